From an optimization exercise on the open Yosys and OpenROAD flow, aimed at small area, a short achievable clock period and few clock cycles; shortcuts taken in it are not production practice. Only simulation tests tie the RTL to the original design; equivalence was not proved. Runs are listed by start time; runs that overlapped did not see each other's results, and the first one shown may already differ from the original design. Not every run is shown, and edits may drop behaviour that the tests do not exercise. Power figures rest on the tool's default switching activity, not on a simulated workload.

--- flow/design.v ---
module tim_decoder (
    input  wire        clk,
    input  wire        rst,
    input  wire        start,
    input  wire [31:0] slen,
    input  wire [31:0] maxres,
    input  wire        cfg_allow_oob,
    input  wire        cfg_ignore_version,
    input  wire        cfg_first_row_only,
    output wire        idle,
    input  wire        s_valid,
    input  wire [7:0]  s_data,
    output reg         s_ready,
    output reg         p_valid,
    input  wire        p_ready,
    output reg  [31:0] p_argb,
    output reg         p_mask,
    output reg         done,
    output reg  [5:0]  reason,
    output reg  [1:0]  fmt,
    output reg  [17:0] width,
    output reg  [15:0] height,
    output reg  [4:0]  page,
    output reg  [7:0]  x_off,
    output reg  [7:0]  y_off,
    output reg         pal_stp
);
    localparam [5:0] R_OK          = 6'd0;
    localparam [5:0] R_TAG         = 6'd1;
    localparam [5:0] R_VERSION     = 6'd2;
    localparam [5:0] R_FMT_CODE    = 6'd3;
    localparam [5:0] R_CLUT_W      = 6'd4;
    localparam [5:0] R_CLUT_H      = 6'd5;
    localparam [5:0] R_PAL_MISSING = 6'd6;
    localparam [5:0] R_STRIDE_ZERO = 6'd7;
    localparam [5:0] R_HEIGHT_ZERO = 6'd8;
    localparam [5:0] R_WIDTH_LARGE = 6'd10;
    localparam [5:0] R_PAGE_RANGE  = 6'd11;
    localparam [5:0] R_HDR_TRUNC   = 6'd16;
    localparam [5:0] R_PAL_TRUNC   = 6'd17;
    localparam [5:0] R_IMG_TRUNC   = 6'd18;
    localparam [5:0] R_STREAM_END  = 6'd32;
    localparam [1:0] F_I4  = 2'd0;
    localparam [1:0] F_I8  = 2'd1;
    localparam [1:0] F_D16 = 2'd2;
    localparam [1:0] F_D24 = 2'd3;
    localparam [3:0] S_IDLE      = 4'd0;
    localparam [3:0] S_READ      = 4'd1;
    localparam [3:0] S_CHK_TAG   = 4'd2;
    localparam [3:0] S_CHK_VER   = 4'd3;
    localparam [3:0] S_CHK_FLAGS = 4'd4;
    localparam [3:0] S_CHK_CLUT  = 4'd5;
    localparam [3:0] S_PAL       = 4'd6;
    localparam [3:0] S_CHK_IMG   = 4'd7;
    localparam [3:0] S_PIX       = 4'd8;
    localparam [3:0] S_PAD       = 4'd9;
    localparam [3:0] S_FIN       = 4'd10;
    reg [3:0]  state;
    reg [3:0]  rd_next;       
    reg [3:0]  rd_left;       
    reg [95:0] fld;           
    reg [32:0] cur;           
    reg [1:0]  code;          
    reg [15:0] pal [0:255];
    reg [8:0]  pal_k;         
    reg [8:0]  pal_cw;        
    reg [8:0]  pal_ch;        
    reg [8:0]  pal_n;         
    reg [8:0]  pc;            
    reg [8:0]  pr;            
    reg        pb;            
    reg [7:0]  lo;            
    reg        stp_any;
    reg [15:0] img_h;
    reg [17:0] img_w;
    reg [1:0]  pad_n;         
    reg [1:0]  pad_left;
    reg [17:0] px;
    reg [15:0] py;
    reg [1:0]  sb;            
    reg        nib;           
    reg [3:0]  hi_nib;
    reg [7:0]  r24, g24;
    assign idle = (state == S_IDLE);
    wire        at_end = (cur >= {1'b0, slen});
    wire [32:0] remain = at_end ? 33'd0 : ({1'b0, slen} - cur);
    wire [15:0] f_hi16  = fld[95:80];
    wire [31:0] f_hi32  = fld[95:64];
    wire [15:0] f_w16   = fld[79:64];    
    wire [15:0] f_h16   = fld[95:80];    
    wire [15:0] f_ox    = fld[47:32];
    wire [15:0] f_oy    = fld[63:48];
    wire [1:0]  clut_fmt = (code[1] == 1'b1) ? ((f_w16 >= 16'd256) ? F_I8 : F_I4) : code[1:0];
    wire        cw_bad   = (f_w16 == 16'd0) || (f_w16 > 16'd256);
    wire        ch_bad   = (f_h16 == 16'd0) || (f_h16 > 16'd256);
    wire [33:0] pal_span = 34'd2 * f_w16 * f_h16;
    wire [16:0] s2     = {f_w16, 1'b0};
    reg  [17:0] w_calc;
    reg  [7:0]  x_calc;
    reg  [1:0]  pad_calc;
    reg  [16:0] pad_tmp;
    always @(*) begin
        case (fmt)
            F_I4:    begin w_calc = {f_w16, 2'b00};  x_calc = {f_ox[5:0], 2'b00}; end
            F_I8:    begin w_calc = {1'b0, f_w16, 1'b0}; x_calc = {1'b0, f_ox[5:0], 1'b0}; end
            F_D16:   begin w_calc = {2'b00, f_w16};  x_calc = {2'b00, f_ox[5:0]}; end
            default: begin w_calc = {1'b0, s2 / 17'd3}; x_calc = {1'b0, f_ox[5:0], 1'b0} / 8'd3; end
        endcase
        pad_tmp  = s2 - 17'd3 * w_calc[16:0];
        pad_calc = (fmt == F_D24) ? pad_tmp[1:0] : 2'd0;
    end
    wire [33:0] img_span = {f_w16, 1'b0} * f_h16;
    wire        can_emit = !p_valid || p_ready;
    wire        need_byte = !(fmt == F_I4 && nib);
    wire [7:0]  pidx = (fmt == F_I4) ? (nib ? {4'd0, hi_nib} : {4'd0, s_data[3:0]}) : s_data;
    wire [15:0] pal_raw = ({1'b0, pidx} < pal_k) ? pal[pidx] : 16'd0;
    wire [15:0] d16_raw = {s_data, lo};
    wire [15:0] exp_raw = (fmt == F_D16) ? d16_raw : pal_raw;
    wire [31:0] exp_argb = (exp_raw == 16'd0) ? 32'd0 :
                           {8'hFF, exp_raw[4:0], 3'b000, exp_raw[9:5], 3'b000, exp_raw[14:10], 3'b000};
    always @(*) begin
        case (state)
            S_READ:  s_ready = !at_end;
            S_PAL:   s_ready = !at_end;
            S_PAD:   s_ready = !at_end;
            S_PIX:   s_ready = !at_end && need_byte && can_emit;
            default: s_ready = 1'b0;
        endcase
    end
    wire take = s_valid && s_ready;
    always @(posedge clk) begin
        if (rst) begin
            state   <= S_IDLE;
            p_valid <= 1'b0;
            done    <= 1'b0;
        end else begin
            done <= 1'b0;
            if (p_valid && p_ready)
                p_valid <= 1'b0;
            if (take) begin
                cur <= cur + 33'd1;
            end
            case (state)
                S_IDLE: begin
                    if (start) begin
                        cur     <= 33'd0;
                        rd_left <= 4'd2;
                        rd_next <= S_CHK_TAG;
                        state   <= S_READ;
                    end
                end
                S_READ: begin
                    if (at_end) begin
                        reason <= cfg_allow_oob ? R_HDR_TRUNC : R_STREAM_END;
                        state  <= S_FIN;
                    end else if (take) begin
                        fld     <= {s_data, fld[95:8]};
                        rd_left <= rd_left - 4'd1;
                        if (rd_left == 4'd1)
                            state <= rd_next;
                    end
                end
                S_CHK_TAG: begin
                    if (f_hi16 != 16'h0010) begin
                        reason <= R_TAG;
                        state  <= S_FIN;
                    end else begin
                        rd_left <= 4'd2;
                        rd_next <= S_CHK_VER;
                        state   <= S_READ;
                    end
                end
                S_CHK_VER: begin
                    if (f_hi16 != 16'h0000 && !cfg_ignore_version) begin
                        reason <= R_VERSION;
                        state  <= S_FIN;
                    end else begin
                        rd_left <= 4'd4;
                        rd_next <= S_CHK_FLAGS;
                        state   <= S_READ;
                    end
                end
                S_CHK_FLAGS: begin
                    code    <= f_hi32[1:0];
                    fmt     <= f_hi32[1:0];
                    if (f_hi32[2]) begin
                        reason <= R_FMT_CODE;
                        state  <= S_FIN;
                    end else if (!f_hi32[3] && !f_hi32[1]) begin
                        reason <= R_PAL_MISSING;
                        state  <= S_FIN;
                    end else begin
                        rd_left <= 4'd12;
                        rd_next <= f_hi32[3] ? S_CHK_CLUT : S_CHK_IMG;
                        state   <= S_READ;
                    end
                end
                S_CHK_CLUT: begin
                    fmt <= clut_fmt;
                    if (cw_bad) begin
                        reason <= R_CLUT_W;
                        state  <= S_FIN;
                    end else if (ch_bad) begin
                        reason <= R_CLUT_H;
                        state  <= S_FIN;
                    end else if (cfg_allow_oob && (pal_span > {1'b0, remain})) begin
                        reason <= R_PAL_TRUNC;
                        state  <= S_FIN;
                    end else begin
                        pal_cw  <= f_w16[8:0];
                        pal_ch  <= f_h16[8:0];
                        pal_n   <= cfg_first_row_only ? 9'd1 : f_h16[8:0];
                        pal_k   <= (clut_fmt == F_I8 || f_w16 < 16'd16) ? f_w16[8:0] : 9'd16;
                        pc      <= 9'd0;
                        pr      <= 9'd0;
                        pb      <= 1'b0;
                        stp_any <= 1'b0;
                        state   <= S_PAL;
                    end
                end
                S_PAL: begin
                    if (at_end) begin
                        if (pr < pal_n) begin
                            reason <= R_STREAM_END;
                            state  <= S_FIN;
                        end else begin
                            rd_left <= 4'd12;
                            rd_next <= S_CHK_IMG;
                            state   <= S_READ;
                        end
                    end else if (take) begin
                        pb <= ~pb;
                        if (!pb) begin
                            lo <= s_data;
                        end else begin
                            if (pr < pal_n && pc < pal_k)
                                stp_any <= stp_any | s_data[7];
                            if (pr == 9'd0 && pc < pal_k)
                                pal[pc[7:0]] <= {s_data, lo};
                            if (pc == pal_cw - 9'd1) begin
                                pc <= 9'd0;
                                pr <= pr + 9'd1;
                                if (pr == pal_ch - 9'd1) begin
                                    rd_left <= 4'd12;
                                    rd_next <= S_CHK_IMG;
                                    state   <= S_READ;
                                end
                            end else begin
                                pc <= pc + 9'd1;
                            end
                        end
                    end
                end
                S_CHK_IMG: begin
                    if (f_w16 == 16'd0) begin
                        reason <= R_STRIDE_ZERO;
                        state  <= S_FIN;
                    end else if (f_h16 == 16'd0) begin
                        reason <= R_HEIGHT_ZERO;
                        state  <= S_FIN;
                    end else if ({14'd0, w_calc} > maxres) begin
                        reason <= R_WIDTH_LARGE;
                        state  <= S_FIN;
                    end else if (f_ox >= 16'd1024 || f_oy >= 16'd512) begin
                        reason <= R_PAGE_RANGE;
                        state  <= S_FIN;
                    end else if (cfg_allow_oob && (img_span > {1'b0, remain})) begin
                        reason <= R_IMG_TRUNC;
                        state  <= S_FIN;
                    end else begin
                        width    <= w_calc;
                        height   <= f_h16;
                        page     <= {f_oy[8], f_ox[9:6]};
                        x_off    <= x_calc;
                        y_off    <= f_oy[7:0];
                        pal_stp  <= stp_any;
                        img_w    <= w_calc;
                        img_h    <= f_h16;
                        pad_n    <= pad_calc;
                        pad_left <= pad_calc;
                        px       <= 18'd0;
                        py       <= 16'd0;
                        sb       <= 2'd0;
                        nib      <= 1'b0;
                        state    <= (w_calc == 18'd0) ? S_PAD : S_PIX;
                    end
                end
                S_PIX: begin
                    if (need_byte && at_end) begin
                        reason <= R_STREAM_END;
                        state  <= S_FIN;
                    end else if (can_emit && (take || !need_byte)) begin
                        case (fmt)
                            F_I4, F_I8: begin
                                p_valid <= 1'b1;
                                p_argb  <= exp_argb;
                                p_mask  <= pal_raw[15];
                                if (fmt == F_I4) begin
                                    nib    <= ~nib;
                                    hi_nib <= s_data[7:4];
                                end
                            end
                            F_D16: begin
                                if (sb == 2'd0) begin
                                    lo <= s_data;
                                    sb <= 2'd1;
                                end else begin
                                    sb      <= 2'd0;
                                    p_valid <= 1'b1;
                                    p_argb  <= exp_argb;
                                    p_mask  <= d16_raw[15];
                                end
                            end
                            default: begin
                                if (sb == 2'd0) begin
                                    r24 <= s_data;
                                    sb  <= 2'd1;
                                end else if (sb == 2'd1) begin
                                    g24 <= s_data;
                                    sb  <= 2'd2;
                                end else begin
                                    sb      <= 2'd0;
                                    p_valid <= 1'b1;
                                    p_argb  <= {8'hFF, r24, g24, s_data};
                                    p_mask  <= 1'b0;
                                end
                            end
                        endcase
                        if ((fmt == F_I4) || (fmt == F_I8) ||
                            (fmt == F_D16 && sb == 2'd1) || (fmt == F_D24 && sb == 2'd2)) begin
                            if (px == img_w - 18'd1) begin
                                px <= 18'd0;
                                if (pad_n != 2'd0) begin
                                    pad_left <= pad_n;
                                    state    <= S_PAD;
                                end else if (py == img_h - 16'd1) begin
                                    reason <= R_OK;
                                    state  <= S_FIN;
                                end else begin
                                    py <= py + 16'd1;
                                end
                            end else begin
                                px <= px + 18'd1;
                            end
                        end
                    end
                end
                S_PAD: begin
                    if (at_end || (take && pad_left == 2'd1)) begin
                        pad_left <= pad_n;
                        if (py == img_h - 16'd1 || (at_end && img_w == 18'd0)) begin
                            reason <= R_OK;
                            state  <= S_FIN;
                        end else begin
                            py    <= py + 16'd1;
                            state <= (img_w == 18'd0) ? S_PAD : S_PIX;
                        end
                    end else if (take) begin
                        pad_left <= pad_left - 2'd1;
                    end
                end
                S_FIN: begin
                    if (!p_valid || p_ready) begin
                        done  <= 1'b1;
                        state <= S_IDLE;
                    end
                end
                default: state <= S_IDLE;
            endcase
        end
    end
endmodule
--- flow/run.sh ---
#!/bin/bash
# synth_recipe.tcl (not shown) runs the flow's synth.tcl, then flattens the netlist and writes it again
# the make line also repeats each setting of config.mk as NAME=value (left out here)
make -C /OpenROAD-flow-scripts/flow DESIGN_CONFIG=/design/flow/config.mk WORK_HOME=/design/flow/orfs CLKGATE_MAP_FILE= SYNTH_SCRIPT=/design/flow/synth_recipe.tcl finish
--- flow/config.mk ---
export PLATFORM = sky130hd
export DESIGN_NAME = tim_decoder
export DESIGN_NICKNAME = tim_decoder
export VERILOG_FILES = /design/flow/design.v
export SDC_FILE = /design/flow/constraint.sdc
export NUM_CORES = 4
export LEC_CHECK = 0
export CAP_MARGIN = 20
export CORE_MARGIN = 2
export CORE_UTILIZATION = 30
export PLACE_DENSITY = 0.5
export SLEW_MARGIN = 20
export SYNTH_MEMORY_MAX_BITS = 8192
--- flow/constraint.sdc ---
create_clock -name core_clock -period 14.0 [get_ports {clk}]
set_input_delay 2.8000 -clock core_clock [delete_from_list [all_inputs] [get_ports {clk}]]
set_output_delay 2.8000 -clock core_clock [all_outputs]
set_load 0.01 [all_outputs]
==> results of run 1 <==
## registers in the layout, summed over array words and instances (netlist names), 9 cells and up
signal	cells
cur	33
pal_n	9
p_argb	25
py	16
pc	9
img_h	16
pal_k	9
img_w	18
fld	64
pal	4096
px	18
pr	9
pal_ch	9
pal_cw	9
## timing repair
item,4_1_cts,5_1_grt
endpoints found under the setup margin,0,104
setup buffers,0,6
resized for setup,0,18
## through the flow
| step | instance area, µm² | hold slack, ps | util, % |
|---|---|---|---|
| after floorplan | 195000 | 400 | - |
| after global placement | 208000 | 407 | 32.2 |
| after detailed placement | 208000 | 411 | 32.2 |
| after CTS | 223000 | 425 | 34.5 |
| after global routing | 223000 | 442 | 34.5 |
| final | 223000 | 424 | 34.5 |
## routing by layer
metal / vias up / share of wire, %
met2: 4883 / 46
met5: - / 0.015
met1: 66420 / 44
met3: 840 / 7.1
met4: 16 / 3.1
li1: 59015 / -
## worst paths after layout
kind / from / end / cells after the start
max: fld[78] / state[0] / 58
min: fld[39] / page[1] / 0
max reg2reg: fld[78] / state[0] / 58
min reg2reg: fld[39] / page[1] / 0
## cell usage in the layout, fill, tap and decap left out, types with 123 or more instances in the layout
master,Yosys,routed
xnor2_1,132,132
nand3_1,2128,2128
a311oi_1,709,708
edfxtp_1,4417,4417
ha_1,228,227
and3_1,289,288
clkdlybuf4s50_1,0,172
nor3_1,135,133
clkinv_1,3,123
clkbuf_16,0,479
o21ai_0,153,152
fa_1,195,195
buf_4,10,487
nor2_1,522,495
inv_1,371,370
a21oi_1,231,229
nand2_1,4520,4500
## power breakdown
group          switching (mW)  internal, mW
sequential             0.0702          14.6
clock                    5.42          6.92
combinational            1.88         0.740
## logic make-up (layout without fill, tap and decap cells)
logic type / after synthesis / in the layout / synth area share, %
adder cells (fa/ha/maj): 423 / 423 / 3.47
AND/OR/NAND/NOR: 8044 / 8045 / 18.1
XOR/XNOR: 204 / 204 / 0.922
multiplexers: 50 / 50 / 0.329
buffers and inverters: 1480 / 1977 / 2.90
AO/OA/AOI/OAI: 1548 / 1548 / 6.06
other: 0 / 5 / 0
flip-flops: 4423 / 4423 / 68.2
## worst max-delay path, delay by kind of cell, from the launching register on
family,cells,cell delay (ps)
AOI/OAI and AO/OA,29,6100
adders and majority gates,3,770
buffers and inverters,1,360
DFF,1,350
muxes,1,380
and+or+nand+nor,24,4750
## layout make-up
cell class / count / area, µm² / share of cell area (%)
clock buffer: 594 / 12400 / 5.58
inverter: 375 / 1430 / 0.641
multi-input combinational: 10270 / 56600 / 25.4
antenna: 5 / 12.5 / 0.00561
timing repair buffer: 716 / 6470 / 2.90
tap: 8613 / 10800 / 4.83
clock inverter: 292 / 2600 / 1.17
sequential: 4423 / 133000 / 59.5
==> impl_metrics.json, run 1 <==
{
  "h-tree-depth": 5,
  "grt_pass1_wl_um": 902000,
  "grtUsageMet3_pct": 2.66,
  "layout-drive-gt1-share_pct": 8.42,
  "fin_crit_sh_pct": 91.8,
  "leakage_nw": 76.3,
  "overflow": 0,
  "status": "timing/DRC/antenna clean",
  "clk_pin_slew_ps": 60,
  "via_per_inst": 5.19,
  "max_cap_viol_count": 0,
  "cts_buffers": 475,
  "numPortBuffers": 180,
  "post_synth.cell_area_avg_um2": 12.0,
  "synth_ff_type": "edfxtp_1",
  "synth_area_leader_cell": "edfxtp_1",
  "start_util_pct": 30.1,
  "yosysMostFrequentCell": "nand2_1",
  "cp-start-kind": "flip-flop",
  "synth_top_area_share_pct": 68.2,
  "place_ws_ps": 661,
  "peakVddDrop_mv": 0.118,
  "drt.antenna.violating_nets": 0,
  "synth_common_cells": "nand2_1 (4520), edfxtp_1 (4417), nand3_1 (2128)",
  "grt-busiest-layer": "met2",
  "synth_edf_count": 4417,
  "final_max_slew_viol_count": 0,
  "insertion_delay_ps": 1060,
  "clockBufferDepth": 4,
  "vias": 131174,
  "cpMostUsedCell": "a21oi_1",
  "place_congestion": 0.846,
  "die_area_um2": 655000,
  "std_cell_rows": 295,
  "yosysSeqAreaShare_pct": 68.2,
  "wl_per_cell_um": 24.8,
  "worstPathArrival_ps": 13770,
  "path_class": "flip-flop to flip-flop",
  "synth_cells": 16172,
  "tns_ps": 0,
  "post-route-min-period_ps": 12850,
  "ys_ff_latch": 4423,
  "cts_hold_buf": 0,
  "yosys_warnings": 1,
  "clock_sinks": 4423,
  "hold_class": "flip-flop to flip-flop",
  "antenna_found_initial": 35,
  "fin_ws_ps": 1150,
  "tightest_slew_ps": 1300,
  "area_growth_pct": 14.7,
  "grt_pass1_vias": 124255,
  "die_x_um": 809,
  "syn-num-nets": 16675,
  "cp.required_ps": 14920,
  "die_y_um": 809,
  "final_nets": 16764,
  "grt_max_degree": 155,
  "met2_usage_pct": 29.0,
  "fill_cells": 63470,
  "critPathMaxFanout": 43,
  "routed_wl_um": 628000,
  "final-setup-viol-count": 0,
  "root_buffer": "clkbuf_16",
  "total_power_mw": 29.6,
  "finClkSkew_ps": 109,
  "rrSetupSlack_ps": 1150,
  "drc": 0,
  "drtIter0Drc": 14906,
  "grt_util_all_layers_pct": 18.3,
  "cts_tree": "done",
  "dp_hpwl_um": 367000,
  "ys_types": 124,
  "place_inst": 24390,
  "max_slew_margin_pct": 13.3,
  "netlist_area_um2": 195000,
  "synth-async-reset-ratio_pct": 0,
  "cellPowerDensity_nw_per_um2": 133,
  "drt_first_pass_iters": 8,
  "hold_viol_final": 0,
  "slowest_delay_ps": 520,
  "core-area_um2": 646000,
  "gr-usage-met1_pct": 26.2,
  "synth.area.top_cells": "edfxtp_1 (68%), nand2_1 (8.7%), nand3_1 (5.5%), a311oi_1 (3.2%), fa_1 (2.0%)",
  "end_kind": "flip-flop",
  "ios": 181,
  "max_clock_freq_mhz": 77.8,
  "layoutNonFillerInstCount": 25288,
  "rsz0062_at_grt": "no",
  "crit_path_top_delay_cell": "or4b_4"
}
Testbench counts, summed over its fixed seeds: cycles 251,151.
==> run 2, diff against run 1 <==
==> flow/design.v (replaced) <==
module tim_decoder (
    input  wire        clk,
    input  wire        rst,
    input  wire        start,
    input  wire [31:0] slen,
    input  wire [31:0] maxres,
    input  wire        cfg_allow_oob,
    input  wire        cfg_ignore_version,
    input  wire        cfg_first_row_only,
    output wire        idle,
    input  wire        s_valid,
    input  wire [7:0]  s_data,
    output reg         s_ready,
    output reg         p_valid,
    input  wire        p_ready,
    output reg  [31:0] p_argb,
    output reg         p_mask,
    output reg         done,
    output reg  [5:0]  reason,
    output reg  [1:0]  fmt,
    output reg  [17:0] width,
    output reg  [15:0] height,
    output reg  [4:0]  page,
    output reg  [7:0]  x_off,
    output reg  [7:0]  y_off,
    output reg         pal_stp
);
    localparam [5:0] R_OK          = 6'd0;
    localparam [5:0] R_TAG         = 6'd1;
    localparam [5:0] R_VERSION     = 6'd2;
    localparam [5:0] R_FMT_CODE    = 6'd3;
    localparam [5:0] R_CLUT_W      = 6'd4;
    localparam [5:0] R_CLUT_H      = 6'd5;
    localparam [5:0] R_PAL_MISSING = 6'd6;
    localparam [5:0] R_STRIDE_ZERO = 6'd7;
    localparam [5:0] R_HEIGHT_ZERO = 6'd8;
    localparam [5:0] R_WIDTH_LARGE = 6'd10;
    localparam [5:0] R_PAGE_RANGE  = 6'd11;
    localparam [5:0] R_HDR_TRUNC   = 6'd16;
    localparam [5:0] R_PAL_TRUNC   = 6'd17;
    localparam [5:0] R_IMG_TRUNC   = 6'd18;
    localparam [5:0] R_STREAM_END  = 6'd32;
    localparam [1:0] F_I4  = 2'd0;
    localparam [1:0] F_I8  = 2'd1;
    localparam [1:0] F_D16 = 2'd2;
    localparam [1:0] F_D24 = 2'd3;
    localparam [2:0] P_IDLE = 3'd0;
    localparam [2:0] P_HDR  = 3'd1;
    localparam [2:0] P_PHDR = 3'd2;
    localparam [2:0] P_PAL  = 3'd3;
    localparam [2:0] P_IHDR = 3'd4;
    localparam [2:0] P_MUL  = 3'd5;
    localparam [2:0] P_IMG  = 3'd6;
    localparam [2:0] P_FIN  = 3'd7;
    localparam [2:0] Q_HDR  = 3'd0;
    localparam [2:0] Q_PHDR = 3'd1;
    localparam [2:0] Q_PAL  = 3'd2;
    localparam [2:0] Q_IHDR = 3'd3;
    localparam [2:0] Q_IMG  = 3'd4;
    localparam [2:0] Q_STOP = 3'd5;
    reg  [2:0]  ps;           
    reg  [3:0]  hb;           
    reg         idle_r;
    reg  [7:0]  f0d, f1d;     
    reg  [1:0]  f0t, f1t;     
    reg  [1:0]  n;            
    reg  [31:0] rem;          
    reg         tol_ok;       
    reg  [2:0]  rq;           
    reg  [16:0] q;            
    reg  [15:0] rows;         
    reg         oob_q, ign_q, first_q;
    reg  [17:0] maxres_q;
    reg         maxres_big;
    reg         haspal, hdr_ok, code_bad;
    reg  [7:0]  lo;           
    reg  [7:0]  g24;
    reg  [8:0]  cw9;          
    reg         cw_bad;
    reg  [15:0] s16;          
    reg         xy_bad;
    reg  [15:0] W;            
    reg         W_pend;
    reg  [3:0]  Wct;
    reg  [3:0]  Wr;
    reg  [3:0]  c;            
    reg  [7:0]  pc;           
    reg         row0;
    reg         stp;
    reg  [1:0]  sb;           
    reg         nib;          
    reg         v2;           
    reg  [3:0]  a2r, a2p;
    reg         in2;
    reg  [4095:0] ring;
    assign idle = idle_r;
    function [3:0] ct;        
        input [3:0] g;
        begin
            ct = g[3] ? {g[2:0] + 3'd1, 1'b0} : {g[2:0], 1'b1};
        end
    endfunction
    function [18:0] div3;
        input [16:0] x;
        integer i;
        reg [1:0] r;
        reg [2:0] t;
        reg [16:0] qq;
        begin
            r = 2'd0;
            for (i = 16; i >= 0; i = i - 1) begin
                t = {r, x[i]};
                if (t >= 3'd3) begin
                    qq[i] = 1'b1;
                    t = t - 3'd3;
                end else begin
                    qq[i] = 1'b0;
                end
                r = t[1:0];
            end
            div3 = {r, qq};
        end
    endfunction
    function [31:0] expand;
        input [15:0] raw;
        begin
            expand = (raw == 16'd0) ? 32'd0 :
                     {8'hFF, raw[4:0], 3'b000, raw[9:5], 3'b000, raw[14:10], 3'b000};
        end
    endfunction
    wire [7:0] hd   = f0d;
    wire       avail = (n != 2'd0);
    wire       t_last = f0t[1];
    wire       t_tail = f0t[0];
    wire       exhausted = (n == 2'd0) && (rem == 32'd0) && !tol_ok;
    wire       stall = p_valid & ~p_ready;
    wire       fmt_pal = ~fmt[1];
    wire       w_fire = W_pend && (c == Wct);
    wire       pal_hi   = sb[0];
    wire       pal_kept = (fmt == F_I8) || (pc[7:4] == 4'd0);
    wire       pal_st   = row0 && pal_kept;
    wire       pal_blk  = pal_hi && pal_st && W_pend && !w_fire;
    reg        pop;
    always @(*) begin
        case (ps)
            P_HDR, P_PHDR: pop = avail;
            P_IHDR:        pop = avail && !(hb == 4'd11 && W_pend);
            P_PAL:         pop = avail && !pal_blk;
            P_IMG:         pop = avail && !stall && !(fmt == F_I4 && !nib);
            default:       pop = 1'b0;
        endcase
    end
    wire push = s_valid & s_ready;
    wire       img_go = (ps == P_IMG) && avail && !stall;
    wire [7:0] idx    = (fmt == F_I4) ? {4'd0, nib ? hd[7:4] : hd[3:0]} : hd;
    wire       pix_pal = img_go && fmt_pal;
    wire       d24_pad = (sb == 2'd0) && t_tail;
    wire       pix_dir = img_go && !fmt_pal &&
                         ((fmt == F_D16) ? sb[0] : (sb == 2'd2));
    wire [15:0] d16raw = {hd, lo};
    wire [31:0] dir_argb = (fmt == F_D16) ? expand(d16raw) : {8'hFF, lo, g24, hd};
    wire        dir_mask = (fmt == F_D16) ? hd[7] : 1'b0;
    wire [15:0] raw2 = ring[{a2r, a2p} * 16 +: 16];
    wire [15:0] praw = in2 ? raw2 : 16'd0;
    wire [18:0] d3   = div3({s16, 1'b0});
    reg  [17:0] w_calc;
    always @(*) begin
        case (fmt)
            F_I4:    w_calc = {s16, 2'b00};
            F_I8:    w_calc = {1'b0, s16, 1'b0};
            F_D16:   w_calc = {2'b00, s16};
            default: w_calc = {1'b0, d3[16:0]};
        endcase
    end
    wire [6:0]  ox2  = {hd[5:0], 1'b0};
    wire [8:0]  xd3  = div3({10'd0, ox2}) ;
    reg  [7:0]  x_calc;
    always @(*) begin
        case (fmt)
            F_I4:    x_calc = {hd[5:0], 2'b00};
            F_I8:    x_calc = {1'b0, hd[5:0], 1'b0};
            F_D16:   x_calc = {2'b00, hd[5:0]};
            default: x_calc = {2'b00, xd3[5:0]};
        endcase
    end
    wire [15:0] h16   = {hd, lo};
    wire        w_big = maxres_big ? 1'b0 : (width > maxres_q);
    wire [32:0] rsub  = {1'b0, rem} - {16'd0, (ps == P_MUL) ? {s16, 1'b0} : {16'd0, pop}};
    wire [1:0]  n_next = n + {1'b0, push} - {1'b0, pop};
    wire        rem_ge1 = (rem != 32'd0);
    wire        rem_ge2 = (rem[31:1] != 31'd0);
    wire        rem_ge3 = (rem[31:2] != 30'd0) || (rem[1:0] == 2'd3);
    wire        rem_ge4 = (rem[31:2] != 30'd0);
    reg         u_ge1, u_ge2;
    always @(*) begin
        case (n)
            2'd0:    begin u_ge1 = rem_ge1; u_ge2 = rem_ge2; end
            2'd1:    begin u_ge1 = rem_ge2; u_ge2 = rem_ge3; end
            default: begin u_ge1 = rem_ge3; u_ge2 = rem_ge4; end
        endcase
    end
    wire        u_ok_next = tol_ok || (push ? u_ge2 : u_ge1);
    reg         reload_nz;
    always @(*) begin
        case (rq)
            Q_HDR:   reload_nz = hdr_ok;
            Q_PHDR:  reload_nz = (cw9 != 9'd0);
            Q_PAL:   reload_nz = 1'b1;
            Q_IHDR:  reload_nz = (s16 != 16'd0);
            Q_IMG:   reload_nz = (rows > 16'd1);
            default: reload_nz = 1'b0;
        endcase
    end
    wire        q_is1 = (q == 17'd1);
    wire        q_nz  = (q != 17'd0);
    wire        q_next_nz = push ? (!q_is1 || reload_nz) : q_nz;
    reg         fin;         
    reg         fin_px;      
    reg  [5:0]  fin_reason;
    always @(*) begin
        fin = 1'b0;
        fin_px = 1'b0;
        fin_reason = R_OK;
        case (ps)
            P_HDR: begin
                if (exhausted) begin
                    fin = 1'b1; fin_reason = oob_q ? R_HDR_TRUNC : R_STREAM_END;
                end else if (avail) begin
                    if (hb == 4'd1 && {hd, lo} != 16'h0010) begin
                        fin = 1'b1; fin_reason = R_TAG;
                    end else if (hb == 4'd3 && {hd, lo} != 16'h0000 && !ign_q) begin
                        fin = 1'b1; fin_reason = R_VERSION;
                    end else if (hb == 4'd7 && code_bad) begin
                        fin = 1'b1; fin_reason = R_FMT_CODE;
                    end else if (hb == 4'd7 && !hdr_ok) begin
                        fin = 1'b1; fin_reason = R_PAL_MISSING;
                    end
                end
            end
            P_PHDR: begin
                if (exhausted) begin
                    fin = 1'b1; fin_reason = oob_q ? R_HDR_TRUNC : R_STREAM_END;
                end else if (avail && hb == 4'd11) begin
                    if (cw_bad) begin
                        fin = 1'b1; fin_reason = R_CLUT_W;
                    end else if (h16 == 16'd0 || h16 > 16'd256) begin
                        fin = 1'b1; fin_reason = R_CLUT_H;
                    end
                end
            end
            P_PAL: begin
                if (exhausted) begin
                    fin = 1'b1; fin_reason = oob_q ? R_PAL_TRUNC : R_STREAM_END;
                end
            end
            P_IHDR: begin
                if (exhausted) begin
                    fin = 1'b1; fin_reason = oob_q ? R_HDR_TRUNC : R_STREAM_END;
                end else if (pop && hb == 4'd11) begin
                    if (s16 == 16'd0) begin
                        fin = 1'b1; fin_reason = R_STRIDE_ZERO;
                    end else if (h16 == 16'd0) begin
                        fin = 1'b1; fin_reason = R_HEIGHT_ZERO;
                    end else if (w_big) begin
                        fin = 1'b1; fin_reason = R_WIDTH_LARGE;
                    end else if (xy_bad) begin
                        fin = 1'b1; fin_reason = R_PAGE_RANGE;
                    end
                end
            end
            P_MUL: begin
                if (W != 16'd0 && rsub[32]) begin
                    fin = 1'b1; fin_reason = R_IMG_TRUNC;
                end
            end
            P_IMG: begin
                if (exhausted && !nib) begin
                    fin_px = 1'b1;
                    if (fmt == F_D24 && sb == 2'd0 && q <= 17'd2 &&
                        (rows == 16'd1 || width == 18'd0))
                        fin_reason = R_OK;
                    else
                        fin_reason = R_STREAM_END;
                end else if (pop && t_last) begin
                    fin_px = 1'b1; fin_reason = R_OK;
                end
            end
            default: ;
        endcase
    end
    wire start_acc = idle_r && start;
    genvar gr;
    generate
        for (gr = 0; gr < 16; gr = gr + 1) begin : g_ring
            wire wr = w_fire && (Wr == gr);
            always @(posedge clk) begin
                ring[gr*256 + 16 +: 240] <= ring[gr*256 +: 240];
                ring[gr*256 +: 16] <= wr ? W : ring[gr*256 + 240 +: 16];
            end
        end
    endgenerate
    always @(posedge clk) begin
        oob_q      <= cfg_allow_oob;
        ign_q      <= cfg_ignore_version;
        first_q    <= cfg_first_row_only;
        maxres_q   <= maxres[17:0];
        maxres_big <= (maxres[31:18] != 14'd0);
        c <= c + 4'd1;
        if (rst) begin
            ps      <= P_IDLE;
            idle_r  <= 1'b1;
            s_ready <= 1'b0;
            n       <= 2'd0;
            p_valid <= 1'b0;
            v2      <= 1'b0;
            done    <= 1'b0;
            W_pend  <= 1'b0;
        end else begin
            done <= 1'b0;
            if (push && (n == 2'd0 || (n == 2'd1 && pop))) begin
                f0d <= s_data;
                f0t <= {q_is1 && (rq == Q_PAL || rq == Q_IMG) && rows == 16'd1, q <= 17'd2};
            end else if (pop && n == 2'd2) begin
                f0d <= f1d;
                f0t <= f1t;
            end
            if (push && n == 2'd1 && !pop) begin
                f1d <= s_data;
                f1t <= {q_is1 && (rq == Q_PAL || rq == Q_IMG) && rows == 16'd1, q <= 17'd2};
            end
            n <= n_next;
            if (push) begin
                if (q_is1) begin
                    case (rq)
                        Q_HDR: begin
                            if (hdr_ok) begin
                                rq <= haspal ? Q_PHDR : Q_IHDR; q <= 17'd12;
                            end else begin
                                rq <= Q_STOP; q <= 17'd0;
                            end
                        end
                        Q_PHDR: begin rq <= Q_PAL; q <= {7'd0, cw9, 1'b0}; end
                        Q_PAL: begin
                            if (rows > 16'd1) begin
                                rows <= rows - 16'd1; q <= {7'd0, cw9, 1'b0};
                            end else begin
                                rq <= Q_IHDR; q <= 17'd12;
                            end
                        end
                        Q_IHDR: begin rq <= Q_IMG; q <= {s16, 1'b0}; end
                        Q_IMG: begin
                            if (rows > 16'd1) begin
                                rows <= rows - 16'd1; q <= {s16, 1'b0};
                            end else begin
                                rq <= Q_STOP; q <= 17'd0;
                            end
                        end
                        default: ;
                    endcase
                end else begin
                    q <= q - 17'd1;
                end
            end
            s_ready <= (ps != P_IDLE) && (ps != P_FIN) && !fin && !fin_px &&
                       (n_next != 2'd2) && u_ok_next && q_next_nz;
            if (ps == P_MUL) begin
                if (W != 16'd0 && !rsub[32]) rem <= rsub[31:0];
            end else if (pop) begin
                rem <= rsub[31:0];
            end
            if (w_fire) W_pend <= 1'b0;
            case (ps)
                P_IDLE: begin
                    if (start) begin
                        ps      <= P_HDR;
                        idle_r  <= 1'b0;
                        hb      <= 4'd0;
                        rem     <= slen;
                        tol_ok  <= 1'b0;
                        rq      <= Q_HDR;
                        q       <= 17'd8;
                        s_ready <= 1'b1;
                        n       <= 2'd0;
                        W_pend  <= 1'b0;
                        stp     <= 1'b0;
                    end
                end
                P_HDR: begin
                    if (pop) begin
                        hb <= hb + 4'd1;
                        lo <= hd;
                        if (hb == 4'd4) begin
                            fmt      <= hd[1:0];
                            haspal   <= hd[3];
                            code_bad <= hd[2];
                            hdr_ok   <= !hd[2] && (hd[3] || hd[1]);
                        end
                        if (hb == 4'd7) begin
                            hb <= 4'd0;
                            ps <= haspal ? P_PHDR : P_IHDR;
                        end
                    end
                end
                P_PHDR: begin
                    if (pop) begin
                        hb <= hb + 4'd1;
                        lo <= hd;
                        if (hb == 4'd9) begin
                            cw9    <= {hd == 8'd1, lo};
                            cw_bad <= ({hd, lo} == 16'd0) || ({hd, lo} > 16'd256);
                            if (fmt[1]) fmt <= (hd != 8'd0) ? F_I8 : F_I4;
                        end
                        if (hb == 4'd11) begin
                            ps   <= P_PAL;
                            rows <= h16;
                            pc   <= 8'd0;
                            row0 <= 1'b1;
                            sb   <= 2'd0;
                            c    <= 4'd15;
                        end
                    end
                end
                P_PAL: begin
                    if (pop) begin
                        sb[0] <= ~sb[0];
                        if (!pal_hi) begin
                            lo <= hd;
                        end else begin
                            if ((row0 || !first_q) && pal_kept)
                                stp <= stp | hd[7];
                            if (pal_st) begin
                                W      <= {hd, lo};
                                W_pend <= 1'b1;
                                Wct    <= ct(pc[3:0]);
                                Wr     <= pc[7:4];
                            end
                            if ({1'b0, pc} == cw9 - 9'd1) begin
                                pc   <= 8'd0;
                                row0 <= 1'b0;
                            end else begin
                                pc <= pc + 8'd1;
                            end
                            if (t_last) begin
                                ps <= P_IHDR;
                                hb <= 4'd0;
                            end
                        end
                    end
                end
                P_IHDR: begin
                    if (pop) begin
                        hb <= hb + 4'd1;
                        lo <= hd;
                        case (hb)
                            4'd4: x_off <= x_calc;
                            4'd5: begin
                                page[3:0] <= {hd[1:0], lo[7:6]};
                                xy_bad    <= (hd[7:2] != 6'd0);
                            end
                            4'd6: y_off <= hd;
                            4'd7: begin
                                page[4] <= hd[0];
                                if (hd[7:1] != 7'd0) xy_bad <= 1'b1;
                            end
                            4'd9: s16 <= {hd, lo};
                            4'd10: width <= w_calc;
                            4'd11: begin
                                height  <= h16;
                                rows    <= h16;
                                W       <= h16;
                                pal_stp <= stp;
                                sb      <= 2'd0;
                                nib     <= 1'b0;
                                ps      <= oob_q ? P_MUL : P_IMG;
                            end
                            default: ;
                        endcase
                    end
                end
                P_MUL: begin
                    if (W == 16'd0) begin
                        tol_ok <= 1'b1;
                        ps     <= P_IMG;
                    end else if (!rsub[32]) begin
                        W <= W - 16'd1;
                    end
                end
                P_IMG: begin
                    if (img_go) begin
                        case (fmt)
                            F_I4: nib <= ~nib;
                            F_I8: ;
                            F_D16: begin
                                sb[0] <= ~sb[0];
                                if (!sb[0]) lo <= hd;
                            end
                            default: begin
                                if (sb == 2'd0) begin
                                    if (!t_tail) begin
                                        lo <= hd;
                                        sb <= 2'd1;
                                    end
                                end else if (sb == 2'd1) begin
                                    g24 <= hd;
                                    sb  <= 2'd2;
                                end else begin
                                    sb <= 2'd0;
                                end
                            end
                        endcase
                    end
                end
                P_FIN: begin
                    if (!v2 && (!p_valid || p_ready)) begin
                        done   <= 1'b1;
                        idle_r <= 1'b1;
                        ps     <= P_IDLE;
                    end
                end
                default: ps <= P_IDLE;
            endcase
            if (fin || fin_px) begin
                reason  <= fin_reason;
                rq      <= Q_STOP;
                q       <= 17'd0;
                s_ready <= 1'b0;
                if (fin) begin
                    done   <= 1'b1;
                    idle_r <= 1'b1;
                    ps     <= P_IDLE;
                end else begin
                    ps <= P_FIN;
                end
            end
            if (stall) begin
                a2p <= a2p + 4'd1;    
            end else begin
                v2  <= pix_pal;
                a2r <= idx[7:4];
                a2p <= c - ct(idx[3:0]);
                in2 <= ({1'b0, idx} < cw9);
                if (fmt_pal) begin
                    p_valid <= v2;
                    p_argb  <= expand(praw);
                    p_mask  <= praw[15];
                end else begin
                    p_valid <= pix_dir;
                    p_argb  <= dir_argb;
                    p_mask  <= dir_mask;
                end
            end
        end
    end
endmodule
==> run 2 against run 1 <==
Still clean on timing, DRC and antenna; sequential power decreased by 12%; sequential share of layout area decreased by 2.5 points; cell area fell by 28%; fmax decreased by 2.5%; non-clock buffer count is 356 lower; clock skew decreased by 30 ps; die area fell by 30%; synthesized area is 30% lower; via count down 48%; first-iteration DRC count down 73%; clock power is 4% lower; global-route usage fell by 5.0 points; critical path type unchanged; critical endpoint is now width[0].
==> impl_metrics.json, run 2 <==
{
  "synth_ff_type": "dfxtp_1",
  "cp_top_family": "compound AO/OA/AOI/OAI gates",
  "tightest_slew_ps": 1090,
  "place_congestion": 0.843,
  "clk_pin_slew_ps": 60,
  "yosysSeqAreaShare_pct": 67.1,
  "r2r_start": "s16[14]",
  "finClkSkew_ps": 78.6,
  "final_max_slew_viol_count": 0,
  "grt_pass1_vias": 75157,
  "wl_per_cell_um": 21.0,
  "layout-drive-gt1-share_pct": 29.9,
  "synth_area_leader_cell": "dfxtp_1",
  "grt_pass1_wl_um": 476000,
  "cp.required_ps": 14710,
  "final-setup-viol-count": 0,
  "cpMostUsedCell": "ha_2",
  "cts_tree": "done",
  "overflow": 0,
  "cp-start-kind": "flip-flop",
  "hold_viol_final": 0,
  "layout_common_cells": "dfxtp_1 (4133), mux4_2 (1366), clkbuf_16 (435)",
  "synth_edf_count": 275,
  "ys_types": 83,
  "hold_class": "flip-flop to flip-flop",
  "rrSetupSlack_ps": 820,
  "drtIter0Drc": 4098,
  "reg2reg_depth": 70,
  "slowest_delay_ps": 370,
  "r2r_end": "width[0]",
  "crit_path_top_delay_cell": "edfxtp_1",
  "die_y_um": 676,
  "grt_util_all_layers_pct": 13.3,
  "hp-start": "ring[2699]",
  "cts_hold_buf": 0,
  "path_class": "flip-flop to flip-flop",
  "fill_cells": 41756,
  "max_clock_freq_mhz": 75.9,
  "ys_ff_latch": 4408,
  "drt.antenna.violating_nets": 0,
  "cellPowerDensity_nw_per_um2": 168,
  "clockBufferDepth": 4,
  "dp_hpwl_um": 186000,
  "start_util_pct": 30.2,
  "die_x_um": 676,
  "final_common_cell": "dfxtp_1",
  "grt_max_degree": 131,
  "leakage_nw": 58.6,
  "synth_cells": 8009,
  "fin_crit_sh_pct": 94.1,
  "max_cap_viol_count": 0,
  "final_nets": 8505,
  "vias": 67967,
  "via_per_inst": 4.64,
  "ios": 181,
  "synth_top_area_share_pct": 61.0,
  "drc": 0,
  "place_area_um2": 145000,
  "syn-num-nets": 8173,
  "area_growth_pct": 17.7,
  "numPortBuffers": 180,
  "post_synth.cell_area_avg_um2": 16.9,
  "h-tree-depth": 5,
  "max_slew_margin_pct": 26.9,
  "root_buffer": "clkbuf_16",
  "netlist_area_um2": 136000,
  "synth-async-reset-ratio_pct": 0,
  "drt_first_pass_iters": 6,
  "post-route-min-period_ps": 13180,
  "std_cell_rows": 246,
  "layoutNonFillerInstCount": 14644,
  "end_kind": "flip-flop",
  "routed_wl_um": 308000,
  "worstPathArrival_ps": 13880,
  "synth.area.top_cells": "dfxtp_1 (61%), mux4_2 (23%), edfxtp_1 (6.1%), mux2_2 (2.3%), clkbuf_1 (0.84%)",
  "core-area_um2": 450000,
  "final_cell_area_um2": 160000,
  "largest_register_ffs": 4096,
  "die_area_um2": 457000,
  "min_delay_worst_endpoint": "ring[2715]",
  "yosys_warnings": 1,
  "antenna_found_initial": 11,
  "synth_common_cells": "dfxtp_1 (4133), mux4_2 (1366), clkbuf_1 (305)",
  "hold_depth": 0,
  "yosysMostFrequentCell": "dfxtp_1",
  "peakVddDrop_mv": 0.122,
  "place_inst": 13857,
  "status": "timing/DRC/antenna clean",
  "clock_sinks": 4408,
  "cts_buffers": 427,
  "path_buf_inv": 2,
  "critPathMaxFanout": 6,
  "insertion_delay_ps": 970
}
==> run 2: cell count changes after synthesis, sizes merged, moves of 283 or more <==
cell    delta
nor2     -322
mux4    +1357
edfxtp  -4142
clkbuf   -648
dfxtp   +4127
a311oi   -709
nand2   -4309
nand3   -2089
inv      -283
==> run 2: logic make-up (layout without fill, tap and decap cells) <==
family	count (synthesis)	in the layout	share of synthesized area, %
flops	4408	4408	67.1
mux	1665	1665	25.2
simple gates	734	734	2.59
buf+inv	547	1224	1.54
compound gates	485	485	2.28
fa+ha+maj	85	85	0.793
xor+xnor	85	85	0.549
other cells	0	6	0
==> run 2: how the worst max path moves through the flow <==
stage,startpoint,endpoint,depth (start not counted)
after floorplan,s16[14],width[0],73
after global placement,s16[14],width[0],70
after detailed placement,s16[14],width[0],70
after CTS,s16[14],width[0],71
after global routing,s16[14],width[0],70
final,s16[14],width[0],70
==> run 2: stage by stage <==
stage          hold slack [ps]  TNS, ps  worst slack (ps)  util [%]  total power [mW]
3_5_place_dp               331    -90.7             -90.7      32.2              15.4
4_1_cts                    308        0              11.2      35.4              27.2
3_3_place_gp               329        0              61.8      32.2              15.3
5_1_grt                    313     -101             -89.9      35.5              27.8
6_report                   295        0               823      35.5              26.8
2_1_floorplan              326        0               390         -              14.7
==> run 2: metal layers <==
| layer | GRT usage (%) | vias to the layer above | wire (µm) | share of wire [%] |
|---|---|---|---|---|
| met1 | 17.9 | 35495 | 141000 | 46 |
| met4 | 3.77 | 0 | 8480 | 2.8 |
| met2 | 22.1 | 1336 | 147000 | 48 |
| met3 | 1.96 | 495 | 11300 | 3.7 |
| li1 | - | 30641 | - | - |
| met5 | 0 | - | 0 | 0 |
==> run 2: worst register-to-register path: cells and delay by family, from the launching register on <==
family	cells	cell delay (ps)
buffers and inverters	2	230
muxes	4	810
AOI/OAI and AO/OA	25	4330
adders and majority gates	14	3210
and+or+nand+nor	24	3770
xor gates and xnor gates	1	170
DFF	1	370
==> run 2: repair_timing <==
item / CTS / global route
pin swaps: 0 / 6
setup endpoints to repair: 2 / 3
setup buffers: 0 / 5
resized for setup: 4 / 28
==> run 2: power breakdown <==
group          switching (mW)  internal [mW]
Combinational            1.30          0.844
Clock                    4.87           6.88
Sequential              0.105           12.8
==> run 2: final cells by class <==
type	instances	area, µm²	share of cell area, %
inverter	90	338	0.212
sequential	4408	91000	57.0
tap	5952	7450	4.67
clock inverter	166	2110	1.32
multi-input combinational	3054	42800	26.8
clock buffer	608	12500	7.82
timing repair buffer	360	3350	2.10
antenna	6	15.0	0.00941
Testbench counts for the RTL of run 2, summed over its fixed seeds: cycles 250,433.
==> run 3, diff against run 2 <==
--- a/flow/design.v
+++ b/flow/design.v
@@ -90,7 +90,12 @@
     reg  [1:0]  sb;           
     reg         nib;          
+    reg         sk_v;         
+    reg  [24:0] sk_d;         
+    reg         sk_m;
     reg         v2;           
     reg  [3:0]  a2r, a2p;
     reg         in2;
+    reg         v3;           
+    reg  [15:0] r3;
     reg  [4095:0] ring;
     assign idle = idle_r;
@@ -101,23 +106,28 @@
         end
     endfunction
-    function [18:0] div3;
-        input [16:0] x;
+    function [2:0] d3s;       
+        input [1:0] r;
+        input       b;
+        begin
+            d3s[2] = r[1] | (r[0] & b);
+            d3s[1] = (r[0] & ~b) | (r[1] & b);
+            d3s[0] = (~r[1] & ~r[0] & b) | (r[1] & ~b);
+        end
+    endfunction
+    function [9:0] d3c8;
+        input [1:0] r;
+        input [7:0] x;
         integer i;
-        reg [1:0] r;
-        reg [2:0] t;
-        reg [16:0] qq;
+        reg [1:0] rr;
+        reg [2:0] st;
+        reg [7:0] qq;
         begin
-            r = 2'd0;
-            for (i = 16; i >= 0; i = i - 1) begin
-                t = {r, x[i]};
-                if (t >= 3'd3) begin
-                    qq[i] = 1'b1;
-                    t = t - 3'd3;
-                end else begin
-                    qq[i] = 1'b0;
-                end
-                r = t[1:0];
+            rr = r;
+            for (i = 7; i >= 0; i = i - 1) begin
+                st = d3s(rr, x[i]);
+                qq[i] = st[2];
+                rr = st[1:0];
             end
-            div3 = {r, qq};
+            d3c8 = {qq, rr};
         end
     endfunction
@@ -134,5 +144,5 @@
     wire       t_tail = f0t[0];
     wire       exhausted = (n == 2'd0) && (rem == 32'd0) && !tol_ok;
-    wire       stall = p_valid & ~p_ready;
+    wire       stall = sk_v;
     wire       fmt_pal = ~fmt[1];
     wire       w_fire = W_pend && (c == Wct);
@@ -162,6 +172,13 @@
     wire        dir_mask = (fmt == F_D16) ? hd[7] : 1'b0;
     wire [15:0] raw2 = ring[{a2r, a2p} * 16 +: 16];
-    wire [15:0] praw = in2 ? raw2 : 16'd0;
-    wire [18:0] d3   = div3({s16, 1'b0});
+    wire [15:0] praw = r3;
+    wire [31:0] pal_argb = expand(praw);
+    wire        np_v = !sk_v && (fmt_pal ? v3 : pix_dir);
+    wire [24:0] np_d = fmt_pal ? {pal_argb[31], pal_argb[23:0]} : {dir_argb[31], dir_argb[23:0]};
+    wire        np_m = fmt_pal ? praw[15] : dir_mask;
+    reg  [1:0]  d3r;
+    wire [9:0]  d3hi = d3c8(2'd0, hd);
+    wire [9:0]  d3lo = d3c8(d3r, s16[7:0]);
+    wire [2:0]  d3l0 = d3s(d3lo[1:0], 1'b0);
     reg  [17:0] w_calc;
     always @(*) begin
@@ -170,9 +187,8 @@
             F_I8:    w_calc = {1'b0, s16, 1'b0};
             F_D16:   w_calc = {2'b00, s16};
-            default: w_calc = {1'b0, d3[16:0]};
+            default: w_calc = {1'b0, width[16:9], d3lo[9:2], d3l0[2]};
         endcase
     end
-    wire [6:0]  ox2  = {hd[5:0], 1'b0};
-    wire [8:0]  xd3  = div3({10'd0, ox2}) ;
+    wire [9:0]  xd3  = d3c8(2'd0, {1'b0, hd[5:0], 1'b0});
     reg  [7:0]  x_calc;
     always @(*) begin
@@ -181,10 +197,10 @@
             F_I8:    x_calc = {1'b0, hd[5:0], 1'b0};
             F_D16:   x_calc = {2'b00, hd[5:0]};
-            default: x_calc = {2'b00, xd3[5:0]};
+            default: x_calc = {2'b00, xd3[7:2]};
         endcase
     end
     wire [15:0] h16   = {hd, lo};
     wire        w_big = maxres_big ? 1'b0 : (width > maxres_q);
-    wire [32:0] rsub  = {1'b0, rem} - {16'd0, (ps == P_MUL) ? {s16, 1'b0} : {16'd0, pop}};
+    wire [32:0] rsub  = {1'b0, rem} - {16'd0, (ps == P_MUL) ? {s16, 1'b0} : 17'd1};
     wire [1:0]  n_next = n + {1'b0, push} - {1'b0, pop};
     wire        rem_ge1 = (rem != 32'd0);
@@ -313,5 +329,7 @@
             n       <= 2'd0;
             p_valid <= 1'b0;
+            sk_v    <= 1'b0;
             v2      <= 1'b0;
+            v3      <= 1'b0;
             done    <= 1'b0;
             W_pend  <= 1'b0;
@@ -463,5 +481,9 @@
                                 if (hd[7:1] != 7'd0) xy_bad <= 1'b1;
                             end
-                            4'd9: s16 <= {hd, lo};
+                            4'd9: begin
+                                s16         <= {hd, lo};
+                                width[16:9] <= d3hi[9:2];
+                                d3r         <= d3hi[1:0];
+                            end
                             4'd10: width <= w_calc;
                             4'd11: begin
@@ -512,5 +534,5 @@
                 end
                 P_FIN: begin
-                    if (!v2 && (!p_valid || p_ready)) begin
+                    if (!v2 && !v3 && !sk_v && (!p_valid || p_ready)) begin
                         done   <= 1'b1;
                         idle_r <= 1'b1;
@@ -540,13 +562,22 @@
                 a2p <= c - ct(idx[3:0]);
                 in2 <= ({1'b0, idx} < cw9);
-                if (fmt_pal) begin
-                    p_valid <= v2;
-                    p_argb  <= expand(praw);
-                    p_mask  <= praw[15];
+                v3  <= v2;
+                r3  <= in2 ? raw2 : 16'd0;
+            end
+            if (!p_valid || p_ready) begin
+                if (sk_v) begin
+                    p_valid <= 1'b1;
+                    p_argb  <= {{8{sk_d[24]}}, sk_d[23:0]};
+                    p_mask  <= sk_m;
+                    sk_v    <= 1'b0;
                 end else begin
-                    p_valid <= pix_dir;
-                    p_argb  <= dir_argb;
-                    p_mask  <= dir_mask;
-                end
+                    p_valid <= np_v;
+                    p_argb  <= {{8{np_d[24]}}, np_d[23:0]};
+                    p_mask  <= np_m;
+                end
+            end else if (!sk_v && np_v) begin
+                sk_v <= 1'b1;
+                sk_d <= np_d;
+                sk_m <= np_m;
             end
         end
==> run 3 against run 2 <==
Register-to-register slack better by 7500 ps; cell count is 2.4% higher; cell area is 0.96% higher; clock power hardly changed; highest routed layer is now met5; synthesized cell count is 2.9% higher; largest cell class unchanged; routed wire length is 3.6% higher; critical path depth is 64 lower.
==> impl_metrics.json, run 3 <==
{
  "status": "timing/DRC/antenna clean",
  "synth_cells": 8245,
  "place_inst": 14205,
  "swShare_pct": 23.3,
  "cts_post_setup_buffers_inserted": 0,
  "insertion_delay_ps": 970,
  "worstPathArrival_ps": 6820,
  "peakVddDrop_mv": 0.123,
  "layout-drive-gt1-share_pct": 27.6,
  "routed_wl_um": 319000,
  "post-route-min-period_ps": 6230,
  "drt_first_pass_iters": 5,
  "grtUsageMet3_pct": 2.03,
  "largest_register_ffs": 4096,
  "clockBufferDepth": 4,
  "tns_ps": 0,
  "cts_hold_buf": 0,
  "power.share.clock_pct": 44.2,
  "ios": 181,
  "max_cap_viol_count": 0,
  "cts_buffers": 423,
  "drtIter0Drc": 4433,
  "max_slew_margin_pct": 22.1,
  "cp-start-kind": "input port",
  "wl_per_cell_um": 21.3,
  "layoutNonFillerInstCount": 14992,
  "leakage_nw": 58.8,
  "path_class": "input port to flip-flop",
  "cts.repair.resized": 0,
  "layout_common_cells": "dfxtp_1 (4134), mux4_2 (1281), clkbuf_16 (433)",
  "grt_pass1_vias": 75643,
  "place_congestion": 0.873,
  "root_buffer": "clkbuf_16",
  "clk_pin_slew_ps": 60,
  "start_util_pct": 30.1,
  "die_y_um": 681,
  "h-tree-depth": 5,
  "p_int_mw": 20.4,
  "synth_edf_count": 319,
  "synth_ff_type": "dfxtp_1",
  "synth_common_cells": "dfxtp_1 (4135), mux4_2 (1281), clkbuf_1 (332)",
  "syn-num-nets": 8399,
  "synth-async-reset-ratio_pct": 0,
  "fin_crit_sh_pct": 44.5,
  "drt.antenna.violating_nets": 0,
  "hp-start": "ring[3258]",
  "yosysMostFrequentCell": "dfxtp_1",
  "via_per_inst": 4.64,
  "antenna_found_initial": 22,
  "hold_class": "flip-flop to flip-flop",
  "synth.area.top_cells": "dfxtp_1 (60%), mux4_2 (21%), edfxtp_1 (7.0%), mux2_2 (2.4%), mux2i_1 (1.2%)",
  "max_clock_freq_mhz": 161,
  "numPortBuffers": 180,
  "dp_hpwl_um": 189000,
  "final_common_cell": "dfxtp_1",
  "clock_sinks": 4454,
  "final_nets": 8659,
  "combinationalPowerShare_pct": 6.9,
  "r2r_start": "a2p[0]",
  "grt_util_all_layers_pct": 13.5,
  "cp.required_ps": 14600,
  "netlist_area_um2": 138000,
  "tightest_slew_ps": 1160,
  "drc": 0,
  "power.switching_mw": 6.20,
  "die_area_um2": 464000,
  "die_x_um": 681,
  "cts_tree": "done",
  "area_growth_pct": 17.2,
  "cp-startpoint": "s_valid",
  "p_seq_share_pct": 48.9,
  "grt_max_degree": 143,
  "grt_pass1_wl_um": 487000,
  "cellPowerDensity_nw_per_um2": 165,
  "ys_ff_latch": 4454,
  "final-setup-viol-count": 0,
  "gr-usage-met1_pct": 18.5,
  "core-area_um2": 456000,
  "grt-busiest-layer": "met2",
  "end_kind": "flip-flop",
  "ys_types": 87,
  "synth_top_area_share_pct": 60.2,
  "met2_usage_pct": 22.3,
  "std_cell_rows": 248,
  "rsz0062_at_grt": "no",
  "overflow": 0,
  "hold_viol_final": 0,
  "vias": 69585,
  "post_synth.cell_area_avg_um2": 16.7,
  "yosys_warnings": 1,
  "yosysSeqAreaShare_pct": 67.2,
  "synth_area_leader_cell": "dfxtp_1",
  "finClkSkew_ps": 66.1,
  "critPathMaxFanout": 22,
  "final_max_slew_viol_count": 0
}
run 3: power by group through the flow:
stage / combinational [mW] / sequential, mW / clock, mW
floorplan: 1.30 / 13.2 / 0
global placement: 1.89 / 13.3 / 0
detailed placement: 1.90 / 13.3 / 0
CTS: 1.90 / 13.0 / 12.1
global route: 2.00 / 13.0 / 12.6
finish: 1.85 / 13.0 / 11.8
run 3: metrics by stage:
stage | utilization [%] | hold WS, ps | setup WS, ps | total power, mW | instance area (µm²)
finish | 35.3 | 306 | 7770 | 26.6 | 161000
global route | 35.3 | 305 | 7500 | 27.6 | 161000
CTS | 35.3 | 295 | 7930 | 27.0 | 161000
detailed placement | 32.1 | 331 | 6890 | 15.2 | 147000
global placement | 32.1 | 328 | 7100 | 15.2 | 147000
floorplan | - | 326 | 7730 | 14.5 | 138000
run 3: worst max-delay path, stage by stage:
cell	delay, ps
clkdlybuf4s50_1	590
and2_1	730
clkinv_1	860
a211oi_2	1030
a21oi_1	90
nor2_1	690
run 3: layer usage:
metal,vias up,routed length [µm]
li1,31381,-
met1,36164,146000
met2,1569,150000
met3,469,14300
met4,2,8530
met5,-,11
run 3: area by class of cell:
type,count,area (µm²)
diodes,6,15.0
clock buffers,633,12600
clock inverters,148,1950
fillers,42654,295000
inverters,85,319
multi-input cells,3228,43200
flip-flops and latches,4454,92400
well taps,6125,7660
repair buffers,313,2990
run 3: path summary, 6_finish.rpt:
path	to	slack, ps	depth (start not counted)
max	f0d[0]	7770	6
min	ring[3274]	310	0
max reg2reg	r3[5]	8320	8
min reg2reg	ring[3274]	310	0
run 3: logic make-up (layout without fill, tap and decap cells):
| group | count (synthesis) | after routing | synth area share [%] |
|---|---|---|---|
| muxes | 1744 | 1744 | 24.6 |
| buffers and inverters | 563 | 1179 | 1.57 |
| adders and majority gates | 74 | 74 | 0.684 |
| AOI/OAI and AO/OA | 554 | 554 | 2.55 |
| other | 0 | 6 | 0 |
| DFF | 4454 | 4454 | 67.2 |
| xor gates and xnor gates | 91 | 91 | 0.580 |
| and+or+nand+nor | 765 | 765 | 2.83 |
Testbench counts for the RTL of run 3, summed over its fixed seeds: cycles 250,658.
==> run 4, diff against run 3 <==
==> flow/flow/run.sh (new file) <==
#!/bin/bash
# Layout flow: the standard ORFS flow (standard.sh), unchanged, except that
# timing repair aims for a setup slack margin, so that paths end well inside
# the clock period. The SDC, clock period and all other steps are the standard ones.
set -euo pipefail
bash standard.sh SETUP_SLACK_MARGIN=9.4 finish > flow_make.log 2>&1
==> flow/standard.sh (new file) <==
#!/bin/bash
# synth_recipe.tcl (not shown) runs the flow's synth.tcl, then flattens the netlist and writes it again
# the make line also repeats each setting of config.mk as NAME=value (left out here)
make -C /OpenROAD-flow-scripts/flow DESIGN_CONFIG=/design/flow/config.mk WORK_HOME=/design/flow/orfs CLKGATE_MAP_FILE= SYNTH_SCRIPT=/design/flow/synth_recipe.tcl "${@:-finish}"
removed: flow/run.sh
==> run 4 against run 3 <==
Hold slack worse by 7.9 ps; fmax is 35% higher; largest power group unchanged; combinational power increased by 3%; die area unchanged; global-route usage grew 0.30 points; register-to-register slack improved by 1200 ps; first-iteration DRC count is essentially flat.
==> impl_metrics.json, run 4 <==
{
  "status": "timing/DRC/antenna clean",
  "insertion_delay_ps": 970,
  "cts_buffers": 426,
  "max_slew_margin_pct": 17.1,
  "post-route-min-period_ps": 4610,
  "die_area_um2": 464000,
  "cts_hold_buf": 0,
  "drt.antenna.violating_nets": 0,
  "synth_ff_type": "dfxtp_1",
  "synth-async-reset-ratio_pct": 0,
  "final_max_slew_viol_count": 0,
  "std_cell_rows": 248,
  "grt_pass1_wl_um": 496000,
  "area_growth_pct": 18.0,
  "synth.area.top_cells": "dfxtp_1 (60%), mux4_2 (21%), edfxtp_1 (7.0%), mux2_2 (2.4%), mux2i_1 (1.2%)",
  "final_util_pct": 35.6,
  "cp-start-kind": "flip-flop",
  "hold_class": "flip-flop to flip-flop",
  "tightest_slew_ps": 1240,
  "rrSetupSlack_ps": 9560,
  "grt_util_all_layers_pct": 13.8,
  "leakage_nw": 59.6,
  "core-area_um2": 456000,
  "rsz0062_at_grt": "yes",
  "synth_common_cells": "dfxtp_1 (4135), mux4_2 (1281), clkbuf_1 (332)",
  "via_per_inst": 4.66,
  "synth_top_area_share_pct": 60.2,
  "grt_max_degree": 102,
  "place_congestion": 0.845,
  "peakVddDrop_mv": 0.124,
  "vias": 70175,
  "clock_sinks": 4454,
  "routed_wl_um": 326000,
  "wl_per_cell_um": 21.7,
  "hold-worst-slack_ps": 298,
  "max_cap_viol_count": 0,
  "dp_hpwl_um": 190000,
  "critPathMaxFanout": 6,
  "yosysSeqAreaShare_pct": 67.2,
  "cts_tree": "done",
  "numPortBuffers": 180,
  "final_common_cell": "dfxtp_1",
  "synth_area_leader_cell": "dfxtp_1",
  "r2r_start": "ps[1]",
  "netlist_area_um2": 138000,
  "path_class": "flip-flop to output port",
  "syn-num-nets": 8399,
  "fin_crit_sh_pct": 32.9,
  "hold_viol_final": 0,
  "largest_register_ffs": 4096,
  "ios": 181,
  "cellPowerDensity_nw_per_um2": 166,
  "drtIter0Drc": 4437,
  "r2r_end": "q[5]",
  "drt_first_pass_iters": 6,
  "ys_ff_latch": 4454,
  "final-setup-viol-count": 0,
  "slowest_delay_ps": 470,
  "worstPathArrival_ps": 1810,
  "crit_path_top_delay_cell": "edfxtp_1",
  "ys_types": 87,
  "root_buffer": "clkbuf_16",
  "layout-drive-gt1-share_pct": 28.9,
  "yosysMostFrequentCell": "dfxtp_1",
  "layout_common_cells": "dfxtp_1 (4132), mux4_2 (1281), clkbuf_16 (438)",
  "synth_cells": 8245,
  "tns_ps": 0,
  "h-tree-depth": 5,
  "cp-endpoint": "p_argb[29]",
  "max_clock_freq_mhz": 217,
  "die_x_um": 681,
  "cp.required_ps": 11200,
  "cpMostUsedCell": "buf_6",
  "synth_edf_count": 319,
  "post_synth.cell_area_avg_um2": 16.7,
  "start_util_pct": 30.1,
  "overflow": 0,
  "die_y_um": 681,
  "clk_pin_slew_ps": 60,
  "yosys_warnings": 1,
  "clockBufferDepth": 4,
  "drc": 0,
  "cp-startpoint": "p_argb[30]",
  "grt_pass1_vias": 75771,
  "end_kind": "output port",
  "antenna_found_initial": 23,
  "reg2reg_depth": 17,
  "hp-start": "ring[3759]",
  "path_cells": "buf_6, buf_6, buf_6",
  "final_nets": 8708,
  "finClkSkew_ps": 62.3
}
run 4: cell counts after synthesis:
Identical to the previous run, type by type.
run 4: per-stage QoR:
stage | setup WS (ps) | total power, mW | cell area, µm² | instances
2_1_floorplan | 9410 | 14.5 | 138000 | 8245
3_3_place_gp | 7780 | 15.2 | 147000 | 14207
3_5_place_dp | 7770 | 15.2 | 147000 | 14208
4_1_cts | 9230 | 27.4 | 162000 | 15045
5_1_grt | 9260 | 28.0 | 162000 | 15049
6_report | 9390 | 27.0 | 162000 | 15054
run 4: repair_timing:
item,CTS,global route
pin swaps,3,2
resized for setup,273,26
gates cloned,8,1
endpoints found under the hold margin,0,0
endpoints found under the setup margin,235,105
setup buffers,33,1
run 4: worst min-delay path by stage:
stage | cells past startpoint | endpoint
2_1_floorplan | 0 | ring[1008]
3_3_place_gp | 0 | ring[457]
3_5_place_dp | 0 | ring[3059]
4_1_cts | 0 | ring[2653]
5_1_grt | 0 | ring[3775]
6_report | 0 | ring[3775]
run 4: power breakdown:
part           internal [mW]  switching [mW]
sequential              12.9           0.100
combinational          0.708            1.20
clock                   7.09            4.99
run 4: cell type report:
type | count | area [µm²]
well taps | 6125 | 7660
flip-flops and latches | 4454 | 92400
fillers | 42644 | 294000
inverters | 85 | 333
repair inverters | 1 | 7.51
clock buffers | 611 | 12600
clock inverters | 185 | 2470
repair buffers | 357 | 3570
diodes | 7 | 17.5
multi-input cells | 3229 | 43300
run 4: routing by layer:
layer,GRT usage (%),share of wire (%),wire [µm],vias up
met5,0,0.0037,12,-
met4,3.60,2.4,7970,2
met3,2.13,4.8,15800,470
met2,22.5,47,152000,1706
met1,19.3,46,151000,36491
li1,-,-,-,31506
run 4: critical path, delay by kind of cell (launching register included):
kind,cells,cell delay (ps)
buffers and inverters,3,370
flip-flops,1,470
run 4: kinds of logic after synthesis:
family / share of synthesized area, %
flops: 67.2
buf+inv: 1.57
mux: 24.6
compound gates: 2.55
fa+ha+maj: 0.684
simple gates: 2.83
xor+xnor: 0.580
==> run 5, diff against run 4 <==
--- a/flow/design.v
+++ b/flow/design.v
@@ -94,5 +94,5 @@
     reg         sk_m;
     reg         v2;           
-    reg  [3:0]  a2r, a2p;
+    reg  [15:0] sr, sp;
     reg         in2;
     reg         v3;           
@@ -171,5 +171,19 @@
     wire [31:0] dir_argb = (fmt == F_D16) ? expand(d16raw) : {8'hFF, lo, g24, hd};
     wire        dir_mask = (fmt == F_D16) ? hd[7] : 1'b0;
-    wire [15:0] raw2 = ring[{a2r, a2p} * 16 +: 16];
+    wire [15:0] raw2;
+    genvar gs, gb, gq;
+    generate
+        for (gb = 0; gb < 16; gb = gb + 1) begin : g_bit
+            wire [15:0] inner;
+            for (gq = 0; gq < 16; gq = gq + 1) begin : g_r
+                wire [15:0] col;
+                for (gs = 0; gs < 16; gs = gs + 1) begin : g_col
+                    assign col[gs] = ring[(gq*16 + gs)*16 + gb];
+                end
+                assign inner[gq] = |(col & sp);
+            end
+            assign raw2[gb] = |(inner & sr);
+        end
+    endgenerate
     wire [15:0] praw = r3;
     wire [31:0] pal_argb = expand(praw);
@@ -556,9 +570,9 @@
             end
             if (stall) begin
-                a2p <= a2p + 4'd1;    
+                sp <= {sp[14:0], sp[15]};    
             end else begin
                 v2  <= pix_pal;
-                a2r <= idx[7:4];
-                a2p <= c - ct(idx[3:0]);
+                sr  <= 16'd1 << idx[7:4];
+                sp  <= 16'd1 << (c - ct(idx[3:0]));
                 in2 <= ({1'b0, idx} < cw9);
                 v3  <= v2;
==> run 5 against run 4 <==
Critical endpoint is now p_argb[26]; non-clock buffer count up 63; clock power about the same; largest power group unchanged; power down 0.62%; sequential share of layout area up 4.0 points; utilization about the same; synthesized cell count up 17%; worst setup slack better by 41 ps; first-iteration DRC count up 75%; die area down 5.9%; sequential cell count up 24; clock skew down 13 ps; cell count up 5.7%.
==> impl_metrics.json, run 5 <==
{
  "synth_edf_count": 343,
  "yosysMostFrequentCell": "dfxtp_1",
  "ios": 181,
  "insertion_delay_ps": 980,
  "fill_cells": 41251,
  "ys_types": 101,
  "cp-start-kind": "flip-flop",
  "grt_pass1_vias": 86411,
  "post_synth.cell_area_avg_um2": 13.4,
  "final-setup-viol-count": 0,
  "clock_sinks": 4478,
  "routed_wl_um": 422000,
  "max_slew_margin_pct": 28.5,
  "cts_buffers": 424,
  "dp_hpwl_um": 239000,
  "multi_input_area_um2": 33700,
  "hold_class": "flip-flop to flip-flop",
  "max_clock_freq_mhz": 219,
  "final_max_slew_viol_count": 0,
  "finClkSkew_ps": 49.4,
  "synth_ff_type": "dfxtp_1",
  "clk_pin_slew_ps": 60,
  "synth_common_cells": "dfxtp_1 (4135), a221oi_1 (783), a22o_1 (782)",
  "peakVddDrop_mv": 0.147,
  "final_common_cell": "dfxtp_1",
  "fin_ws_ps": 9430,
  "hold-worst-slack_ps": 324,
  "area_growth_pct": 18.2,
  "die_x_um": 661,
  "drt_first_pass_iters": 6,
  "path_class": "flip-flop to output port",
  "die_y_um": 661,
  "synth.area.top_cells": "dfxtp_1 (64%), edfxtp_1 (8.0%), a221oi_1 (5.3%), a22o_1 (5.3%), a22oi_1 (3.6%)",
  "place_congestion": 0.894,
  "status": "timing/DRC/antenna clean",
  "die_area_um2": 437000,
  "clockBufferDepth": 4,
  "tns_ps": 0,
  "synth_top_area_share_pct": 64.0,
  "drt.antenna.violating_nets": 0,
  "synth_area_leader_cell": "dfxtp_1",
  "fin_crit_sh_pct": 32.6,
  "numPortBuffers": 180,
  "final_util_pct": 35.6,
  "layout_common_cells": "dfxtp_1 (4130), a221oi_1 (783), a22o_1 (782)",
  "cp.required_ps": 11200,
  "place_inst": 15079,
  "overflow": 0,
  "wl_per_cell_um": 26.6,
  "drtIter0Drc": 7780,
  "vias": 84298,
  "grt_util_all_layers_pct": 18.6,
  "rsz0062_at_grt": "yes",
  "cellPowerDensity_nw_per_um2": 176,
  "final_nets": 9977,
  "netlist_area_um2": 129000,
  "worstPathArrival_ps": 1770,
  "largest_register_ffs": 4096,
  "core-area_um2": 430000,
  "tightest_slew_ps": 1070,
  "synth-async-reset-ratio_pct": 0,
  "cts_hold_buf": 0,
  "grt_max_degree": 83,
  "antenna_found_initial": 29,
  "std_cell_rows": 241,
  "place_ws_ps": 7200,
  "ys_ff_latch": 4478,
  "end_kind": "output port",
  "leakage_nw": 57.0,
  "layoutNonFillerInstCount": 15905,
  "grt_pass1_wl_um": 609000,
  "h-tree-depth": 5,
  "critPathMaxFanout": 7,
  "drc": 0,
  "layout-drive-gt1-share_pct": 13.2,
  "max_cap_viol_count": 0,
  "rrSetupSlack_ps": 9580,
  "root_buffer": "clkbuf_16",
  "via_per_inst": 5.30,
  "yosys_warnings": 1,
  "hold_viol_final": 0,
  "yosysSeqAreaShare_pct": 71.9,
  "post-route-min-period_ps": 4570,
  "seqCellArea_um2": 93100,
  "synth_cells": 9634,
  "cts_tree": "done",
  "syn-num-nets": 9787,
  "start_util_pct": 30.1
}
## run 5: cell type report
class,instances,area share (%)
well taps,5710,4.67
multi-input cells,4412,22.0
clock inverters,158,1.31
flip-flops and latches,4478,60.9
repair buffers,420,2.53
inverters,88,0.229
diodes,14,0.0229
clock buffers,625,8.32
## run 5: path summary, 6_finish.rpt
check | endpoint | from | cells after the start
min | ring[3034] | ring[3018] | 0
min reg2reg | ring[3034] | ring[3018] | 0
max | p_argb[26] | p_argb[30] | 3
max reg2reg | rem[29] | ps[2] | 13
## run 5: cells by family after synthesis
logic type / share of synthesized area, %
DFF: 71.9
xor gates and xnor gates: 0.596
buffers and inverters: 2.21
muxes: 2.89
adders and majority gates: 0.718
AOI/OAI and AO/OA: 16.9
and+or+nand+nor: 4.73
## run 5: layer usage
metal	global-route usage, %	vias to the layer above	part of all wire [%]
met3	2.88	800	6.5
met5	0	-	0.0099
met2	30.0	3282	46
met4	6.48	6	3.5
met1	25.4	43118	44
li1	-	37092	-
## run 5: power breakdown
group          leakage (nW)  switching, mW  internal [mW]
clock                  7.33           4.95           7.03
sequential             36.5         0.0968           13.0
combinational          13.2           1.51          0.286
total                  57.0           6.56           20.3
## run 5: timing repair
item,CTS,global route
setup buffers,22,3
pin swaps,3,4
endpoints found under the setup margin,323,97
cloned,3,1
gates resized for setup,157,21
## run 5: through the flow
| step | area [µm²] | power (mW) |
|---|---|---|
| after global routing | 153000 | 27.5 |
| after CTS | 153000 | 27.0 |
| after floorplan | 129000 | 14.1 |
| after global placement | 138000 | 15.1 |
| final | 153000 | 26.8 |
| after detailed placement | 138000 | 15.1 |
## run 5: critical path, stage by stage (launching register included)
cell and delay, ps:
edfxtp_1 420, buf_6 140, buf_8 130, buf_6 120
Testbench counts for the RTL of run 5, summed over its fixed seeds: cycles 250,658.
==> run 6, diff against run 5 <==
--- a/flow/design.v
+++ b/flow/design.v
@@ -67,4 +67,5 @@
     reg  [31:0] rem;          
     reg         tol_ok;       
+    reg         in_mul;       
     reg  [2:0]  rq;           
     reg  [16:0] q;            
@@ -82,7 +83,7 @@
     reg  [15:0] W;            
     reg         W_pend;
-    reg  [3:0]  Wct;
-    reg  [3:0]  Wr;
-    reg  [3:0]  c;            
+    reg  [4:0]  Wct;
+    reg  [2:0]  Wr;
+    reg  [4:0]  c;            
     reg  [7:0]  pc;           
     reg         row0;
@@ -94,5 +95,6 @@
     reg         sk_m;
     reg         v2;           
-    reg  [15:0] sr, sp;
+    reg  [7:0]  sr;
+    reg  [31:0] sp;
     reg         in2;
     reg         v3;           
@@ -100,8 +102,8 @@
     reg  [4095:0] ring;
     assign idle = idle_r;
-    function [3:0] ct;        
-        input [3:0] g;
+    function [4:0] ct;        
+        input [4:0] g;
         begin
-            ct = g[3] ? {g[2:0] + 3'd1, 1'b0} : {g[2:0], 1'b1};
+            ct = g[4] ? {g[3:0] + 4'd1, 1'b0} : {g[3:0], 1'b1};
         end
     endfunction
@@ -175,9 +177,9 @@
     generate
         for (gb = 0; gb < 16; gb = gb + 1) begin : g_bit
-            wire [15:0] inner;
-            for (gq = 0; gq < 16; gq = gq + 1) begin : g_r
-                wire [15:0] col;
-                for (gs = 0; gs < 16; gs = gs + 1) begin : g_col
-                    assign col[gs] = ring[(gq*16 + gs)*16 + gb];
+            wire [7:0] inner;
+            for (gq = 0; gq < 8; gq = gq + 1) begin : g_r
+                wire [31:0] col;
+                for (gs = 0; gs < 32; gs = gs + 1) begin : g_col
+                    assign col[gs] = ring[(gq*32 + gs)*16 + gb];
                 end
                 assign inner[gq] = |(col & sp);
@@ -216,5 +218,5 @@
     wire [15:0] h16   = {hd, lo};
     wire        w_big = maxres_big ? 1'b0 : (width > maxres_q);
-    wire [32:0] rsub  = {1'b0, rem} - {16'd0, (ps == P_MUL) ? {s16, 1'b0} : 17'd1};
+    wire [32:0] rsub  = {1'b0, rem} - {16'd0, in_mul ? {s16, 1'b0} : 17'd1};
     wire [1:0]  n_next = n + {1'b0, push} - {1'b0, pop};
     wire        rem_ge1 = (rem != 32'd0);
@@ -322,9 +324,9 @@
     genvar gr;
     generate
-        for (gr = 0; gr < 16; gr = gr + 1) begin : g_ring
+        for (gr = 0; gr < 8; gr = gr + 1) begin : g_ring
             wire wr = w_fire && (Wr == gr);
             always @(posedge clk) begin
-                ring[gr*256 + 16 +: 240] <= ring[gr*256 +: 240];
-                ring[gr*256 +: 16] <= wr ? W : ring[gr*256 + 240 +: 16];
+                ring[gr*512 + 16 +: 496] <= ring[gr*512 +: 496];
+                ring[gr*512 +: 16] <= wr ? W : ring[gr*512 + 496 +: 16];
             end
         end
@@ -336,17 +338,6 @@
         maxres_q   <= maxres[17:0];
         maxres_big <= (maxres[31:18] != 14'd0);
-        c <= c + 4'd1;
-        if (rst) begin
-            ps      <= P_IDLE;
-            idle_r  <= 1'b1;
-            s_ready <= 1'b0;
-            n       <= 2'd0;
-            p_valid <= 1'b0;
-            sk_v    <= 1'b0;
-            v2      <= 1'b0;
-            v3      <= 1'b0;
-            done    <= 1'b0;
-            W_pend  <= 1'b0;
-        end else begin
+        c <= c + 5'd1;
+        begin
             done <= 1'b0;
             if (push && (n == 2'd0 || (n == 2'd1 && pop))) begin
@@ -396,5 +387,5 @@
             s_ready <= (ps != P_IDLE) && (ps != P_FIN) && !fin && !fin_px &&
                        (n_next != 2'd2) && u_ok_next && q_next_nz;
-            if (ps == P_MUL) begin
+            if (in_mul) begin
                 if (W != 16'd0 && !rsub[32]) rem <= rsub[31:0];
             end else if (pop) begin
@@ -410,4 +401,5 @@
                         rem     <= slen;
                         tol_ok  <= 1'b0;
+                        in_mul  <= 1'b0;
                         rq      <= Q_HDR;
                         q       <= 17'd8;
@@ -449,5 +441,5 @@
                             row0 <= 1'b1;
                             sb   <= 2'd0;
-                            c    <= 4'd15;
+                            c    <= 5'd31;
                         end
                     end
@@ -464,6 +456,6 @@
                                 W      <= {hd, lo};
                                 W_pend <= 1'b1;
-                                Wct    <= ct(pc[3:0]);
-                                Wr     <= pc[7:4];
+                                Wct    <= ct(pc[4:0]);
+                                Wr     <= pc[7:5];
                             end
                             if ({1'b0, pc} == cw9 - 9'd1) begin
@@ -509,4 +501,5 @@
                                 nib     <= 1'b0;
                                 ps      <= oob_q ? P_MUL : P_IMG;
+                                in_mul  <= oob_q;
                             end
                             default: ;
@@ -517,4 +510,5 @@
                     if (W == 16'd0) begin
                         tol_ok <= 1'b1;
+                        in_mul <= 1'b0;
                         ps     <= P_IMG;
                     end else if (!rsub[32]) begin
@@ -561,4 +555,5 @@
                 q       <= 17'd0;
                 s_ready <= 1'b0;
+                in_mul  <= 1'b0;
                 if (fin) begin
                     done   <= 1'b1;
@@ -570,9 +565,9 @@
             end
             if (stall) begin
-                sp <= {sp[14:0], sp[15]};    
+                sp <= {sp[30:0], sp[31]};    
             end else begin
                 v2  <= pix_pal;
-                sr  <= 16'd1 << idx[7:4];
-                sp  <= 16'd1 << (c - ct(idx[3:0]));
+                sr  <= 8'd1 << idx[7:5];
+                sp  <= 32'd1 << (c - ct(idx[4:0]));
                 in2 <= ({1'b0, idx} < cw9);
                 v3  <= v2;
@@ -596,4 +591,15 @@
             end
         end
+        if (rst) begin
+            ps      <= P_IDLE;
+            idle_r  <= 1'b1;
+            s_ready <= 1'b0;
+            n       <= 2'd0;
+            p_valid <= 1'b0;
+            sk_v    <= 1'b0;
+            v2      <= 1'b0;
+            v3      <= 1'b0;
+            done    <= 1'b0;
+        end
     end
 endmodule
--- a/flow/config.mk
+++ b/flow/config.mk
@@ -9,4 +9,6 @@
 export CORE_MARGIN = 2
 export CORE_UTILIZATION = 30
+export CTS_CLUSTER_DIAMETER = 100
+export CTS_CLUSTER_SIZE = 20
 export PLACE_DENSITY = 0.5
 export SLEW_MARGIN = 20
==> run 6 against run 5 <==
Still clean on timing, DRC and antenna; combinational power grew 85%; power shrank 8.0%; die area shrank 2.2%; cell area shrank 7.1%; first-iteration DRC count grew 9.1%; sequential cell count grew 10; count of clock-buffer cells in the layout shrank 338; routed wire length grew 4.0%; sequential power grew 4%; sequential share of layout area grew 4.2 points; largest power group unchanged.
==> impl_metrics.json, run 6 <==
{
  "dp_hpwl_um": 245000,
  "netlist_area_um2": 126000,
  "ios": 181,
  "status": "timing/DRC/antenna clean",
  "tightest_slew_ps": 1180,
  "rrSetupSlack_ps": 9600,
  "hold_viol_final": 0,
  "area_growth_pct": 12.4,
  "largest_register_ffs": 4096,
  "reg2reg_depth": 13,
  "fin_crit_sh_pct": 32.6,
  "routed_wl_um": 439000,
  "drt.antenna.violating_nets": 0,
  "critPathMaxFanout": 1,
  "crit_path_top_delay_cell": "edfxtp_1",
  "post-route-min-period_ps": 4570,
  "tns_ps": 0,
  "clk_pin_slew_ps": 90,
  "final_cell_area_um2": 142000,
  "synth_top_area_share_pct": 67.1,
  "drtIter0Drc": 8485,
  "drt_first_pass_iters": 6,
  "cp-startpoint": "p_argb[13]",
  "max_cap_viol_count": 0,
  "leakage_nw": 51.7,
  "r2r_end": "sp[0]",
  "die_y_um": 653,
  "hold-worst-slack_ps": 325,
  "synth.area.top_cells": "dfxtp_1 (67%), a22oi_1 (9.2%), edfxtp_1 (6.0%), a22o_1 (1.9%), a221oi_1 (1.9%)",
  "slowest_delay_ps": 550,
  "layout_common_cells": "dfxtp_1 (4201), a22oi_1 (1543), nand3_1 (304)",
  "via_per_inst": 5.45,
  "vias": 82702,
  "root_buffer": "clkbuf_16",
  "numPortBuffers": 180,
  "max_clock_freq_mhz": 219,
  "rsz0062_at_grt": "no",
  "path_class": "flip-flop to output port",
  "die_x_um": 653,
  "h-tree-depth": 5,
  "peakVddDrop_mv": 0.120,
  "path_buf_inv": 1,
  "grt_max_degree": 76,
  "ys_ff_latch": 4488,
  "yosys_warnings": 1,
  "core-area_um2": 420000,
  "finClkSkew_ps": 72.1,
  "std_cell_rows": 238,
  "total_power_mw": 24.7,
  "drc": 0,
  "final_max_slew_viol_count": 0,
  "wl_per_cell_um": 28.9,
  "grt_pass1_wl_um": 621000,
  "grt_pass1_vias": 84058,
  "insertion_delay_ps": 940,
  "cp-start-kind": "flip-flop",
  "clock_sinks": 4488,
  "grt_util_all_layers_pct": 19.8,
  "cp.required_ps": 11200,
  "place_area_um2": 135000,
  "fill_cells": 40822,
  "worstPathArrival_ps": 1770,
  "cts_tree": "done",
  "yosysSeqAreaShare_pct": 73.0,
  "syn-num-nets": 9707,
  "ys_types": 100,
  "hold_class": "flip-flop to flip-flop",
  "yosysMostFrequentCell": "dfxtp_1",
  "antenna_found_initial": 20,
  "max_slew_margin_pct": 20.3,
  "start_util_pct": 30.1,
  "synth-async-reset-ratio_pct": 0,
  "path_depth": 1,
  "synth_edf_count": 251,
  "layout-drive-gt1-share_pct": 8.23,
  "cts_buffers": 267,
  "final-setup-viol-count": 0,
  "r2r_start": "fmt[0]",
  "end_kind": "output port",
  "place_congestion": 0.860,
  "synth_cells": 9553,
  "cp-endpoint": "p_argb[13]",
  "cp_top_family": "flip-flops",
  "synth_common_cells": "dfxtp_1 (4237), a22oi_1 (1543), clkbuf_1 (491)",
  "path_cells": "clkdlybuf4s15_2",
  "synth_area_leader_cell": "dfxtp_1",
  "die_area_um2": 427000,
  "clockBufferDepth": 4,
  "post_synth.cell_area_avg_um2": 13.2,
  "final_common_cell": "dfxtp_1",
  "synth_ff_type": "dfxtp_1",
  "final_nets": 9752,
  "cellPowerDensity_nw_per_um2": 174,
  "overflow": 0
}
-- run 6: changes by cell type after synthesis, moves of 112 or more --
| cell | before | now |
|---|---|---|
| a22oi_1 | 617 | 1543 |
| a221oi_1 | 783 | 271 |
| a22o_1 | 782 | 276 |
| nand3_1 | 155 | 305 |
| mux2_2 | 305 | 166 |
| o41ai_1 | 3 | 128 |
| o21ai_0 | 242 | 130 |
-- run 6: how the worst min path moves through the flow --
| stage | slack [ps] | endpoint | depth (start not counted) | start |
|---|---|---|---|---|
| final | 330 | ring[1914] | 0 | ring[1898] |
| after global routing | 330 | ring[3815] | 0 | ring[3799] |
| after global placement | 330 | ring[3601] | 0 | ring[3585] |
| after detailed placement | 340 | ring[3032] | 0 | ring[3016] |
| after floorplan | 330 | ring[1040] | 0 | ring[1024] |
| after CTS | 330 | ring[3815] | 0 | ring[3799] |
-- run 6: final cells by class --
type                            instances  area, µm²  area share [%]
Clock buffer                          287       6840            4.81
Multi-Input combinational cell       4370      31600            22.2
Inverter                               86        328           0.231
Antenna cell                           15       37.5          0.0264
Sequential cell                      4488      92500            65.1
Tap cell                             5520       6910            4.86
Clock inverter                         35        465           0.327
Timing Repair Buffer                  385       3490            2.46
-- run 6: per-layer routing --
| layer | global-route usage [%] | wire length [µm] | up-vias | part of all wire (%) |
|---|---|---|---|---|
| li1 | - | - | 35818 | - |
| met2 | 31.6 | 198000 | 3731 | 45 |
| met4 | 6.55 | 14600 | 8 | 3.3 |
| met1 | 27.4 | 195000 | 42387 | 44 |
| met3 | 2.91 | 31300 | 758 | 7.1 |
| met5 | 0 | 50 | - | 0.011 |
-- run 6: power breakdown --
| group | internal (mW) | switching, mW | total (mW) |
|---|---|---|---|
| clock | 3.55 | 4.26 | 7.81 |
| combinational | 0.667 | 2.65 | 3.32 |
| sequential | 13.1 | 0.498 | 13.6 |
-- run 6: cell families after synthesis --
family                   after synthesis  synth area share [%]
XOR/XNOR                              92                 0.648
AND/OR/NAND/NOR                     1312                  5.53
flip-flops                          4488                  73.0
adder cells (fa/ha/maj)               75                 0.752
multiplexers                         195                  1.72
AO/OA/AOI/OAI                       2695                  16.2
buffers and inverters                696                  2.11
-- run 6: repair_timing --
action / 4_1_cts / 5_1_grt
hold buffers: 0 / 0
gates resized for setup: 133 / 6
gates cloned: 0 / 1
endpoints found under the setup margin: 101 / 10
pin swaps: 0 / 1
setup buffers: 14 / 0
-- run 6: per-stage QoR --
stage,util [%],cells,setup WS [ps]
floorplan,-,9553,9360
finish,33.9,15186,9430
global route,33.8,15173,9400
global placement,32.1,14833,8650
CTS,33.8,15169,9340
detailed placement,32.1,14833,8750
Testbench counts for the RTL of run 6, summed over its fixed seeds: cycles 250,658.
==> run 7, diff against run 6 <==
==> flow/flow/run.sh (replaced) <==
#!/bin/bash
# Layout flow: the standard ORFS flow (standard.sh), unchanged, except that
# - timing repair aims for a setup slack margin, so that paths end well inside
#   the clock period, and
# - the port buffers that the standard flow inserts are buf_4 cells.
# The SDC, clock period and all other steps are the standard ones.
set -euo pipefail
bash standard.sh SETUP_SLACK_MARGIN=9.4 "BUFFER_PORTS_ARGS=-buffer_cell sky130_fd_sc_hd__buf_4" finish > flow_make.log 2>&1
==> run 7 against run 6 <==
Critical path depth is the same; worst setup slack better by 68 ps; clock skew decreased by 6.8 ps; utilization fell by 0.14 points; cell area down 0.42%; sequential cell count did not move; via count shrank 0.18%; global-route usage fell by 0.15 points; hold slack lost 17 ps; clock power shrank 0.5%; largest cell class unchanged; highest routed layer unchanged.
==> impl_metrics.json, run 7 <==
{
  "status": "timing/DRC/antenna clean",
  "via_per_inst": 5.45,
  "multi_input_area_um2": 31600,
  "finClkSkew_ps": 65.3,
  "tns_ps": 0,
  "final-setup-viol-count": 0,
  "hold_viol_final": 0,
  "clk_pin_slew_ps": 90,
  "post_synth.cell_area_avg_um2": 13.2,
  "ios": 181,
  "layout-drive-gt1-share_pct": 9.67,
  "cp.required_ps": 11200,
  "path_class": "flip-flop to output port",
  "cts_tree": "done",
  "ys_types": 100,
  "end_kind": "output port",
  "drt.antenna.violating_nets": 0,
  "slowest_delay_ps": 570,
  "routed_wl_um": 438000,
  "grt_util_all_layers_pct": 19.7,
  "power.switching_mw": 7.32,
  "clock_sinks": 4488,
  "numPortBuffers": 180,
  "max_cap_viol_count": 0,
  "drtIter0Drc": 8486,
  "layout_common_cells": "dfxtp_1 (4203), a22oi_1 (1543), buf_4 (348)",
  "p_int_mw": 17.3,
  "synth_edf_count": 251,
  "tightest_slew_ps": 1080,
  "cp_top_family": "flip-flops",
  "yosysSeqAreaShare_pct": 73.0,
  "antenna_found_initial": 14,
  "grt_max_degree": 82,
  "worstPathArrival_ps": 1700,
  "leakage_nw": 51.5,
  "wl_per_cell_um": 28.9,
  "drt_first_pass_iters": 7,
  "synth_cells": 9553,
  "final_common_cell": "dfxtp_1",
  "synth-async-reset-ratio_pct": 0,
  "max_clock_freq_mhz": 222,
  "netlist_area_um2": 126000,
  "synth_ff_type": "dfxtp_1",
  "cellPowerDensity_nw_per_um2": 174,
  "fin_ws_ps": 9500,
  "yosysMostFrequentCell": "dfxtp_1",
  "crit_path_top_delay_cell": "edfxtp_1",
  "seqCellArea_um2": 92500,
  "final_nets": 9732,
  "root_buffer": "clkbuf_16",
  "core-area_um2": 420000,
  "overflow": 0,
  "cp-start-kind": "flip-flop",
  "insertion_delay_ps": 920,
  "vias": 82552,
  "fill_cells": 40981,
  "power.share.clock_pct": 31.6,
  "layoutNonFillerInstCount": 15158,
  "fin_crit_sh_pct": 32.1,
  "post-route-min-period_ps": 4500,
  "die_y_um": 653,
  "synth_area_leader_cell": "dfxtp_1",
  "hold_class": "flip-flop to flip-flop",
  "swShare_pct": 29.7,
  "syn-num-nets": 9707,
  "combinationalPowerShare_pct": 13.4,
  "synth_common_cells": "dfxtp_1 (4237), a22oi_1 (1543), clkbuf_1 (491)",
  "synth_top_area_share_pct": 67.1,
  "std_cell_rows": 238,
  "die_area_um2": 427000,
  "synth.area.top_cells": "dfxtp_1 (67%), a22oi_1 (9.2%), edfxtp_1 (6.0%), a22o_1 (1.9%), a221oi_1 (1.9%)",
  "p_seq_share_pct": 55.1,
  "rsz0062_at_grt": "no",
  "largest_register_ffs": 4096,
  "dp_hpwl_um": 247000,
  "place_congestion": 0.883,
  "h-tree-depth": 5,
  "drc": 0,
  "total_power_mw": 24.6,
  "yosys_warnings": 1,
  "path_cells": "buf_4",
  "path_buf_inv": 1,
  "cts_buffers": 265,
  "die_x_um": 653,
  "clockBufferDepth": 4,
  "place_inst": 14828,
  "start_util_pct": 30.1,
  "max_slew_margin_pct": 27.8,
  "ys_ff_latch": 4488,
  "grt_pass1_vias": 83396,
  "final_max_slew_viol_count": 0,
  "place_ws_ps": 9120,
  "area_growth_pct": 11.9,
  "peakVddDrop_mv": 0.160,
  "grt_pass1_wl_um": 618000,
  "critPathMaxFanout": 1
}
==> run 7: per-layer routing <==
metal  vias to the layer above  routed length (µm)  GRT usage, %  part of all wire [%]
li1                      35785                   -             -                     -
met1                     42224              192000          26.9                    44
met2                      3751              198000          31.7                    45
met3                       786               33000          3.20                   7.5
met4                         6               15100          6.10                   3.5
met5                         -                  43             0                0.0098
==> run 7: logic make-up (layout without fill, tap and decap cells) <==
family / Yosys count / after routing / synth area share (%)
buf+inv: 696 / 776 / 2.11
fa+ha+maj: 75 / 75 / 0.752
compound gates: 2695 / 2695 / 16.2
simple gates: 1312 / 1313 / 5.53
xor+xnor: 92 / 92 / 0.648
flops: 4488 / 4488 / 73.0
mux: 195 / 195 / 1.72
other cells: 0 / 4 / 0
==> run 7: power by group through the flow <==
stage / registers [mW] / logic [mW] / clock network (mW)
after floorplan: 13.5 / 1.66 / 0
after global placement: 13.9 / 3.21 / 0
after detailed placement: 13.9 / 3.22 / 0
after CTS: 13.6 / 3.23 / 7.89
after global routing: 13.6 / 3.38 / 8.34
final: 13.6 / 3.29 / 7.77
==> run 7: layout make-up <==
class / instances / area share, %
diodes: 4 / 0.00707
clock buffers: 304 / 4.95
clock inverters: 19 / 0.144
inverters: 86 / 0.233
multi-input cells: 4370 / 22.3
flip-flops and latches: 4488 / 65.3
well taps: 5520 / 4.88
repair buffers: 367 / 2.12
==> run 7: worst paths after layout <==
path / from / endpoint / slack, ps / cells after the start
max: p_argb[23] / p_argb[23] / 9500 / 1
min reg2reg: ring[2973] / ring[2989] / 310 / 0
min: ring[2973] / ring[2989] / 310 / 0
max reg2reg: ps[1] / rem[19] / 9610 / 9
==> run 7: repair_timing <==
| item | in CTS | in global routing |
|---|---|---|
| setup buffers | 0 | 2 |
| resized for setup | 2 | 2 |
| endpoints found under the setup margin | 25 | 28 |
| hold buffers | 0 | 0 |
| pin swaps | 0 | 1 |
| cloned | 0 | 1 |
==> run 7: metrics by stage <==
step                      utilization, %  hold slack (ps)  instance area [µm²]
after floorplan                        -              331               127000
after CTS                           33.7              303               141000
after detailed placement            32.0              336               134000
after global placement              32.0              333               134000
final                               33.7              309               142000
after global routing                33.7              315               142000
==> run 8, diff against run 7 <==
--- a/flow/config.mk
+++ b/flow/config.mk
@@ -9,6 +9,6 @@
 export CORE_MARGIN = 2
 export CORE_UTILIZATION = 30
-export CTS_CLUSTER_DIAMETER = 100
-export CTS_CLUSTER_SIZE = 20
+export CTS_CLUSTER_DIAMETER = 90
+export CTS_CLUSTER_SIZE = 24
 export PLACE_DENSITY = 0.5
 export SLEW_MARGIN = 20
==> run 8 against run 7 <==
Die area is the same; first-iteration DRC count grew 3.9%; critical path depth is the same; hold slack gained 15 ps; routed wire length shrank 0.34%; largest cell class unchanged.
==> impl_metrics.json, run 8 <==
{
  "synth_area_leader_cell": "dfxtp_1",
  "final-setup-viol-count": 0,
  "total_power_mw": 23.9,
  "place_congestion": 0.883,
  "clk_pin_slew_ps": 100,
  "end_kind": "output port",
  "syn-num-nets": 9707,
  "final_nets": 9686,
  "final_common_cell": "dfxtp_1",
  "drc": 0,
  "power.share.clock_pct": 29.4,
  "die_x_um": 653,
  "cts_hold_buf": 0,
  "cts_tree": "done",
  "layout_common_cells": "dfxtp_1 (4203), a22oi_1 (1543), buf_4 (349)",
  "start_util_pct": 30.1,
  "largest_register_ffs": 4096,
  "cp.required_ps": 11200,
  "yosys_warnings": 1,
  "path_buf_inv": 1,
  "leakage_nw": 51.0,
  "std_cell_rows": 238,
  "drt.antenna.violating_nets": 0,
  "finClkSkew_ps": 57.2,
  "p_seq_share_pct": 56.8,
  "rrSetupSlack_ps": 9680,
  "die_y_um": 653,
  "place_inst": 14828,
  "layout-drive-gt1-share_pct": 9.30,
  "reg2reg_depth": 10,
  "critPathMaxFanout": 1,
  "h-tree-depth": 4,
  "cts_buffers": 217,
  "hp-start": "ring[2566]",
  "ios": 181,
  "grt_pass1_wl_um": 615000,
  "synth_common_cells": "dfxtp_1 (4237), a22oi_1 (1543), clkbuf_1 (491)",
  "ys_types": 100,
  "synth_ff_type": "dfxtp_1",
  "r2r_end": "rem[19]",
  "die_area_um2": 427000,
  "layoutNonFillerInstCount": 15109,
  "worstPathArrival_ps": 1700,
  "tightest_slew_ps": 1130,
  "min_delay_worst_endpoint": "ring[2582]",
  "yosysSeqAreaShare_pct": 73.0,
  "p_int_mw": 16.7,
  "combinationalPowerShare_pct": 13.8,
  "drtIter0Drc": 8815,
  "power.switching_mw": 7.22,
  "swShare_pct": 30.2,
  "synth_edf_count": 251,
  "overflow": 0,
  "max_clock_freq_mhz": 222,
  "cp-start-kind": "flip-flop",
  "path_class": "flip-flop to output port",
  "numPortBuffers": 180,
  "hold_class": "flip-flop to flip-flop",
  "root_buffer": "clkbuf_16",
  "max_slew_margin_pct": 24.4,
  "post-route-min-period_ps": 4500,
  "grt_util_all_layers_pct": 19.6,
  "netlist_area_um2": 126000,
  "insertion_delay_ps": 950,
  "r2r_start": "ps[1]",
  "peakVddDrop_mv": 0.167,
  "synth.area.top_cells": "dfxtp_1 (67%), a22oi_1 (9.2%), edfxtp_1 (6.0%), a22o_1 (1.9%), a221oi_1 (1.9%)",
  "yosysMostFrequentCell": "dfxtp_1",
  "synth_cells": 9553,
  "final_cell_area_um2": 140000,
  "post_synth.cell_area_avg_um2": 13.2,
  "grt_max_degree": 82,
  "cellPowerDensity_nw_per_um2": 170,
  "grt_pass1_vias": 82855,
  "slowest_delay_ps": 550,
  "hold_depth": 0,
  "final_util_pct": 33.4,
  "via_per_inst": 5.46,
  "place_area_um2": 134000,
  "rsz0062_at_grt": "no",
  "antenna_found_initial": 12,
  "hold-worst-slack_ps": 324,
  "status": "timing/DRC/antenna clean",
  "fin_crit_sh_pct": 32.2,
  "dp_hpwl_um": 247000,
  "wl_per_cell_um": 28.9,
  "max_cap_viol_count": 0,
  "fin_ws_ps": 9500,
  "ys_ff_latch": 4488,
  "routed_wl_um": 436000,
  "area_growth_pct": 11.0,
  "final_max_slew_viol_count": 0,
  "tns_ps": 0,
  "place_ws_ps": 9120,
  "synth-async-reset-ratio_pct": 0,
  "synth_top_area_share_pct": 67.1,
  "drt_first_pass_iters": 8,
  "cp_top_family": "flip-flops",
  "clockBufferDepth": 4,
  "path_cells": "buf_4",
  "hold_viol_final": 0,
  "clock_sinks": 4488,
  "vias": 82436,
  "fill_cells": 41063,
  "crit_path_top_delay_cell": "edfxtp_1",
  "core-area_um2": 420000
}
## run 8: area by class of cell
cell class	count	area [µm²]	area share, %
diodes	7	17.5	0.0125
clock buffers	239	5620	4.00
clock inverters	30	418	0.298
inverters	86	329	0.234
multi-input cells	4370	31600	22.5
flip-flops and latches	4488	92500	65.9
well taps	5520	6910	4.92
repair buffers	369	3020	2.15
## run 8: timing repair
action	CTS	global route
gates resized for setup	1	1
setup endpoints to repair	32	8
pin swaps	0	1
setup buffers	1	2
cloned	0	1
## run 8: power groups by stage
stage | clock (mW) | combinational [mW] | sequential (mW)
floorplan | 0 | 1.66 | 13.5
global placement | 0 | 3.21 | 13.9
detailed placement | 0 | 3.22 | 13.9
CTS | 7.14 | 3.23 | 13.6
global route | 7.56 | 3.38 | 13.6
finish | 7.02 | 3.30 | 13.6
## run 8: worst max path at each step
| stage | startpoint | to | cells past startpoint |
|---|---|---|---|
| detailed placement | p_ready | ps[1] | 9 |
| finish | p_argb[11] | p_argb[11] | 1 |
| global placement | p_ready | ps[1] | 9 |
| CTS | ps[1] | rem[19] | 9 |
| floorplan | s_valid | s_ready | 13 |
| global route | fmt[1] | sp[19] | 14 |
## run 8: layer usage
metal | track usage (%) | share of wire (%) | up-vias
met2 | 31.6 | 45 | 3807
met4 | 6.36 | 3.5 | 6
met3 | 2.85 | 7.4 | 779
met1 | 26.9 | 44 | 42187
li1 | - | - | 35657
met5 | 0 | 0.012 | -
## run 8: logic make-up (layout without fill, tap and decap cells)
logic type	count (synthesis)	after routing	synth area share, %
flops	4488	4488	73.0
compound gates	2695	2695	16.2
simple gates	1312	1313	5.53
buf+inv	696	724	2.11
mux	195	195	1.72
xor+xnor	92	92	0.648
fa+ha+maj	75	75	0.752
other cells	0	7	0
==> run 9, diff against run 8 <==
==> flow/flow/run.sh (replaced) <==
#!/bin/bash
# Layout flow: the standard ORFS flow (standard.sh), unchanged, except that
# - timing repair aims for a setup slack margin, so that paths end well inside
#   the clock period,
# - the port buffers that the standard flow inserts are buf_4 cells, and
# - clock tree synthesis adds no dummy loads.
# The SDC, clock period and all other steps are the standard ones.
set -euo pipefail
bash standard.sh SETUP_SLACK_MARGIN=9.4 \
  "BUFFER_PORTS_ARGS=-buffer_cell sky130_fd_sc_hd__buf_4" \
  "CTS_ARGS=-sink_clustering_enable -repair_clock_nets -sink_clustering_size 20 -sink_clustering_max_diameter 100 -dont_use_dummy_load" \
  finish > flow_make.log 2>&1
--- a/flow/config.mk
+++ b/flow/config.mk
@@ -9,6 +9,6 @@
 export CORE_MARGIN = 2
 export CORE_UTILIZATION = 30
-export CTS_CLUSTER_DIAMETER = 90
-export CTS_CLUSTER_SIZE = 24
+export CTS_CLUSTER_DIAMETER = 100
+export CTS_CLUSTER_SIZE = 20
 export PLACE_DENSITY = 0.5
 export SLEW_MARGIN = 20
==> run 9 against run 8 <==
Clock power grew 6.3%; sequential share of layout area fell by 0.27 points; via count about the same; routed wire length rose by 0.27%; fmax increased by 0.30%; sequential power barely moved; cell area grew 0.41%; register-to-register slack lost 120 ps; count of clock-buffer cells in the layout is 26 higher; cell count is essentially flat; critical endpoint is now p_argb[21]; largest cell class unchanged.
==> impl_metrics.json, run 9 <==
{
  "worstPathArrival_ps": 1690,
  "tns_ps": 0,
  "rrSetupSlack_ps": 9560,
  "critPathMaxFanout": 1,
  "antenna_found_initial": 15,
  "die_y_um": 653,
  "synth-async-reset-ratio_pct": 0,
  "synth_edf_count": 251,
  "hold_viol_final": 0,
  "r2r_start": "ps[1]",
  "wl_per_cell_um": 29.0,
  "cp-start-kind": "flip-flop",
  "h-tree-depth": 5,
  "layout-drive-gt1-share_pct": 9.41,
  "area_growth_pct": 11.4,
  "status": "timing/DRC/antenna clean",
  "grt_util_all_layers_pct": 19.7,
  "leakage_nw": 51.3,
  "final_common_cell": "dfxtp_1",
  "clockBufferDepth": 4,
  "cts_hold_buf": 0,
  "drc": 0,
  "insertion_delay_ps": 920,
  "finClkSkew_ps": 113,
  "drtIter0Drc": 8454,
  "yosysMostFrequentCell": "dfxtp_1",
  "grt_max_degree": 82,
  "post_synth.cell_area_avg_um2": 13.2,
  "synth_cells": 9553,
  "ys_ff_latch": 4488,
  "via_per_inst": 5.46,
  "peakVddDrop_mv": 0.160,
  "cellPowerDensity_nw_per_um2": 173,
  "hold_class": "flip-flop to flip-flop",
  "place_congestion": 0.883,
  "end_kind": "output port",
  "die_x_um": 653,
  "max_cap_viol_count": 0,
  "final_nets": 9732,
  "drt_first_pass_iters": 8,
  "crit_path_top_delay_cell": "edfxtp_1",
  "post-route-min-period_ps": 4490,
  "ys_types": 100,
  "netlist_area_um2": 126000,
  "routed_wl_um": 437000,
  "synth_ff_type": "dfxtp_1",
  "hold-worst-slack_ps": 303,
  "root_buffer": "clkbuf_16",
  "clk_pin_slew_ps": 80,
  "multi_input_area_um2": 31600,
  "start_util_pct": 30.1,
  "ios": 181,
  "cts_tree": "done",
  "rsz0062_at_grt": "no",
  "fin_crit_sh_pct": 32.1,
  "core-area_um2": 420000,
  "yosysSeqAreaShare_pct": 73.0,
  "synth_area_leader_cell": "dfxtp_1",
  "synth_top_area_share_pct": 67.1,
  "cp-startpoint": "p_argb[21]",
  "fill_cells": 40997,
  "final_max_slew_viol_count": 0,
  "r2r_end": "rem[19]",
  "path_buf_inv": 1,
  "max_clock_freq_mhz": 223,
  "path_class": "flip-flop to output port",
  "reg2reg_depth": 9,
  "final_util_pct": 33.6,
  "grt_pass1_vias": 83261,
  "numPortBuffers": 180,
  "die_area_um2": 427000,
  "cp-endpoint": "p_argb[21]",
  "path_cells": "buf_4",
  "cp.required_ps": 11200,
  "layout_common_cells": "dfxtp_1 (4203), a22oi_1 (1543), buf_4 (348)",
  "slowest_delay_ps": 550,
  "synth_common_cells": "dfxtp_1 (4237), a22oi_1 (1543), clkbuf_1 (491)",
  "largest_register_ffs": 4096,
  "grt_pass1_wl_um": 617000,
  "final-setup-viol-count": 0,
  "std_cell_rows": 238,
  "max_slew_margin_pct": 27.5,
  "cts_buffers": 265,
  "seqCellArea_um2": 92500,
  "drt.antenna.violating_nets": 0,
  "overflow": 0,
  "syn-num-nets": 9707,
  "cp_top_family": "flip-flops",
  "tightest_slew_ps": 1090,
  "vias": 82401,
  "clock_sinks": 4488,
  "path_depth": 1,
  "synth.area.top_cells": "dfxtp_1 (67%), a22oi_1 (9.2%), edfxtp_1 (6.0%), a22o_1 (1.9%), a221oi_1 (1.9%)",
  "dp_hpwl_um": 247000,
  "yosys_warnings": 1
}
[run 9: changes by cell type in the layout (fill, tap and decap cells not counted), sizes merged]
| cell | change |
|---|---|
| clkinvlp | -1 |
| clkinv | -9 |
| buf | -2 |
| inv | -18 |
| bufinv | -2 |
| clkbuf | +26 |
| diode | -2 |
[run 9: per-stage QoR]
| stage | cell area, µm² | power (mW) | std cells | setup slack (ps) |
|---|---|---|---|---|
| final | 141000 | 24.3 | 15101 | 9510 |
| after global routing | 141000 | 25.0 | 15098 | 9440 |
| after CTS | 141000 | 24.4 | 15093 | 9460 |
| after global placement | 134000 | 17.1 | 14827 | 9050 |
| after detailed placement | 134000 | 17.1 | 14828 | 9120 |
| after floorplan | 127000 | 15.1 | 9553 | 9360 |
[run 9: worst reg2reg max path: cells and delay by family, from the launching register on]
family | cells | cell delay, ps
AO/OA/AOI/OAI | 4 | 1410
flip-flops | 1 | 790
AND/OR/NAND/NOR | 4 | 1790
buffers and inverters | 1 | 370
[run 9: layout make-up]
class	instances	share of cell area, %
diodes	5	0.00888
clock buffers	265	4.70
inverters	86	0.234
multi-input cells	4370	22.4
flip-flops and latches	4488	65.6
well taps	5520	4.90
repair buffers	367	2.13
[run 9: worst min path at each step]
stage | startpoint | to | slack, ps | cells after the start
after floorplan | ring[1024] | ring[1040] | 330 | 0
after global placement | ring[3305] | ring[3321] | 330 | 0
after detailed placement | ring[3199] | ring[3215] | 340 | 0
after CTS | ring[2765] | ring[2781] | 310 | 0
after global routing | ring[3608] | ring[3624] | 320 | 0
final | ring[599] | ring[615] | 300 | 0
[run 9: logic make-up after synthesis]
group | synth area share (%)
AND/OR/NAND/NOR | 5.53
multiplexers | 1.72
XOR/XNOR | 0.648
flip-flops | 73.0
adder cells (fa/ha/maj) | 0.752
AO/OA/AOI/OAI | 16.2
buffers and inverters | 2.11
[run 9: report_power, final]
| part | switching [mW] | internal (mW) |
|---|---|---|
| Sequential | 0.504 | 13.1 |
| Combinational | 2.63 | 0.668 |
| Clock | 4.08 | 3.38 |
| Total | 7.21 | 17.1 |
[run 9: routing by layer]
| metal | part of all wire [%] | global-route usage [%] | vias up |
|---|---|---|---|
| met5 | 0.0098 | 0 | - |
| met4 | 3.5 | 6.22 | 6 |
| met3 | 7.6 | 3.33 | 787 |
| met2 | 45 | 31.6 | 3709 |
| met1 | 44 | 26.9 | 42187 |
| li1 | - | - | 35712 |
[run 9: repair_timing]
item,in CTS,in global routing
setup endpoints to repair,25,26
hold endpoints to repair,0,0
gates cloned,0,1
gates resized for setup,2,2
pin swaps,0,1
setup buffers,0,2
==> run 10, diff against run 9 <==
==> flow/flow/run.sh (replaced) <==
#!/bin/bash
# Layout flow: the standard ORFS flow (standard.sh), unchanged, except that
# - timing repair aims for a setup slack margin, so that paths end well inside
#   the clock period,
# - the port buffers that the standard flow inserts are buf_4 cells, and
# - clock tree synthesis clusters up to 24 sinks within 90 um and adds no dummy loads.
# The SDC, clock period and all other steps are the standard ones.
set -euo pipefail
bash standard.sh SETUP_SLACK_MARGIN=9.7 \
  "BUFFER_PORTS_ARGS=-buffer_cell sky130_fd_sc_hd__buf_4" \
  "CTS_ARGS=-sink_clustering_enable -repair_clock_nets -sink_clustering_size 24 -sink_clustering_max_diameter 90 -dont_use_dummy_load" \
  finish > flow_make.log 2>&1
--- a/flow/config.mk
+++ b/flow/config.mk
@@ -9,6 +9,4 @@
 export CORE_MARGIN = 2
 export CORE_UTILIZATION = 30
-export CTS_CLUSTER_DIAMETER = 100
-export CTS_CLUSTER_SIZE = 20
 export PLACE_DENSITY = 0.5
 export SLEW_MARGIN = 20
==> run 10 against run 9 <==
Still clean; power decreased by 3.0%; worst setup slack got worse by 32 ps; clock skew decreased by 8.8 ps; utilization decreased by 0.19 points; cell area decreased by 0.56%; critical endpoint is now p_argb[23]; highest routed layer unchanged.
==> impl_metrics.json, run 10 <==
{
  "peakVddDrop_mv": 0.132,
  "rrSetupSlack_ps": 9750,
  "clockBufferDepth": 4,
  "routed_wl_um": 441000,
  "fill_cells": 40886,
  "insertion_delay_ps": 930,
  "start_util_pct": 30.1,
  "max_slew_margin_pct": 23.9,
  "combinationalPowerShare_pct": 14.3,
  "root_buffer": "clkbuf_16",
  "tns_ps": 0,
  "final_max_slew_viol_count": 0,
  "die_x_um": 653,
  "p_seq_share_pct": 57.4,
  "grt_max_degree": 78,
  "final_util_pct": 33.4,
  "max_clock_freq_mhz": 221,
  "critPathMaxFanout": 1,
  "synth_ff_type": "dfxtp_1",
  "synth_cells": 9553,
  "drt.antenna.violating_nets": 0,
  "path_depth": 1,
  "hold_viol_final": 0,
  "post_synth.cell_area_avg_um2": 13.2,
  "end_kind": "output port",
  "overflow": 0,
  "clock_sinks": 4488,
  "r2r_start": "sp[31]",
  "cts_tree": "done",
  "cp-start-kind": "flip-flop",
  "ys_types": 100,
  "post-route-min-period_ps": 4520,
  "total_power_mw": 23.6,
  "hold_depth": 0,
  "place_ws_ps": 9260,
  "synth-async-reset-ratio_pct": 0,
  "yosysMostFrequentCell": "dfxtp_1",
  "drc": 0,
  "power.switching_mw": 7.11,
  "tightest_slew_ps": 1140,
  "crit_path_top_delay_cell": "edfxtp_1",
  "cp.required_ps": 11200,
  "status": "timing/DRC/antenna clean",
  "die_area_um2": 427000,
  "antenna_found_initial": 19,
  "layout-drive-gt1-share_pct": 9.08,
  "max_cap_viol_count": 0,
  "std_cell_rows": 238,
  "hold-worst-slack_ps": 297,
  "drt_first_pass_iters": 6,
  "p_int_mw": 16.5,
  "fin_ws_ps": 9480,
  "core-area_um2": 420000,
  "cellPowerDensity_nw_per_um2": 168,
  "synth_common_cells": "dfxtp_1 (4237), a22oi_1 (1543), clkbuf_1 (491)",
  "reg2reg_depth": 9,
  "dp_hpwl_um": 246000,
  "vias": 82272,
  "swShare_pct": 30.2,
  "layout_common_cells": "dfxtp_1 (4198), a22oi_1 (1543), nand3_1 (304)",
  "via_per_inst": 5.46,
  "slowest_delay_ps": 590,
  "netlist_area_um2": 126000,
  "grt_util_all_layers_pct": 19.9,
  "hp-start": "ring[207]",
  "final_nets": 9691,
  "clk_pin_slew_ps": 100,
  "min_delay_worst_endpoint": "ring[223]",
  "path_class": "flip-flop to output port",
  "leakage_nw": 50.8,
  "cts_buffers": 214,
  "final_common_cell": "dfxtp_1",
  "synth_edf_count": 251,
  "area_growth_pct": 10.8,
  "grt_pass1_vias": 83546,
  "syn-num-nets": 9707,
  "synth_area_leader_cell": "dfxtp_1",
  "place_congestion": 0.891,
  "ios": 181,
  "cts_hold_buf": 0,
  "numPortBuffers": 180,
  "rsz0062_at_grt": "yes",
  "ys_ff_latch": 4488,
  "hold_class": "flip-flop to flip-flop",
  "yosys_warnings": 1,
  "r2r_end": "r3[14]",
  "path_buf_inv": 1,
  "yosysSeqAreaShare_pct": 73.0,
  "grt_pass1_wl_um": 622000,
  "synth.area.top_cells": "dfxtp_1 (67%), a22oi_1 (9.2%), edfxtp_1 (6.0%), a22o_1 (1.9%), a221oi_1 (1.9%)",
  "final-setup-viol-count": 0,
  "drtIter0Drc": 9662,
  "cp_top_family": "flip-flops",
  "h-tree-depth": 4,
  "die_y_um": 653,
  "path_cells": "buf_6",
  "fin_crit_sh_pct": 32.3,
  "synth_top_area_share_pct": 67.1,
  "finClkSkew_ps": 104,
  "wl_per_cell_um": 29.3,
  "worstPathArrival_ps": 1720,
  "power.share.clock_pct": 28.3,
  "largest_register_ffs": 4096
}
==> run 10: logic make-up after synthesis <==
logic type               count (synthesis)  synth area share [%]
multiplexers                           195                  1.72
AO/OA/AOI/OAI                         2695                  16.2
adder cells (fa/ha/maj)                 75                 0.752
XOR/XNOR                                92                 0.648
AND/OR/NAND/NOR                       1312                  5.53
flip-flops                            4488                  73.0
buffers and inverters                  696                  2.11
==> run 10: worst max path at each step <==
| stage | from | end | slack (ps) |
|---|---|---|---|
| after global placement | s_valid | s_ready | 9140 |
| after floorplan | s_valid | s_ready | 9360 |
| after detailed placement | s_valid | s_ready | 9260 |
| final | p_argb[23] | p_argb[23] | 9480 |
| after global routing | p_argb[23] | p_argb[23] | 9480 |
| after CTS | p_argb[23] | p_argb[23] | 9460 |
==> run 10: repair_timing <==
item | CTS | global route
setup buffers | 21 | 3
resized for setup | 86 | 6
gates cloned | 1 | 0
endpoints found under the setup margin | 99 | 140
pin swaps | 1 | 1
==> run 10: layer usage <==
metal | routed length, µm | vias up | global-route usage (%)
met2 | 199000 | 3708 | 31.9
met5 | 47 | - | 0
met1 | 194000 | 42180 | 27.5
met4 | 13800 | 6 | 5.90
met3 | 33200 | 764 | 3.14
li1 | - | 35614 | -
==> run 10: layout make-up <==
cell class / count / area [µm²] / area share, %
antenna: 6 / 15.0 / 0.0107
clock buffer: 214 / 5360 / 3.82
inverter: 86 / 328 / 0.234
multi-input combinational: 4370 / 31600 / 22.5
sequential: 4488 / 92500 / 66.0
tap: 5520 / 6910 / 4.93
timing repair buffer: 377 / 3460 / 2.47
==> run 10: power by group through the flow <==
stage | clock network [mW] | registers (mW) | logic, mW
3_3_place_gp | 0 | 13.8 | 3.28
6_report | 6.67 | 13.5 | 3.37
5_1_grt | 7.21 | 13.5 | 3.44
4_1_cts | 6.78 | 13.5 | 3.30
2_1_floorplan | 0 | 13.5 | 1.67
3_5_place_dp | 0 | 13.8 | 3.28
==> run 10: stage by stage <==
step	area [µm²]	instances
6_report	140000	15061
4_1_cts	140000	15052
3_3_place_gp	134000	14815
5_1_grt	140000	15056
3_5_place_dp	134000	14816
2_1_floorplan	127000	9553
==> run 11, diff against run 10 <==
==> flow/flow/run.sh (replaced) <==
#!/bin/bash
# Layout flow: the standard ORFS flow (standard.sh), unchanged, except that
# - timing repair aims for a setup slack margin, so that paths end well inside
#   the clock period, and
# - the port buffers that the standard flow inserts are buf_4 cells.
# The SDC, clock period and all other steps are the standard ones.
set -euo pipefail
bash standard.sh SETUP_SLACK_MARGIN=9.4 "BUFFER_PORTS_ARGS=-buffer_cell sky130_fd_sc_hd__buf_4" finish > flow_make.log 2>&1
--- a/flow/config.mk
+++ b/flow/config.mk
@@ -9,4 +9,6 @@
 export CORE_MARGIN = 2
 export CORE_UTILIZATION = 30
+export CTS_CLUSTER_DIAMETER = 80
+export CTS_CLUSTER_SIZE = 28
 export PLACE_DENSITY = 0.5
 export SLEW_MARGIN = 20
==> run 11 against run 10 <==
Sequential cell count is the same; cell area fell by 0.14%; utilization hardly changed; first-iteration DRC count fell by 7.1%; register-to-register slack worse by 60 ps; sequential share of layout area increased by 0.086 points; hold slack better by 19 ps; critical path type unchanged; highest routed layer unchanged.
==> impl_metrics.json, run 11 <==
{
  "rsz0062_at_grt": "no",
  "post_synth.cell_area_avg_um2": 13.2,
  "clk_pin_slew_ps": 110,
  "layout-drive-gt1-share_pct": 9.18,
  "final_nets": 9664,
  "place_congestion": 0.883,
  "syn-num-nets": 9707,
  "layout_common_cells": "dfxtp_1 (4203), a22oi_1 (1543), buf_4 (348)",
  "ys_ff_latch": 4488,
  "path_cells": "buf_4",
  "final_max_slew_viol_count": 0,
  "routed_wl_um": 435000,
  "hold_viol_final": 0,
  "ios": 181,
  "largest_register_ffs": 4096,
  "numPortBuffers": 180,
  "cp.required_ps": 11200,
  "seqCellArea_um2": 92500,
  "path_class": "flip-flop to output port",
  "drc": 0,
  "via_per_inst": 5.44,
  "clock_sinks": 4488,
  "start_util_pct": 30.1,
  "fill_cells": 41096,
  "h-tree-depth": 4,
  "netlist_area_um2": 126000,
  "grt_max_degree": 82,
  "total_power_mw": 23.7,
  "ys_types": 100,
  "max_slew_margin_pct": 24.9,
  "max_clock_freq_mhz": 222,
  "swShare_pct": 30.4,
  "final_util_pct": 33.3,
  "worstPathArrival_ps": 1700,
  "vias": 82187,
  "root_buffer": "clkbuf_16",
  "yosysMostFrequentCell": "dfxtp_1",
  "cts_hold_buf": 0,
  "leakage_nw": 50.8,
  "cellPowerDensity_nw_per_um2": 169,
  "yosys_warnings": 1,
  "final_common_cell": "dfxtp_1",
  "cts_tree": "done",
  "grt_util_all_layers_pct": 19.6,
  "end_kind": "output port",
  "synth.area.top_cells": "dfxtp_1 (67%), a22oi_1 (9.2%), edfxtp_1 (6.0%), a22o_1 (1.9%), a221oi_1 (1.9%)",
  "max_cap_viol_count": 0,
  "antenna_found_initial": 11,
  "cp_top_family": "flip-flops",
  "die_x_um": 653,
  "tns_ps": 0,
  "combinationalPowerShare_pct": 13.9,
  "yosysSeqAreaShare_pct": 73.0,
  "rrSetupSlack_ps": 9690,
  "synth_ff_type": "dfxtp_1",
  "multi_input_area_um2": 31600,
  "die_area_um2": 427000,
  "finClkSkew_ps": 81.9,
  "synth_area_leader_cell": "dfxtp_1",
  "insertion_delay_ps": 940,
  "synth_top_area_share_pct": 67.1,
  "tightest_slew_ps": 1130,
  "hold_class": "flip-flop to flip-flop",
  "wl_per_cell_um": 28.8,
  "final-setup-viol-count": 0,
  "critPathMaxFanout": 1,
  "synth_cells": 9553,
  "status": "timing/DRC/antenna clean",
  "overflow": 0,
  "p_seq_share_pct": 57.4,
  "area_growth_pct": 10.6,
  "cts_buffers": 196,
  "crit_path_top_delay_cell": "edfxtp_1",
  "slowest_delay_ps": 570,
  "dp_hpwl_um": 247000,
  "drtIter0Drc": 8979,
  "grt_pass1_vias": 82458,
  "power.switching_mw": 7.19,
  "synth-async-reset-ratio_pct": 0,
  "core-area_um2": 420000,
  "peakVddDrop_mv": 0.164,
  "synth_edf_count": 251,
  "p_int_mw": 16.5,
  "cp-start-kind": "flip-flop",
  "clockBufferDepth": 4,
  "std_cell_rows": 238,
  "post-route-min-period_ps": 4500,
  "path_buf_inv": 1,
  "drt_first_pass_iters": 8,
  "drt.antenna.violating_nets": 0,
  "synth_common_cells": "dfxtp_1 (4237), a22oi_1 (1543), clkbuf_1 (491)",
  "power.share.clock_pct": 28.7,
  "fin_crit_sh_pct": 32.1,
  "die_y_um": 653,
  "grt_pass1_wl_um": 614000
}
==> run 11: repair_timing <==
item                       in CTS  in global routing
pin swaps                       0                  1
gates cloned                    0                  1
setup buffers                   0                  2
hold endpoints to repair        0                  0
resized for setup               1                  1
setup endpoints to repair      24                 10
==> run 11: cell families (layout without fill, tap and decap cells) <==
kind of cell    Yosys count  count (layout)  share of synthesized area (%)
buf+inv                 696             722                           2.11
simple gates           1312            1313                           5.53
other cells               0               5                              0
fa+ha+maj                75              75                          0.752
mux                     195             195                           1.72
compound gates         2695            2695                           16.2
flops                  4488            4488                           73.0
xor+xnor                 92              92                          0.648
==> run 11: area by class of cell <==
class / instances / share of cell area, %
diodes: 5 / 0.00894
clock buffers: 229 / 3.68
clock inverters: 39 / 0.346
inverters: 86 / 0.235
multi-input cells: 4370 / 22.6
flip-flops and latches: 4488 / 66.1
well taps: 5520 / 4.93
repair buffers: 368 / 2.15
==> run 11: stage by stage <==
step / std cells / hold WS [ps] / instance area, µm² / worst slack [ps]
6_report: 15105 / 316 / 140000 / 9500
5_1_grt: 15101 / 315 / 140000 / 9440
4_1_cts: 15096 / 306 / 140000 / 9420
3_5_place_dp: 14828 / 336 / 134000 / 9120
3_3_place_gp: 14827 / 333 / 134000 / 9050
2_1_floorplan: 9553 / 331 / 127000 / 9360
==> run 11: power groups by stage <==
stage / clock network (mW) / logic [mW] / registers [mW]
2_1_floorplan: 0 / 1.66 / 13.5
3_3_place_gp: 0 / 3.21 / 13.9
3_5_place_dp: 0 / 3.22 / 13.9
4_1_cts: 6.89 / 3.23 / 13.6
5_1_grt: 7.32 / 3.38 / 13.6
6_report: 6.80 / 3.29 / 13.6
==> run 11: final timing paths <==
check        startpoint          to  cells past startpoint
max          p_argb[11]  p_argb[11]                      1
min          ring[2854]  ring[2870]                      0
max reg2reg       ps[2]     rem[19]                     10
min reg2reg  ring[2854]  ring[2870]                      0
==> run 11: routing by layer <==
| metal | vias up | GRT usage [%] | wire length, µm |
|---|---|---|---|
| li1 | 35665 | - | - |
| met2 | 3667 | 31.8 | 198000 |
| met4 | 12 | 5.47 | 13700 |
| met5 | - | 0 | 82 |
| met1 | 42128 | 27.0 | 192000 |
| met3 | 715 | 2.92 | 31400 |

## what the ideal ports hide
No port has a modelled driver above. Below, the same layouts with a new extraction and two added sets of constraints.
Step 1, drivers: a clkbuf_16 drives clk and a buf_2 each remaining input, both assumed.
Step 2, shift: input delay + t, output delay - t, t = (earliest + latest rising clock arrival at the registers) / 2. This alone moves slack from input paths to output paths.
Three values: ideal ports, drivers, drivers and shift; two values: the first two.
run | t, ns | setup slack, ns | slew at the worst register clock pin (ns) | worst slew at a driven data input, ns | cell pins on the clock port's net
run 1 | 1.131 | 1.150 / 1.150 / 1.150 | 0.07 / 0.07 | 0.16 | 1
run 2 | 1.044 | 0.823 / 0.823 / 0.823 | 0.07 / 0.07 | 0.07 | 1
run 3 | 1.051 | 7.774 / 7.856 / 6.805 | 0.07 / 0.07 | 0.08 | 1
run 4 | 1.052 | 9.390 / 9.277 / 8.491 | 0.07 / 0.07 | 0.09 | 1
run 5 | 1.060 | 9.431 / 9.317 / 8.498 | 0.07 / 0.07 | 0.08 | 1
run 6 | 1.005 | 9.432 / 9.329 / 8.735 | 0.09 / 0.09 | 0.05 | 1
run 7 | 0.997 | 9.500 / 9.394 / 9.088 | 0.10 / 0.10 | 0.09 | 1
run 8 | 1.034 | 9.498 / 9.389 / 9.063 | 0.10 / 0.10 | 0.09 | 1
run 9 | 0.972 | 9.511 / 9.404 / 9.114 | 0.10 / 0.10 | 0.09 | 1
run 10 | 1.010 | 9.479 / 9.368 / 9.211 | 0.11 / 0.11 | 0.09 | 1
run 11 | 1.011 | 9.505 / 9.397 / 9.074 | 0.11 / 0.11 | 0.10 | 1
After both steps every run listed still meets setup and hold. For run 3, which loses most, drivers alone change the setup slack by +0.082 ns; drivers and shift together by -0.969 ns.
